What follows belongs to an exercise in optimizing a design on an open flow for small area; a production flow would make more cautious choices.
In this exercise RTL edits were held to simulation tests only and were not proved equivalent to the original.
The runs stand in the order in which they began. Some may have run side by side, so a run need not build on the results above it, and the first need not be the original design.
The series may have gaps, and a smaller design here may also do less where the tests do not look.
Power is estimated from default activity; no workload was simulated. The clock port is modelled as an ideal driver; clocking choices that lean on that would not hold on a real chip.

### flow/config.mk
export PLATFORM = sky130hd
export DESIGN_NAME = hba_regfront
export DESIGN_NICKNAME = hba_regfront
export VERILOG_FILES = /design/flow/design.v
export SDC_FILE = /design/flow/constraint.sdc
export NUM_CORES = 4
export LEC_CHECK = 0
export CAP_MARGIN = 20
export CORE_MARGIN = 2
export CORE_UTILIZATION = 40
export SLEW_MARGIN = 20
### flow/constraint.sdc
create_clock -name core_clock -period 10.0 [get_ports {clk}]
set_input_delay 2.0000 -clock core_clock [delete_from_list [all_inputs] [get_ports {clk}]]
set_output_delay 2.0000 -clock core_clock [all_outputs]
set_load 0.01 [all_outputs]
### flow/design.v
module hba_echo_handler #(
    parameter LEN_W  = 5,
    parameter RLEN_W = 6
) (
    input  wire [LEN_W-1:0]  msg_len,
    output wire              has_reply,
    output wire [RLEN_W-1:0] reply_len
);
    assign has_reply = 1'b1;
    assign reply_len = {msg_len, 1'b0};
endmodule
module hba_regfront (
    input  wire        clk,
    input  wire        rst_n,
    input  wire        msix_avail,    
    input  wire        req_valid,
    input  wire        req_write,
    input  wire [1:0]  req_win,       
    input  wire [3:0]  req_size,      
    input  wire [15:0] req_addr,
    input  wire [31:0] req_wdata,
    output wire        rsp_valid,
    output wire [31:0] rsp_rdata,
    output wire        irq_line,
    output wire        msix_notify,
    output wire        transport_reset,
    output wire        viol_valid,
    output wire [3:0]  viol_code
);
    localparam MSG_WORDS = 31;
    localparam [1:0] S_NONE = 2'd0, S_WRITE = 2'd1, S_READ = 2'd2;
    localparam [3:0] V_PV_WIDTH            = 4'd1;
    localparam [3:0] V_PV_KEY              = 4'd2;
    localparam [3:0] V_PV_DB_INDEX         = 4'd3;
    localparam [3:0] V_PV_DB_WRITE_IN_READ = 4'd4;
    localparam [3:0] V_UA_UNKNOWN_OFFSET   = 4'd5;
    localparam [3:0] V_UA_UNIMPLEMENTED    = 4'd6;
    localparam [3:0] V_UA_DIAG_WINDOW      = 4'd7;
    localparam [3:0] V_UA_DB_FUNCTION      = 4'd8;
    localparam [3:0] V_UA_WO_READ          = 4'd9;
    localparam [3:0] R_DB     = 4'd10;    
    localparam [3:0] R_DBDATA = 4'd11;    
    localparam [3:0] R_DIAG   = 4'd12;
    localparam [3:0] R_ISTS   = 4'd13;
    localparam [3:0] R_IMASK  = 4'd14;
    localparam [3:0] R_HCB    = 4'd15;
    localparam [3:0] W_MSIX   = 4'd13;
    localparam [3:0] W_TRESET = 4'd14;
    reg        msix_inuse;
    reg        ist0;           
    reg [2:0]  imask;          
    reg [1:0]  dbstate;
    reg [4:0]  capm1;          
    reg [5:0]  cnt;            
    reg [31:0] buf_w [0:MSG_WORDS-1];
    reg [2:0]  progress;       
    reg [31:0] hcbsize;
    reg        rv;
    reg [3:0]  ev;
    wire diag_we = (progress == 3'd6);
    wire bad_width = (req_size != 4'd4) || (req_addr[1:0] != 2'b00);
    wire in_diag   = req_win[1];
    wire io_range  = (req_win == 2'd1) && (req_addr[15:8] != 8'h00);
    wire hi_zero   = (req_addr[15:8] == 8'h00);
    wire a_db      = hi_zero && (req_addr[7:0] == 8'h00);
    wire a_wrseq   = hi_zero && (req_addr[7:0] == 8'h04);
    wire a_diag    = hi_zero && (req_addr[7:0] == 8'h08);
    wire a_ists    = hi_zero && (req_addr[7:0] == 8'h30);
    wire a_imask   = hi_zero && (req_addr[7:0] == 8'h34);
    wire a_hcb     = hi_zero && (req_addr[7:0] == 8'h74);
    wire a_any     = a_db || a_wrseq || a_diag || a_ists || a_imask || a_hcb;
    reg  is_unimpl;
    always @(*) begin
        case (req_addr[7:0])
            8'h38, 8'h3C, 8'h48, 8'h6C, 8'h78, 8'h7C,
            8'hB0, 8'hB4, 8'hB8, 8'hBC, 8'hC0, 8'hC4:
                is_unimpl = hi_zero;
            default:
                is_unimpl = 1'b0;
        endcase
    end
    wire [3:0] wr_key = req_wdata[3:0];
    wire       fn_mur = (req_wdata[31:24] == 8'h40);
    wire       fn_hs  = (req_wdata[31:24] == 8'h42);
    reg [3:0] exp_key;
    always @(*) begin
        case (progress)
            3'd0: exp_key = 4'hF;
            3'd1: exp_key = 4'h4;
            3'd2: exp_key = 4'hB;
            3'd3: exp_key = 4'h2;
            3'd4: exp_key = 4'h7;
            default: exp_key = 4'hD;
        endcase
    end
    wire cap_zero  = (capm1 == 5'd31);
    wire last_word = (cnt[4:0] == capm1);
    wire all_read  = (cnt == {capm1, 1'b1});
    reg        n_ist0;
    reg [2:0]  n_imask;
    reg [1:0]  n_dbstate;
    reg [4:0]  n_capm1;
    reg [5:0]  n_cnt;
    reg [2:0]  n_progress;
    reg [31:0] n_hcbsize;
    reg        do_append;
    reg        do_eval;
    reg        do_soft;
    reg [3:0]  n_ev;
    always @(*) begin
        n_ist0     = ist0;
        n_imask    = imask;
        n_dbstate  = dbstate;
        n_capm1    = capm1;
        n_cnt      = cnt;
        n_progress = progress;
        n_hcbsize  = hcbsize;
        do_append  = 1'b0;
        do_eval    = 1'b0;
        do_soft    = 1'b0;
        n_ev       = 4'd0;
        if (req_valid) begin
            if (bad_width) begin
                n_ev = V_PV_WIDTH;
            end else if (in_diag) begin
                n_ev = V_UA_DIAG_WINDOW;
            end else if (!a_any || io_range) begin
                n_ev = (is_unimpl && !io_range) ? V_UA_UNIMPLEMENTED
                                                : V_UA_UNKNOWN_OFFSET;
            end else if (!req_write) begin
                if (a_db) begin
                    n_ev = R_DB;
                    if (dbstate == S_READ && !all_read) begin
                        n_ev  = R_DBDATA;
                        n_cnt = cnt + 6'd1;
                    end
                end else if (a_wrseq) begin
                    n_ev = V_UA_WO_READ;
                end else if (a_diag) begin
                    n_ev = R_DIAG;
                end else if (a_ists) begin
                    n_ev = R_ISTS;
                end else if (a_imask) begin
                    n_ev = R_IMASK;
                end else begin
                    n_ev = R_HCB;
                end
            end else begin
                if (a_db) begin
                    if (fn_mur) begin
                        do_soft = 1'b1;
                    end else begin
                        case (dbstate)
                            S_WRITE: begin
                                if (!cap_zero) begin
                                    do_append = 1'b1;
                                    n_cnt     = cnt + 6'd1;
                                    if (last_word) begin
                                        n_cnt     = 6'd63;
                                        n_dbstate = S_READ;
                                        n_ist0    = 1'b1;
                                        do_eval   = 1'b1;
                                    end
                                end else begin
                                    n_ev      = V_PV_DB_INDEX;
                                    n_dbstate = S_NONE;
                                end
                            end
                            S_READ: begin
                                n_ev = V_PV_DB_WRITE_IN_READ;
                            end
                            default: begin
                                if (fn_hs) begin
                                    n_dbstate = S_WRITE;
                                    n_capm1   = req_wdata[20:16] - 5'd1;
                                    n_cnt     = 6'd0;
                                    n_ist0    = 1'b1;
                                    do_eval   = 1'b1;
                                end else begin
                                    n_ev = V_UA_DB_FUNCTION;
                                end
                            end
                        endcase
                    end
                end else if (a_wrseq) begin
                    if (wr_key == 4'h0) begin
                        n_progress = 3'd0;
                    end else if (!diag_we && wr_key == exp_key) begin
                        n_progress = progress + 3'd1;
                    end else begin
                        n_ev       = V_PV_KEY;
                        n_progress = 3'd0;
                    end
                end else if (a_diag) begin
                    if (diag_we && req_wdata[2]) begin
                        do_soft    = 1'b1;
                        n_progress = 3'd0;
                        n_hcbsize  = 32'h0001_0000;
                    end
                end else if (a_ists) begin
                    if (dbstate != S_READ) begin
                        n_ist0 = 1'b0;
                    end else if (all_read) begin
                        n_dbstate = S_NONE;
                        n_ist0    = 1'b0;
                    end
                    do_eval = 1'b1;
                end else if (a_imask) begin
                    n_imask = {req_wdata[30], req_wdata[3], req_wdata[0]};
                    do_eval = 1'b1;
                end else begin
                    n_hcbsize = req_wdata;
                end
                if (do_eval && msix_inuse && n_ist0 && !n_imask[0])
                    n_ev = W_MSIX;
            end
            if (do_soft) begin
                n_ist0    = 1'b0;
                n_dbstate = S_NONE;
                do_append = 1'b0;
                n_ev      = W_TRESET;
            end
        end
    end
    always @(posedge clk) begin
        if (!rst_n) begin
            msix_inuse <= msix_avail;
            ist0       <= 1'b0;
            imask      <= 3'b111;
            dbstate    <= S_NONE;
            progress   <= 3'd0;
            hcbsize    <= 32'h0001_0000;
            rv         <= 1'b0;
            ev         <= 4'd0;
        end else begin
            ist0       <= n_ist0;
            imask      <= n_imask;
            dbstate    <= n_dbstate;
            progress   <= n_progress;
            hcbsize    <= n_hcbsize;
            rv         <= req_valid && !req_write;
            ev         <= n_ev;
        end
    end
    always @(posedge clk) begin
        capm1 <= n_capm1;
        cnt   <= n_cnt;
    end
    always @(posedge clk) begin
        if (rst_n && do_append)
            buf_w[cnt[4:0]] <= req_wdata;
    end
    wire [31:0] rword = buf_w[cnt[5:1]];
    wire [15:0] rhalf = cnt[0] ? rword[31:16] : rword[15:0];
    wire r_db     = rv && (ev == R_DB);
    wire r_dbdata = rv && (ev == R_DBDATA);
    wire r_diag   = rv && (ev == R_DIAG);
    wire r_ists   = rv && (ev == R_ISTS);
    wire r_imask  = rv && (ev == R_IMASK);
    wire r_hcb    = rv && (ev == R_HCB);
    assign rsp_valid = rv;
    assign rsp_rdata =
          ({32{r_db}}     & ((dbstate == S_NONE) ? 32'h0000_0001 : 32'h0800_0000))
        | ({32{r_dbdata}} & {16'h0800, rhalf})
        | ({32{r_diag}}   & {24'd0, diag_we, 7'd0})
        | ({32{r_ists}}   & {31'd0, ist0})
        | ({32{r_imask}}  & {1'b0, imask[2], 26'd0, imask[1], 2'b00, imask[0]})
        | ({32{r_hcb}}    & hcbsize);
    assign irq_line        = !msix_inuse && ist0 && !imask[0];
    assign msix_notify     = !rv && (ev == W_MSIX);
    assign transport_reset = !rv && (ev == W_TRESET);
    assign viol_valid      = (ev != 4'd0) && (ev <= 4'd9);
    assign viol_code       = viol_valid ? ev : 4'd0;
endmodule
### flow/run.sh
#!/bin/bash
# synth_recipe.tcl (not shown) runs the flow's synth.tcl, then flattens the netlist and writes it again
# the make line also repeats each setting of config.mk as NAME=value (left out here)
make -C /OpenROAD-flow-scripts/flow DESIGN_CONFIG=/design/flow/config.mk WORK_HOME=/design/flow/orfs CLKGATE_MAP_FILE= SYNTH_SCRIPT=/design/flow/synth_recipe.tcl finish
==> flow_metrics.py, run 1 <==
metrics = {
    "status": {
        "status": "no timing/DRC/antenna violations",
    },
    "timing": {
        "tns_ns": 0,
        "fin_crit_sh_pct": 69.14,
        "fmax_ghz": 0.1446,
        "report.final.hold_viol_count": 0,
        "rsz0062_at_grt": "no",
        "fin_skew_ns": 0.01708,
        "maxSlewViolCount": 0,
        "setup_viol": 0,
        "slew_headroom_pct": 26.70,
        "worstMarginPinSlew_ns": 1.099,
        "worst_slack_ns": 3.086,
        "fin_crit_ns": 6.914,
    },
    "global_routing": {
        "grt_pass1_wl_um": 149200,
        "antenna_found_initial": 7,
        "overflow": 0,
        "grt_use_total_pct": 19.38,
        "grt_pass1_vias": 21326,
        "grt_max_degree": 135,
    },
    "detailed_routing": {
        "wl_per_cell_um": 28.26,
        "drc": 0,
        "wl_met1_um": 42140,
        "vias": 20939,
        "ant_nets": 0,
        "drt_iter0_markers": 2385,
        "drt-total-wl_um": 103900,
        "route.met3.wl_um": 6871,
        "wl_met2_um": 51400,
        "avgViaCountPerCell": 5.693,
        "top_layer": "met5",
        "first_pass_iters": 7,
    },
    "pwr": {
        "clock_power_share_pct": 44.2,
        "p_switching_uw": 1745,
        "power_density_nw_per_um2": 184.4,
        "internal_power_uw": 7134,
        "max-vdd-ir-drop_mv": 0.1525,
        "p_seq_share_pct": 54.4,
        "pwr-share-comb_pct": 1.4,
        "sw_frac_of_total_pct": 19.65,
        "p_leak_uw": 0.01491,
        "finalPower_uw": 8879,
    },
    "job": {
        "max_cap_viol_count": 0,
    },
    "setup_path": {
        "worstPathArrival_ns": 4.91,
        "reg2reg_to": "buf_w[22][17]",
        "slowest_delay_ns": 0.90,
        "cpLargestDelayFamily": "buffers and inverters",
        "worst_ep_required_time_ns": 8.00,
        "crit_fanout": 88,
        "reg2reg_depth": 7,
        "rrSetupSlack_ns": 6.40,
        "crit_chain": "buf_12 > mux4_2 > mux4_2 > a22o_1 > a21oi_1 > o21ai_0 > clkdlybuf4s50_1",
        "cp_num_buf_inv": 2,
        "cp_slowest_cell": "dfxtp_4",
        "r2r-start": "dbstate[1]",
        "start_kind": "flip-flop",
        "endpoint_kind": "primary output",
        "cp_common_cell": "mux4_2",
        "critical_path_class": "reg -> out",
    },
    "synthesis": {
        "synthCells": 2055,
        "synthesis.nets": 2126,
        "syn_area_per_cell_um2": 20.33,
        "synth_edf_count": 1004,
        "yosys_warnings": 1,
        "synthDistinctLibCells": 64,
        "synth_ff_type": "edfxtp_1",
        "ys_seq_area_share_pct": 74.60,
        "synth_area_um2": 41780,
        "ys_async_sr_fraction_pct": 0,
        "synth_area_leaders": "edfxtp_1, mux4_2, dfxtp_1",
        "synth_top_cell_by_area": "edfxtp_1",
        "ys_ff_latch": 1055,
        "synth_top_area_share_pct": 72.15,
    },
    "clock_tree": {
        "clockRootBuffer": "clkbuf_16",
        "cts_hold_buffers": 0,
        "clock_sinks": 1055,
        "h-tree-depth": 3,
        "clk_pin_slew_ns": 0.06,
        "cts_resized": 0,
        "cts_inserted_buffers": 104,
        "cts_tree": "done",
        "clk_latency_ns": 0.67,
        "cts_max_path_buffers": 3,
        "post_cts_buffers": 0,
    },
    "placed_design": {
        "dp.cells": 3481,
        "io_buffers": 98,
        "place_hpwl_um": 57260,
        "placed_area_um2": 44760,
        "dpl_worst_slack_ns": 2.957,
        "gp_congestion": 0.8721,
    },
    "finish": {
        "layout-drive-gt1-share_pct": 25.47,
        "final_area_um2": 48150,
        "fill_cells": 8563,
        "finalNetCount": 2278,
        "finalNonFillerCells": 3678,
        "layout_commonest_cell": "edfxtp_1",
        "final_cell_mix": "edfxtp_1, mux4_2, nand2_1, clkbuf_16, clkdlybuf4s50_1",
        "area_growth_syn_to_layout_pct": 15.24,
    },
    "die": {
        "io_pins": 100,
        "coreArea_um2": 103500,
        "rows": 118,
        "die_h_um": 327.2,
        "die_width_um": 327.2,
        "start_util_pct": 40.37,
        "die-area_um2": 107100,
    },
    "min_path": {
        "whs_path_depth": 2,
        "worstHoldEndpoint": "hcbsize[9]",
        "worstHoldPathType": "reg -> reg",
        "min_from": "hcbsize[9]",
    },
}
==> final cells by class <==
class	instances	area [µm²]	area share [%]
clock inverter	67	650.6	1.351
antenna	1	2.502	0.005197
clock buffer	129	2799	5.813
sequential	1055	31180	64.76
tap	1380	1727	3.586
timing repair buffer	161	1426	2.962
multi-input combinational	863	10280	21.35
inverter	22	82.58	0.1715
==> how the worst max path moves through the flow <==
| stage | from | to | cells after the start |
|---|---|---|---|
| after floorplan | req_addr[9] | buf_w[13][0] | 7 |
| after CTS | flip-flop | rsp_rdata[7] | 6 |
| after global placement | req_addr[9] | buf_w[22][6] | 9 |
| after detailed placement | req_addr[9] | buf_w[22][25] | 9 |
| final | flip-flop | rsp_rdata[15] | 7 |
| after global routing | flip-flop | rsp_rdata[14] | 7 |
==> routing by layer <==
metal	vias to the layer above	GRT usage [%]
met4	6	6.332
li1	8819	-
met1	11163	25.90
met2	790	32.10
met3	161	3.760
met5	-	0
==> cells by family (layout without fill, tap and decap cells) <==
family / count (synthesis) / in the layout / share of synthesized area (%)
buffers and inverters: 137 / 379 / 1.383
AND/OR/NAND/NOR: 311 / 311 / 3.602
XOR/XNOR: 21 / 21 / 0.4402
multiplexers: 349 / 349 / 17.03
AO/OA/AOI/OAI: 170 / 170 / 2.584
flip-flops: 1055 / 1055 / 74.60
adder cells (fa/ha/maj): 12 / 12 / 0.3593
other: 0 / 1 / 0
==> stage by stage <==
| step | util (%) | hold slack [ns] |
|---|---|---|
| 2_1_floorplan | - | 0.4268 |
| 3_3_place_gp | 43.25 | 0.4379 |
| 3_5_place_dp | 43.24 | 0.4439 |
| 4_1_cts | 46.58 | 0.4527 |
| 5_1_grt | 46.52 | 0.4728 |
| 6_report | 46.53 | 0.4517 |
==> worst min-delay path, stage by stage, from the launching register on <==
cell,delay [ns]
dfxtp_1,0.31
nand2_1,0.05
a21oi_1,0.05
==> cell usage after synthesis (5+ instances only) <==
cell type	instances
mux2_2	15
a2111oi_0	5
nor3_1	17
nand4_1	7
xnor2_1	16
ha_1	12
xor2_1	5
inv_1	22
nor4_1	9
buf_1	18
nand2_1	106
edfxtp_1	1004
buf_2	32
dfxtp_1	51
o21ai_0	48
a21oi_1	57
a22oi_1	21
and3_1	7
nor2_1	70
mux4_2	288
mux2i_1	45
and2_1	18
clkbuf_1	61
nand3_1	40
a22o_1	5
==> registers in the layout (all words and copies together) (netlist names), named ones only <==
name and flops:
dbstate 2, hcbsize 32, capm1 5, cnt 6, ist0 1, progress 3, buf_w 992, imask 3
rv 1, msix_inuse 1, ev 4
==> power by group through the flow <==
stage	clock [µW]	sequential [µW]	combinational (µW)
after global placement	0	4930	115
after global routing	4150	4830	130
after detailed placement	0	4930	122
final	3930	4830	120
after floorplan	0	4930	18.8
after CTS	3990	4830	123
==> inputs of run 2 (changes only) <==
--- a/flow/design.v
+++ b/flow/design.v
@@ -50,9 +50,9 @@
     reg        ist0;           
     reg [2:0]  imask;          
     reg [1:0]  dbstate;
-    reg [4:0]  capm1;          
+    reg [4:0]  cap;            
     reg [5:0]  cnt;            
-    reg [31:0] buf_w [0:MSG_WORDS-1];
+    reg [31:0] chain [0:MSG_WORDS-1];
     reg [2:0]  progress;       
     reg [31:0] hcbsize;
     reg        rv;
@@ -93,17 +93,19 @@
             default: exp_key = 4'hD;
         endcase
     end
-    wire cap_zero  = (capm1 == 5'd31);
-    wire last_word = (cnt[4:0] == capm1);
-    wire all_read  = (cnt == {capm1, 1'b1});
+    wire [5:0] cnt_inc   = cnt + 6'd1;
+    wire       cap_zero  = (cap == 5'd0);
+    wire       last_word = (cnt_inc[4:0] == cap);
+    wire       all_read  = (cnt == {cap, 1'b0});
     reg        n_ist0;
     reg [2:0]  n_imask;
     reg [1:0]  n_dbstate;
-    reg [4:0]  n_capm1;
+    reg [4:0]  n_cap;
     reg [5:0]  n_cnt;
     reg [2:0]  n_progress;
     reg [31:0] n_hcbsize;
     reg        do_append;
+    reg        do_rshift;      
     reg        do_eval;
     reg        do_soft;
     reg [3:0]  n_ev;
@@ -111,11 +113,12 @@
         n_ist0     = ist0;
         n_imask    = imask;
         n_dbstate  = dbstate;
-        n_capm1    = capm1;
+        n_cap      = cap;
         n_cnt      = cnt;
         n_progress = progress;
         n_hcbsize  = hcbsize;
         do_append  = 1'b0;
+        do_rshift  = 1'b0;
         do_eval    = 1'b0;
         do_soft    = 1'b0;
         n_ev       = 4'd0;
@@ -131,8 +134,9 @@
                 if (a_db) begin
                     n_ev = R_DB;
                     if (dbstate == S_READ && !all_read) begin
-                        n_ev  = R_DBDATA;
-                        n_cnt = cnt + 6'd1;
+                        n_ev      = R_DBDATA;
+                        n_cnt     = cnt_inc;
+                        do_rshift = !cnt[0] && (cnt != 6'd0);
                     end
                 end else if (a_wrseq) begin
                     n_ev = V_UA_WO_READ;
@@ -154,9 +158,9 @@
                             S_WRITE: begin
                                 if (!cap_zero) begin
                                     do_append = 1'b1;
-                                    n_cnt     = cnt + 6'd1;
+                                    n_cnt     = cnt_inc;
                                     if (last_word) begin
-                                        n_cnt     = 6'd63;
+                                        n_cnt     = 6'd0;
                                         n_dbstate = S_READ;
                                         n_ist0    = 1'b1;
                                         do_eval   = 1'b1;
@@ -172,7 +176,7 @@
                             default: begin
                                 if (fn_hs) begin
                                     n_dbstate = S_WRITE;
-                                    n_capm1   = req_wdata[20:16] - 5'd1;
+                                    n_cap     = req_wdata[20:16];
                                     n_cnt     = 6'd0;
                                     n_ist0    = 1'b1;
                                     do_eval   = 1'b1;
@@ -243,15 +247,31 @@
         end
     end
     always @(posedge clk) begin
-        capm1 <= n_capm1;
+        cap   <= n_cap;
         cnt   <= n_cnt;
     end
+    wire       en15 = cap[4];
+    wire [3:0] rem  = cap[4] ? cap[3:0] : cap[3:0] - 4'd1;
+    wire [31:0] s4 = en15   ? chain[16] : req_wdata;
+    wire [31:0] s3 = rem[3] ? chain[8]  : s4;
+    wire [31:0] s2 = rem[2] ? chain[4]  : s3;
+    wire [31:0] s1 = rem[1] ? chain[2]  : s2;
+    wire [31:0] s0 = rem[0] ? chain[1]  : s1;
+    wire shift = rst_n && (do_append || do_rshift);
+    integer k;
     always @(posedge clk) begin
-        if (rst_n && do_append)
-            buf_w[cnt[4:0]] <= req_wdata;
-    end
-    wire [31:0] rword = buf_w[cnt[5:1]];
-    wire [15:0] rhalf = cnt[0] ? rword[31:16] : rword[15:0];
+        if (shift) begin
+            for (k = 0; k < MSG_WORDS - 1; k = k + 1)
+                chain[k] <= chain[k + 1];
+            chain[30] <= req_wdata;
+            chain[15] <= s4;
+            chain[7]  <= s3;
+            chain[3]  <= s2;
+            chain[1]  <= s1;
+            chain[0]  <= s0;
+        end
+    end
+    wire [15:0] rhalf = cnt[0] ? chain[0][15:0] : chain[0][31:16];
     wire r_db     = rv && (ev == R_DB);
     wire r_dbdata = rv && (ev == R_DBDATA);
     wire r_diag   = rv && (ev == R_DIAG);
==> run 2 against run 1 <==
- first-iteration DRC count shrank 26%
- largest power group unchanged
- clock-buffer cell count grew 7
- largest cell class unchanged
- wire length shrank 41%
- sequential power shrank 2%
- sequential share of layout area grew 10 points
==> flow_metrics.py, run 2 <==
metrics = {
    "status": {
        "status": "no timing/DRC/antenna violations",
    },
    "setup_path": {
        "cp-startpoint": "req_addr[1]",
        "reg2reg_depth": 7,
        "slowest_delay_ns": 0.86,
        "worstPathArrival_ns": 5.96,
        "cp_slowest_cell": "nor3_4",
        "cpLargestDelayFamily": "simple AND/OR/NAND/NOR gates",
        "path_depth": 8,
        "r2r-start": "cap[4]",
        "endpoint_kind": "flip-flop",
        "crit_fanout": 208,
        "worst_ep_required_time_ns": 10.27,
        "crit_chain": "clkdlybuf4s50_1 > nor2_1 > nand3_2 > nor2_2 > and2_1 > nand3_4 > nor3_4 > buf_12",
        "critPathCapture": "chain[16][5]",
        "start_kind": "input port",
        "critical_path_class": "in -> reg",
        "rrSetupSlack_ns": 5.91,
        "reg2reg_to": "chain[16][5]",
        "cp_num_buf_inv": 2,
    },
    "synthesis": {
        "ys_seq_area_share_pct": 87.24,
        "synth_area_um2": 35620,
        "ys_ff_latch": 1050,
        "yosysMostFrequentCell": "edfxtp_1",
        "synthCells": 1750,
        "synth_top_cell_by_area": "edfxtp_1",
        "synth_ff_type": "edfxtp_1",
        "syn_area_per_cell_um2": 20.35,
        "synth_top_area_share_pct": 84.65,
        "synthesis.nets": 1820,
        "synth_edf_count": 1004,
        "synth_area_leaders": "edfxtp_1, mux2_2, dfxtp_1",
        "yosys_warnings": 2,
        "ys_async_sr_fraction_pct": 0,
        "synthTopCellsByCount": "edfxtp_1, mux2_2, a21oi_1",
        "synthDistinctLibCells": 61,
    },
    "die": {
        "die_width_um": 302.4,
        "die-area_um2": 91440,
        "start_util_pct": 40.30,
        "io_pins": 100,
        "rows": 109,
        "coreArea_um2": 88370,
        "die_h_um": 302.4,
    },
    "pwr": {
        "power_density_nw_per_um2": 206.2,
        "p_leak_uw": 0.01319,
        "max-vdd-ir-drop_mv": 0.1616,
    },
    "timing": {
        "fin_skew_ns": 0.04044,
        "tns_ns": 0,
        "rsz0062_at_grt": "no",
        "maxSlewViolCount": 0,
        "fin_crit_sh_pct": 56.93,
        "fmax_ghz": 0.1757,
        "report.final.hold_viol_count": 0,
        "worst_slack_ns": 4.307,
        "setup_viol": 0,
        "fin_hold_ws_ns": 0.3980,
        "slew_headroom_pct": 20.62,
        "fin_crit_ns": 5.693,
        "worstMarginPinSlew_ns": 1.191,
    },
    "clock_tree": {
        "clk_latency_ns": 0.67,
        "cts_max_path_buffers": 3,
        "cts_hold_buffers": 0,
        "cts_inserted_buffers": 101,
        "clockRootBuffer": "clkbuf_16",
        "cts_tree": "done",
        "cts_resized": 0,
        "clock_sinks": 1050,
        "post_cts_buffers": 0,
        "clk_pin_slew_ns": 0.06,
        "h-tree-depth": 3,
    },
    "min_path": {
        "worstHoldPathType": "reg -> reg",
    },
    "global_routing": {
        "grt_max_degree": 209,
        "grt_pass1_vias": 15586,
        "grt_pass1_wl_um": 93050,
        "overflow": 0,
        "antenna_found_initial": 7,
        "grt_use_total_pct": 13.40,
    },
    "detailed_routing": {
        "avgViaCountPerCell": 4.982,
        "wl_per_cell_um": 19.18,
        "first_pass_iters": 7,
        "drt_iter0_markers": 1755,
        "vias": 15814,
        "ant_nets": 0,
        "drc": 0,
        "drt-total-wl_um": 60880,
    },
    "placed_design": {
        "dp.cells": 2982,
        "place_hpwl_um": 35940,
        "dpl_worst_slack_ns": 3.721,
        "gp_congestion": 0.8409,
        "io_buffers": 98,
    },
    "finish": {
        "layout_commonest_cell": "edfxtp_1",
        "largest_reg_flops": 992,
        "fill_cells": 7307,
        "layout-drive-gt1-share_pct": 14.36,
        "finalNonFillerCells": 3174,
        "final_cell_mix": "edfxtp_1, clkbuf_16, mux2_2, clkdlybuf4s50_1, a21oi_1",
        "post-route-util_pct": 46.89,
        "finalNetCount": 1991,
        "area_growth_syn_to_layout_pct": 16.34,
    },
    "job": {
        "max_cap_viol_count": 0,
    },
}
-- run 2: changes by cell type after synthesis, sizes merged, moves of 18 or more --
cell	previous run	this run
mux4	288	0
mux2	16	98
buf	53	17
nand2	106	70
inv	22	50
clkbuf	62	36
o21ai	48	26
a22oi	21	2
a21oi	57	75
-- run 2: how the worst min path moves through the flow --
stage	startpoint	to	slack [ns]	cells after the start
finish	chain[3][16]	chain[2][16]	0.40	0
detailed placement	chain[12][29]	chain[11][29]	0.40	0
global placement	chain[9][17]	chain[8][17]	0.40	0
floorplan	chain[11][0]	chain[10][0]	0.40	0
CTS	chain[3][16]	chain[2][16]	0.39	0
global route	chain[12][20]	chain[11][20]	0.41	0
-- run 2: kinds of logic (layout without fill, tap and decap cells) --
group	after synthesis	in the layout	share of synthesized area, %
compound gates	138	138	2.241
xor+xnor	20	20	0.5551
fa+ha+maj	11	11	0.3864
buf+inv	104	360	1.163
flops	1050	1050	87.24
mux	151	151	4.588
other cells	0	3	0
simple gates	276	276	3.829
-- run 2: cell type report --
class	instances	area (µm²)	share of cell area, %
Antenna cell	3	7.507	0.01812
Clock buffer	136	2769	6.683
Clock inverter	52	509.2	1.229
Inverter	51	191.4	0.4620
Multi-Input combinational cell	596	4217	10.18
Sequential cell	1050	31070	74.98
Tap cell	1165	1458	3.518
Timing Repair Buffer	121	1214	2.929
-- run 2: power breakdown --
group / total [µW] / leakage [µW] / switching [µW] / internal [µW]
clock: 3720 / 0.00160 / 1590 / 2130
combinational: 75.9 / 0.00220 / 45.6 / 30.3
sequential: 4750 / 0.00939 / 1.07 / 4750
-- run 2: metrics by stage --
| stage | power [µW] | instance area (µm²) |
|---|---|---|
| 2_1_floorplan | 4860 | 35670 |
| 3_3_place_gp | 4915 | 38140 |
| 3_5_place_dp | 4916 | 38140 |
| 4_1_cts | 8642 | 41420 |
| 5_1_grt | 8830 | 41430 |
| 6_report | 8542 | 41430 |
-- run 2: metal layers --
| layer | global-route usage, % | part of all wire [%] | vias to the layer above |
|---|---|---|---|
| met4 | 3.824 | 1.9 | 12 |
| li1 | - | - | 7132 |
| met3 | 3.634 | 7.4 | 106 |
| met1 | 21.12 | 49 | 8083 |
| met5 | 0 | 0.11 | - |
| met2 | 18.12 | 42 | 481 |
==> inputs of run 3 (changes only) <==
--- a/flow/config.mk
+++ b/flow/config.mk
@@ -8,4 +8,7 @@
 export CAP_MARGIN = 20
 export CORE_MARGIN = 2
 export CORE_UTILIZATION = 40
+export CTS_BUF_LIST = sky130_fd_sc_hd__clkbuf_8
+export CTS_CLUSTER_DIAMETER = 40
+export CTS_CLUSTER_SIZE = 20
 export SLEW_MARGIN = 20
==> run 3 against run 2 <==
- global-route usage about the same
- flip-flop and latch count stayed put
- design area down 1.5%
- sequential share of layout area grew 1.1 points
- non-clock buffer count unchanged
- highest routed layer unchanged
- still clean
- maximum frequency is 0.81% higher
- hold slack lost 0.0011 ns
- register-to-register slack improved by 0.07 ns
- sequential power is essentially flat
==> flow_metrics.py, run 3 <==
metrics = {
    "placed_design": {
        "placed_area_um2": 38140,
        "place_hpwl_um": 35940,
        "io_buffers": 98,
        "gp_congestion": 0.8409,
    },
    "clock_tree": {
        "cts_inserted_buffers": 111,
        "cts_hold_buffers": 0,
        "cts_tree": "done",
        "post_cts_buffers": 0,
        "clk_pin_slew_ns": 0.11,
        "cts_resized": 0,
        "clockRootBuffer": "clkbuf_8",
        "clock_sinks": 1050,
        "h-tree-depth": 3,
        "clk_latency_ns": 0.75,
        "cts_max_path_buffers": 3,
    },
    "min_path": {
        "worstHoldPathType": "reg -> reg",
        "min_from": "chain[22][1]",
    },
    "setup_path": {
        "crit_chain": "clkdlybuf4s50_1 > nor2_1 > nand3_2 > nor2_2 > and2_1 > nand3_4 > nor3_4 > buf_12",
        "worstPathArrival_ns": 6.01,
        "cp_num_buf_inv": 2,
        "worst_ep_required_time_ns": 10.36,
        "slowest_delay_ns": 0.87,
        "cpLargestDelayFamily": "simple AND/OR/NAND/NOR gates",
        "critical_path_class": "in -> reg",
        "cp_slowest_cell": "nor3_4",
        "endpoint_kind": "flip-flop",
        "start_kind": "input port",
        "crit_fanout": 208,
        "cp-startpoint": "req_addr[1]",
        "r2r-start": "cap[4]",
    },
    "global_routing": {
        "grt_max_degree": 209,
        "grt_use_total_pct": 13.36,
        "grt_pass1_wl_um": 92720,
        "overflow": 0,
        "antenna_found_initial": 8,
        "grt_pass1_vias": 15553,
    },
    "synthesis": {
        "synth_top_area_share_pct": 84.65,
        "synth_area_leaders": "edfxtp_1, mux2_2, dfxtp_1",
        "synth_edf_count": 1004,
        "yosysMostFrequentCell": "edfxtp_1",
        "synthCells": 1750,
        "ys_seq_area_share_pct": 87.24,
        "ys_async_sr_fraction_pct": 0,
        "ys_ff_latch": 1050,
        "synth_area_um2": 35620,
        "synthesis.nets": 1820,
        "synth_ff_type": "edfxtp_1",
        "synth_top_cell_by_area": "edfxtp_1",
        "yosys_warnings": 2,
        "syn_area_per_cell_um2": 20.35,
        "synthTopCellsByCount": "edfxtp_1, mux2_2, a21oi_1",
        "synthDistinctLibCells": 61,
    },
    "timing": {
        "rsz0062_at_grt": "no",
        "fin_crit_ns": 5.647,
        "fin_skew_ns": 0.04415,
        "worstMarginPinSlew_ns": 1.156,
        "maxSlewViolCount": 0,
        "fmax_ghz": 0.1771,
        "setup_viol": 0,
        "slew_headroom_pct": 22.92,
        "report.final.hold_viol_count": 0,
        "tns_ns": 0,
        "fin_crit_sh_pct": 56.47,
    },
    "die": {
        "start_util_pct": 40.30,
        "die_h_um": 302.4,
        "coreArea_um2": 88370,
        "die_width_um": 302.4,
        "rows": 109,
        "die-area_um2": 91440,
        "io_pins": 100,
    },
    "pwr": {
        "p_switching_uw": 1765,
        "max-vdd-ir-drop_mv": 0.1296,
        "internal_power_uw": 6163,
        "pwr-share-comb_pct": 1.0,
        "p_seq_share_pct": 59.8,
        "p_leak_uw": 0.01294,
        "power_density_nw_per_um2": 194.2,
        "sw_frac_of_total_pct": 22.26,
        "clock_power_share_pct": 39.3,
    },
    "detailed_routing": {
        "first_pass_iters": 7,
        "drt_iter0_markers": 1665,
        "wl_per_cell_um": 19.10,
        "ant_nets": 0,
        "vias": 15932,
        "drc": 0,
        "drt-total-wl_um": 61070,
        "avgViaCountPerCell": 4.983,
    },
    "finish": {
        "final_cell_mix": "edfxtp_1, clkbuf_8, mux2_2, clkdlybuf4s50_1, a21oi_1",
        "largest_reg_flops": 992,
        "fill_cells": 7405,
        "multi_input_comb_area_um2": 4217,
        "final_area_um2": 40820,
        "layout_commonest_cell": "edfxtp_1",
        "area_growth_syn_to_layout_pct": 14.61,
        "layout-drive-gt1-share_pct": 16.85,
        "finalNetCount": 2001,
        "regArea_um2": 31070,
    },
    "job": {
        "max_cap_viol_count": 0,
    },
    "status": {
        "status": "no timing/DRC/antenna violations",
    },
}
run 3: cell counts after synthesis:
No cell type changed its count.
run 3: power groups by stage:
| stage | registers (µW) | clock network [µW] | logic, µW |
|---|---|---|---|
| after floorplan | 4840 | 0 | 20.5 |
| after CTS | 4740 | 3210 | 76.7 |
| after detailed placement | 4840 | 0 | 76.1 |
| final | 4740 | 3110 | 76.1 |
| after global placement | 4840 | 0 | 74.7 |
| after global routing | 4740 | 3390 | 81.2 |
run 3: kinds of logic (layout without fill, tap and decap cells):
kind of cell | count (synthesis) | count (layout) | share of synthesized area [%]
AND/OR/NAND/NOR | 276 | 276 | 3.829
other | 0 | 2 | 0
flip-flops | 1050 | 1050 | 87.24
buffers and inverters | 104 | 384 | 1.163
multiplexers | 151 | 151 | 4.588
AO/OA/AOI/OAI | 138 | 138 | 2.241
XOR/XNOR | 20 | 20 | 0.5551
adder cells (fa/ha/maj) | 11 | 11 | 0.3864
run 3: path summary, 6_finish.rpt:
check / to / slack [ns] / depth (start not counted)
min: chain[21][1] / 0.40 / 0
min reg2reg: chain[21][1] / 0.40 / 0
max: chain[23][5] / 4.35 / 8
max reg2reg: chain[23][5] / 5.98 / 7
run 3: layout make-up:
type	count	area share, %
antenna	2	0.01226
clock buffer	119	4.012
clock inverter	93	2.517
inverter	51	0.4690
multi-input combinational	596	10.33
sequential	1050	76.12
tap	1165	3.571
timing repair buffer	121	2.973
run 3: metrics by stage:
stage          utilization, %  instances  worst slack [ns]  total power [µW]  hold WS (ns)
2_1_floorplan               -       1750            -16.95              4860        0.4003
3_3_place_gp            43.16       2982             3.820              4915        0.4002
3_5_place_dp            43.16       2982             3.721              4916        0.4045
4_1_cts                 46.18       3194             4.538              8031        0.4078
5_1_grt                 46.19       3196             4.272              8207        0.4029
6_report                46.19       3197             4.353              7928        0.3969
run 3: per-layer routing:
layer  track usage, %  share of wire, %
met2            18.16                41
met3            3.534               7.5
met5                0              0.11
met1            20.93                49
met4            4.046               2.4
==> inputs of run 4 (changes only) <==
--- a/flow/config.mk
+++ b/flow/config.mk
@@ -8,7 +8,7 @@
 export CAP_MARGIN = 20
 export CORE_MARGIN = 2
 export CORE_UTILIZATION = 40
-export CTS_BUF_LIST = sky130_fd_sc_hd__clkbuf_8
-export CTS_CLUSTER_DIAMETER = 40
-export CTS_CLUSTER_SIZE = 20
+export CTS_BUF_LIST = sky130_fd_sc_hd__clkbuf_16
+export CTS_CLUSTER_DIAMETER = 50
+export CTS_CLUSTER_SIZE = 30
 export SLEW_MARGIN = 20
==> run 4 against run 3 <==
- largest cell class unchanged
- hold slack improved by 0.0052 ns
- flip-flop and latch count unchanged
- global-route usage decreased by 0.10 points
==> flow_metrics.py, run 4 <==
metrics = {
    "job": {
        "max_cap_viol_count": 0,
    },
    "detailed_routing": {
        "drc": 0,
        "wl_per_cell_um": 19.30,
        "first_pass_iters": 7,
        "avgViaCountPerCell": 5.030,
        "drt_iter0_markers": 1790,
        "ant_nets": 0,
        "drt-total-wl_um": 60700,
        "vias": 15818,
    },
    "synthesis": {
        "yosysMostFrequentCell": "edfxtp_1",
        "synthAdderAreaFrac_pct": 0.3864,
        "synth_top_area_share_pct": 84.65,
        "synthesis.nets": 1820,
        "synth_area_leaders": "edfxtp_1, mux2_2, dfxtp_1",
        "synth_top_cell_by_area": "edfxtp_1",
        "synthDistinctLibCells": 61,
        "syn_area_per_cell_um2": 20.35,
        "muxShareOfSynthArea_pct": 4.588,
        "yosys.area_share.simple_pct": 3.829,
        "ys_ff_latch": 1050,
        "synthCells": 1750,
        "synth_area_um2": 35620,
        "synth-xor-area-share_pct": 0.5551,
        "synth_ff_type": "edfxtp_1",
        "synth-compound-area-share_pct": 2.241,
        "yosys_warnings": 2,
        "synthTopCellsByCount": "edfxtp_1, mux2_2, a21oi_1",
        "ys_async_sr_fraction_pct": 0,
        "ys_seq_area_share_pct": 87.24,
        "synth_edf_count": 1004,
        "synth_comb_area_leader": "multiplexers",
    },
    "global_routing": {
        "grt_max_degree": 209,
        "overflow": 0,
        "grt_use_total_pct": 13.26,
        "grt_pass1_vias": 15311,
        "grt_pass1_wl_um": 92040,
        "antenna_found_initial": 6,
    },
    "setup_path": {
        "worstPathArrival_ns": 5.96,
        "critical_path_class": "in -> reg",
        "endpoint_kind": "flip-flop",
        "worst_ep_required_time_ns": 10.25,
        "start_kind": "input port",
        "crit_fanout": 208,
    },
    "clock_tree": {
        "clock_sinks": 1050,
        "h-tree-depth": 3,
        "cts_resized": 0,
        "clk_latency_ns": 0.64,
        "clockRootBuffer": "clkbuf_16",
        "post_cts_buffers": 0,
        "cts_hold_buffers": 0,
        "clk_pin_slew_ns": 0.08,
        "cts_tree": "done",
        "cts_inserted_buffers": 85,
        "cts_max_path_buffers": 3,
    },
    "placed_design": {
        "gp_congestion": 0.8409,
        "dpl_worst_slack_ns": 3.721,
        "placed_area_um2": 38140,
        "io_buffers": 98,
        "place_hpwl_um": 35940,
    },
    "finish": {
        "largest_reg_flops": 992,
        "area_growth_syn_to_layout_pct": 15.84,
        "layout-drive-gt1-share_pct": 14.71,
        "final_cell_mix": "edfxtp_1, mux2_2, clkdlybuf4s50_1, clkbuf_16, a21oi_1",
        "layout_commonest_cell": "edfxtp_1",
        "multi_input_comb_area_um2": 4217,
        "finalNetCount": 1975,
        "regArea_um2": 31070,
        "post-route-util_pct": 46.68,
        "final_area_um2": 41260,
        "fill_cells": 7289,
    },
    "die": {
        "rows": 109,
        "io_pins": 100,
        "die_width_um": 302.4,
        "die-area_um2": 91440,
        "die_h_um": 302.4,
        "coreArea_um2": 88370,
        "start_util_pct": 40.30,
    },
    "timing": {
        "fin_crit_sh_pct": 57.11,
        "fin_crit_ns": 5.711,
        "worst_slack_ns": 4.289,
        "maxSlewViolCount": 0,
        "slew_headroom_pct": 26.16,
        "fin_skew_ns": 0.03263,
        "report.final.hold_viol_count": 0,
        "setup_viol": 0,
        "rsz0062_at_grt": "no",
        "tns_ns": 0,
        "fmax_ghz": 0.1751,
        "worstMarginPinSlew_ns": 1.092,
    },
    "pwr": {
        "max-vdd-ir-drop_mv": 0.1615,
        "power_density_nw_per_um2": 203.4,
        "p_leak_uw": 0.01311,
    },
    "min_path": {
        "worstHoldPathType": "reg -> reg",
    },
    "status": {
        "status": "no timing/DRC/antenna violations",
    },
}
==> run 4: cell counts after synthesis <==
No cell type changed its count.
==> run 4: layout make-up <==
cell class              instances  share of cell area (%)
multi-input cells             596                   10.22
flip-flops and latches       1050                   75.31
repair buffers                121                   2.942
clock buffers                  89                   5.398
clock inverters                71                   2.120
well taps                    1165                   3.533
diodes                          2                 0.01213
inverters                      51                  0.4640
==> run 4: routing by layer <==
| metal | GRT usage [%] | routed length, µm |
|---|---|---|
| met3 | 3.124 | 4395 |
| met4 | 4.175 | 1477 |
| met5 | 0 | 66 |
| met2 | 18.15 | 25240 |
| met1 | 20.85 | 29530 |
==> run 4: kinds of logic (layout without fill, tap and decap cells) <==
| logic type | after synthesis | after routing |
|---|---|---|
| DFF | 1050 | 1050 |
| and+or+nand+nor | 276 | 276 |
| muxes | 151 | 151 |
| AOI/OAI and AO/OA | 138 | 138 |
| buffers and inverters | 104 | 332 |
| xor gates and xnor gates | 20 | 20 |
| adders and majority gates | 11 | 11 |
| other | 0 | 2 |
==> run 4: report_power, final <==
part,internal [µW],leakage (µW),switching (µW),total (µW)
Clock,1820,0.00152,1760,3580
Sequential,4740,0.00939,0.999,4740
Combinational,30.3,0.00220,45.5,75.9
Total,6590,0.0131,1800,8390
==> run 4: worst paths after layout <==
path | start | to | slack, ns | depth (start not counted)
min reg2reg | chain[13][25] | chain[12][25] | 0.40 | 0
min | chain[13][25] | chain[12][25] | 0.40 | 0
max reg2reg | cap[4] | chain[13][5] | 5.96 | 7
max | req_addr[1] | chain[13][5] | 4.29 | 8
==> run 4: worst max-delay path, stage by stage <==
cell and delay, ns:
clkdlybuf4s50_1 0.42, nor2_1 0.66, nand3_2 0.29, nor2_2 0.24, and2_1 0.34, nand3_4 0.15, nor3_4 0.86, buf_12 0.75
==> run 4: stage by stage <==
stage / total power, µW / hold slack, ns / std cells
2_1_floorplan: 4860 / 0.4003 / 1750
3_3_place_gp: 4915 / 0.4002 / 2982
3_5_place_dp: 4916 / 0.4045 / 2982
4_1_cts: 8501 / 0.4044 / 3142
5_1_grt: 8668 / 0.4132 / 3143
6_report: 8393 / 0.4021 / 3145
==> inputs of run 5 (changes only) <==
--- a/flow/design.v
+++ b/flow/design.v
@@ -250,13 +250,13 @@
         cap   <= n_cap;
         cnt   <= n_cnt;
     end
-    wire       en15 = cap[4];
-    wire [3:0] rem  = cap[4] ? cap[3:0] : cap[3:0] - 4'd1;
-    wire [31:0] s4 = en15   ? chain[16] : req_wdata;
-    wire [31:0] s3 = rem[3] ? chain[8]  : s4;
-    wire [31:0] s2 = rem[2] ? chain[4]  : s3;
-    wire [31:0] s1 = rem[1] ? chain[2]  : s2;
-    wire [31:0] s0 = rem[0] ? chain[1]  : s1;
+    wire       en15  = cap[4];
+    wire       head1 = cap[4] ^ cap[0];           
+    wire [2:0] rem   = (cap[4] | cap[0]) ? cap[3:1] : cap[3:1] - 3'd1;
+    wire [31:0] s3 = en15   ? chain[16] : req_wdata;
+    wire [31:0] s2 = rem[2] ? chain[8]  : s3;
+    wire [31:0] s1 = rem[1] ? chain[4]  : s2;
+    wire [31:0] s0 = rem[0] ? chain[2]  : s1;
     wire shift = rst_n && (do_append || do_rshift);
     integer k;
     always @(posedge clk) begin
@@ -264,14 +264,14 @@
             for (k = 0; k < MSG_WORDS - 1; k = k + 1)
                 chain[k] <= chain[k + 1];
             chain[30] <= req_wdata;
-            chain[15] <= s4;
-            chain[7]  <= s3;
-            chain[3]  <= s2;
-            chain[1]  <= s1;
-            chain[0]  <= s0;
+            chain[15] <= s3;
+            chain[7]  <= s2;
+            chain[3]  <= s1;
+            chain[1]  <= s0;
         end
     end
-    wire [15:0] rhalf = cnt[0] ? chain[0][15:0] : chain[0][31:16];
+    wire [31:0] rword = head1 ? chain[1] : chain[0];
+    wire [15:0] rhalf = cnt[0] ? rword[15:0] : rword[31:16];
     wire r_db     = rv && (ev == R_DB);
     wire r_dbdata = rv && (ev == R_DBDATA);
     wire r_diag   = rv && (ev == R_DIAG);
==> flow/config.mk (replaced) <==
export PLATFORM = sky130hd
export DESIGN_NAME = hba_regfront
export DESIGN_NICKNAME = hba_regfront
export VERILOG_FILES = /design/flow/design.v
export SDC_FILE = /design/flow/constraint.sdc
export NUM_CORES = 4
export LEC_CHECK = 0
export CAP_MARGIN = 20
export CORE_MARGIN = 2
export CORE_UTILIZATION = 80
export CTS_BUF_LIST = sky130_fd_sc_hd__clkbuf_8
export CTS_CLUSTER_DIAMETER = 40
export CTS_CLUSTER_SIZE = 14
export PLACE_DENSITY = 0.85
export SLEW_MARGIN = 20
==> run 5 against run 4 <==
- non-clock buffer count decreased by 2
- highest routed layer unchanged
- via count increased by 3.8%
- clock-buffer cell count increased by 16
- largest cell class unchanged
- flip-flop and latch count unchanged
- hold slack got worse by 0.0033 ns
- design area decreased by 4.5%
- area after synthesis decreased by 0.53%
==> flow_metrics.py, run 5 <==
metrics = {
    "status": {
        "status": "no timing/DRC/antenna violations",
    },
    "timing": {
        "report.final.hold_viol_count": 0,
        "rsz0062_at_grt": "no",
        "fin_crit_ns": 5.541,
        "maxSlewViolCount": 0,
        "slew_headroom_pct": 23.39,
        "fin_skew_ns": 0.05220,
        "setup_viol": 0,
        "fin_crit_sh_pct": 55.41,
        "worstMarginPinSlew_ns": 1.149,
        "fmax_ghz": 0.1805,
    },
    "clock_tree": {
        "cts_resized": 0,
        "clk_latency_ns": 0.76,
        "post_cts_buffers": 0,
        "clock_sinks": 1050,
        "clockRootBuffer": "clkbuf_8",
        "cts_max_path_buffers": 3,
        "h-tree-depth": 3,
        "cts_tree": "done",
        "clk_pin_slew_ns": 0.13,
        "cts_hold_buffers": 0,
        "cts_inserted_buffers": 102,
    },
    "pwr": {
        "internal_power_uw": 5975,
        "clock_power_share_pct": 36.5,
        "finalPower_uw": 7586,
        "power_density_nw_per_um2": 192.5,
        "sw_frac_of_total_pct": 21.24,
        "p_seq_share_pct": 62.5,
        "p_leak_uw": 0.01234,
        "p_switching_uw": 1611,
        "max-vdd-ir-drop_mv": 0.1802,
        "pwr-share-comb_pct": 1.0,
    },
    "setup_path": {
        "endpoint_kind": "flip-flop",
        "path_depth": 9,
        "crit_chain": "clkdlybuf4s50_1 > nor4_2 > nor2_1 > a211o_1 > or3_1 > a21oi_4 > buf_16 > buf_4 > buf_4",
        "cp_common_cell": "buf_4",
        "start_kind": "input port",
        "critical_path_class": "in -> reg",
        "cp_num_buf_inv": 4,
        "slowest_delay_ns": 0.64,
        "reg2reg_depth": 10,
        "worst_ep_required_time_ns": 10.35,
        "crit_fanout": 62,
        "cpLargestDelayFamily": "buffers and inverters",
        "worstPathArrival_ns": 5.89,
        "cp_slowest_cell": "buf_4",
    },
    "placed_design": {
        "place_hpwl_um": 36420,
        "gp_congestion": 0.8731,
        "io_buffers": 98,
    },
    "global_routing": {
        "grt_use_total_pct": 31.50,
        "grt_max_degree": 174,
        "grt_pass1_vias": 16432,
        "antenna_found_initial": 1,
        "grt_pass1_wl_um": 103600,
        "overflow": 0,
    },
    "detailed_routing": {
        "vias": 16425,
        "route.met3.wl_um": 7039,
        "wl_met1_um": 25690,
        "avgViaCountPerCell": 6.612,
        "drc": 0,
        "drt-total-wl_um": 71430,
        "first_pass_iters": 6,
        "wl_met2_um": 35970,
        "top_layer": "met5",
        "drt_iter0_markers": 2419,
        "wl_per_cell_um": 28.76,
        "ant_nets": 0,
    },
    "min_path": {
        "whs_path_depth": 0,
        "worstHoldPathType": "reg -> reg",
    },
    "synthesis": {
        "synth_top_cell_by_area": "edfxtp_1",
        "ys_ff_latch": 1050,
        "synth_edf_count": 1004,
        "synth_area_um2": 35430,
        "ys_async_sr_fraction_pct": 0,
        "synthAdderAreaFrac_pct": 0.3885,
        "synth_ff_type": "edfxtp_1",
        "synth_comb_area_leader": "multiplexers",
        "syn_area_per_cell_um2": 21.71,
        "yosys.area_share.simple_pct": 3.348,
        "ys_seq_area_share_pct": 87.70,
        "muxShareOfSynthArea_pct": 5.283,
        "yosys_warnings": 2,
        "synth-xor-area-share_pct": 0.5757,
        "synthesis.nets": 1702,
        "synthTopCellsByCount": "edfxtp_1, mux2_2, nand2_1",
        "yosysMostFrequentCell": "edfxtp_1",
        "synth-compound-area-share_pct": 1.988,
        "synth_top_area_share_pct": 85.10,
        "synth_area_leaders": "edfxtp_1, mux2_2, dfxtp_1",
        "synthDistinctLibCells": 66,
        "synthCells": 1632,
    },
    "die": {
        "die-area_um2": 45980,
        "rows": 77,
        "die_h_um": 214.4,
        "start_util_pct": 80.64,
        "die_width_um": 214.4,
        "io_pins": 100,
        "coreArea_um2": 43930,
    },
    "job": {
        "max_cap_viol_count": 0,
    },
    "finish": {
        "n_antenna_cell": 0,
        "layout_commonest_cell": "edfxtp_1",
        "post-route-util_pct": 89.70,
        "finalNetCount": 1878,
        "final_cell_mix": "edfxtp_1, mux2_2, clkbuf_8, clkdlybuf4s50_1, nand2_1",
        "layout-drive-gt1-share_pct": 18.39,
        "largest_reg_flops": 992,
        "fill_cells": 1308,
        "area_growth_syn_to_layout_pct": 11.23,
    },
}
-- run 5: changes by cell type in the layout (fill, tap and decap cells not counted), sizes merged, moves of 5 or more --
cell and delta:
nand2 -8, o21ai -15, a22o +14, a21oi -25
and2 +8, inv -36, clkbuf +15, bufinv +5
clkinvlp +12, and3 -16, mux4 +16, mux2 +30
nor2 -27, mux2i -46
-- run 5: cell families (layout without fill, tap and decap cells) --
kind of cell               after synthesis  count (layout)
DFF                                   1050            1050
xor gates and xnor gates                20              20
adders and majority gates               11              11
and+or+nand+nor                        227             227
AOI/OAI and AO/OA                      109             109
buffers and inverters                   64             324
muxes                                  151             151
-- run 5: stage by stage --
stage	hold slack (ns)	TNS (ns)	area (µm²)	cells	worst slack (ns)
floorplan	0.4003	-9861.60	35460	1632	-9.941
global placement	0.4004	0	37230	2294	3.524
detailed placement	0.4045	0	37230	2294	3.391
CTS	0.3921	0	39350	2482	4.171
global route	0.3944	0	39410	2484	4.312
finish	0.3987	0	39410	2484	4.459
-- run 5: power by group through the flow --
stage / Combinational, µW / Sequential (µW) / Clock, µW
floorplan: 21.2 / 4840 / 0
global placement: 67.5 / 4840 / 0
detailed placement: 69.6 / 4840 / 0
CTS: 71.5 / 4740 / 2780
global route: 75.1 / 4740 / 2940
finish: 73.8 / 4740 / 2770
-- run 5: final cells by class --
class | count | area [µm²] | share of cell area [%]
well taps | 592 | 740.7 | 1.880
flip-flops and latches | 1050 | 31070 | 78.84
repair buffers | 119 | 1216 | 3.086
multi-input cells | 518 | 4194 | 10.64
clock inverters | 83 | 678.2 | 1.721
inverters | 17 | 63.81 | 0.1619
clock buffers | 105 | 1445 | 3.667
-- run 5: per-layer routing --
metal	track usage, %	up-vias
li1	-	6796
met1	43.38	8269
met2	51.31	1131
met3	6.681	227
met4	11.99	2
met5	0	-
-- run 5: worst paths after layout --
path                      from       endpoint  slack, ns
setup / recovery   req_addr[2]  chain[13][13]       4.46
hold / removal    chain[19][4]   chain[18][4]       0.40
setup reg to reg        cap[4]  chain[13][13]       5.88
hold reg to reg   chain[19][4]   chain[18][4]       0.40
==> inputs of run 6 (changes only) <==
--- a/flow/config.mk
+++ b/flow/config.mk
@@ -8,8 +8,8 @@
 export CAP_MARGIN = 20
 export CORE_MARGIN = 2
 export CORE_UTILIZATION = 80
-export CTS_BUF_LIST = sky130_fd_sc_hd__clkbuf_8
-export CTS_CLUSTER_DIAMETER = 40
-export CTS_CLUSTER_SIZE = 14
+export CTS_BUF_LIST = sky130_fd_sc_hd__clkbuf_8 sky130_fd_sc_hd__clkbuf_16
+export CTS_CLUSTER_DIAMETER = 50
+export CTS_CLUSTER_SIZE = 20
 export PLACE_DENSITY = 0.85
 export SLEW_MARGIN = 20
==> run 6 against run 5 <==
- the run now fails in global routing
- area after synthesis stayed put
- synthesized cell count stayed put
==> flow_metrics.py, run 6 <==
metrics = {
    "die": {
        "die_width_um": 214.4,
        "io_pins": 100,
        "start_util_pct": 80.64,
        "die_h_um": 214.4,
        "rows": 77,
    },
    "clock_tree": {
        "cts_resized": 0,
        "cts_max_path_buffers": 3,
        "cts_inserted_buffers": 66,
        "clockRootBuffer": "clkbuf_16",
        "cts_hold_buffers": 0,
        "clock_sinks": 1050,
        "post_cts_buffers": 0,
        "h-tree-depth": 3,
    },
    "synthesis": {
        "synth_area_um2": 35430,
        "yosys_warnings": 2,
        "ys_ff_latch": 1050,
        "synthesis.nets": 1702,
        "synth_edf_count": 1004,
        "syn_area_per_cell_um2": 21.71,
        "synth_top_area_share_pct": 85.10,
        "synth_area_leaders": "edfxtp_1, mux2_2, dfxtp_1",
        "synth_ff_type": "edfxtp_1",
        "synth_top_cell_by_area": "edfxtp_1",
        "ys_async_sr_fraction_pct": 0,
        "synthCells": 1632,
        "synthTopCellsByCount": "edfxtp_1, mux2_2, nand2_1",
        "ys_seq_area_share_pct": 87.70,
        "yosysMostFrequentCell": "edfxtp_1",
        "synthDistinctLibCells": 66,
    },
    "placed_design": {
        "place_hpwl_um": 36420,
        "dp.cells": 2294,
        "placed_area_um2": 37230,
        "gp_congestion": 0.8731,
        "io_buffers": 98,
    },
    "status": {
        "status": "did not finish",
        "tool.error": "[ERROR DPL-0033] detailed placement checks failed during check placement.",
        "lastStage": "global routing",
    },
    "global_routing": {
        "antenna_found_initial": 6,
        "grt_max_degree": 174,
    },
}
run 6: cell counts after synthesis:
No cell type changed its count.
run 6: worst max-delay path by stage:
| stage | startpoint | to | slack [ns] | depth (start not counted) |
|---|---|---|---|---|
| floorplan | req_addr[15] | chain[0][0] | -9.94 | 5 |
| global placement | req_addr[2] | chain[15][14] | 3.52 | 8 |
| detailed placement | req_addr[2] | chain[14][15] | 3.39 | 8 |
| CTS | req_addr[2] | chain[13][22] | 3.85 | 8 |
run 6: stage by stage:
stage | worst slack, ns | utilization [%]
after detailed placement | 3.391 | 84.74
after floorplan | -9.941 | -
after CTS | 3.849 | 89.48
after global placement | 3.524 | 84.74
run 6: kinds of logic after synthesis:
family,Yosys count,synth area share [%]
buf+inv,64,0.7169
simple gates,227,3.348
fa+ha+maj,11,0.3885
compound gates,109,1.988
mux,151,5.283
xor+xnor,20,0.5757
flops,1050,87.70
run 6: power groups by stage:
stage | clock (µW) | combinational, µW | sequential [µW]
2_1_floorplan | 0 | 21.2 | 4840
3_3_place_gp | 0 | 67.5 | 4840
3_5_place_dp | 0 | 69.6 | 4840
4_1_cts | 2880 | 75.9 | 4740
==> inputs of run 7 (changes only) <==
==> flow/flow/run.sh (new file) <==
#!/bin/bash
# The standard layout (standard.sh, with its unchanged synthesis), with two
# changes: the port buffers are the smallest buffer cell instead of the
# default clkdlybuf4s50_1, and clock tree synthesis clusters the registers
# into groups driven by clkbuf_8 without adding dummy loads.
set -euo pipefail
export BUFFER_PORTS_ARGS="-buffer_cell sky130_fd_sc_hd__buf_1"
export CTS_ARGS="-sink_clustering_enable -repair_clock_nets -dont_use_dummy_load -sink_clustering_size 16 -sink_clustering_max_diameter 45 -buf_list sky130_fd_sc_hd__clkbuf_8"
bash standard.sh finish > standard.log 2>&1
==> flow/standard.sh (new file) <==
#!/bin/bash
# synth_recipe.tcl (not shown) runs the flow's synth.tcl, then flattens the netlist and writes it again
# the make line also repeats each setting of config.mk as NAME=value (left out here)
make -C /OpenROAD-flow-scripts/flow DESIGN_CONFIG=/design/flow/config.mk WORK_HOME=/design/flow/orfs CLKGATE_MAP_FILE= SYNTH_SCRIPT=/design/flow/synth_recipe.tcl "${@:-finish}"
==> flow/config.mk (replaced) <==
export PLATFORM = sky130hd
export DESIGN_NAME = hba_regfront
export DESIGN_NICKNAME = hba_regfront
export VERILOG_FILES = /design/flow/design.v
export SDC_FILE = /design/flow/constraint.sdc
export NUM_CORES = 4
export LEC_CHECK = 0
export CAP_MARGIN = 20
export CORE_MARGIN = 2
export CORE_UTILIZATION = 70
export PLACE_DENSITY = 0.8
export SLEW_MARGIN = 20
removed: flow/run.sh
==> run 7 against run 6 <==
- the run now finishes clean
- synthesized cell count is the same
- area after synthesis is the same
==> flow_metrics.py, run 7 <==
metrics = {
    "pwr": {
        "p_switching_uw": 1264,
        "sw_frac_of_total_pct": 18.50,
        "internal_power_uw": 5567,
        "finalPower_uw": 6830,
        "max-vdd-ir-drop_mv": 0.1514,
        "pwr-share-comb_pct": 0.8,
        "clock_power_share_pct": 29.8,
        "p_seq_share_pct": 69.4,
        "power_density_nw_per_um2": 179.9,
        "p_leak_uw": 0.01157,
    },
    "setup_path": {
        "cp_num_buf_inv": 3,
        "critPathCapture": "chain[11][5]",
        "rrSetupSlack_ns": 5.87,
        "crit_chain": "buf_1 > nor4_2 > nor2_1 > a211o_1 > or3_1 > a21oi_4 > buf_4 > buf_12",
        "reg2reg_to": "chain[11][5]",
        "slowest_delay_ns": 0.71,
        "critical_path_class": "in -> reg",
        "worst_ep_required_time_ns": 10.27,
        "crit_fanout": 207,
        "r2r-start": "cap[4]",
        "start_kind": "input port",
        "reg2reg_depth": 9,
        "cp-startpoint": "req_addr[2]",
        "cpLargestDelayFamily": "buffers and inverters",
        "path_depth": 8,
        "cp_slowest_cell": "buf_12",
        "worstPathArrival_ns": 5.62,
        "endpoint_kind": "flip-flop",
    },
    "synthesis": {
        "yosys_warnings": 2,
        "synth-compound-area-share_pct": 1.988,
        "ys_async_sr_fraction_pct": 0,
        "synth_area_leaders": "edfxtp_1, mux2_2, dfxtp_1",
        "synthesis.nets": 1702,
        "synth_top_cell_by_area": "edfxtp_1",
        "yosysMostFrequentCell": "edfxtp_1",
        "syn_area_per_cell_um2": 21.71,
        "synth_ff_type": "edfxtp_1",
        "synth_comb_area_leader": "multiplexers",
        "synthCells": 1632,
        "synthTopCellsByCount": "edfxtp_1, mux2_2, nand2_1",
        "muxShareOfSynthArea_pct": 5.283,
        "synth-xor-area-share_pct": 0.5757,
        "synthAdderAreaFrac_pct": 0.3885,
        "synth_edf_count": 1004,
        "yosys.area_share.simple_pct": 3.348,
        "ys_ff_latch": 1050,
        "synth_area_um2": 35430,
        "synth_top_area_share_pct": 85.10,
        "ys_seq_area_share_pct": 87.70,
        "synthDistinctLibCells": 66,
    },
    "finish": {
        "largest_reg_flops": 992,
        "fill_cells": 2575,
        "post-route-util_pct": 75.84,
        "layout_commonest_cell": "edfxtp_1",
        "area_growth_syn_to_layout_pct": 7.187,
        "finalNonFillerCells": 2463,
        "finalNetCount": 1862,
        "layout-drive-gt1-share_pct": 15.31,
        "final_cell_mix": "edfxtp_1, mux2_2, buf_1, clkbuf_8, nand2_1",
    },
    "clock_tree": {
        "clk_latency_ns": 0.73,
        "cts_max_path_buffers": 3,
        "cts_inserted_buffers": 91,
        "cts_hold_buffers": 0,
        "clockRootBuffer": "clkbuf_8",
        "cts_resized": 0,
        "cts_tree": "done",
        "clock_sinks": 1050,
        "post_cts_buffers": 0,
        "clk_pin_slew_ns": 0.09,
        "h-tree-depth": 3,
    },
    "placed_design": {
        "dp.cells": 2371,
        "dpl_worst_slack_ns": 4.013,
        "place_hpwl_um": 32040,
        "io_buffers": 98,
        "gp_congestion": 0.8662,
    },
    "timing": {
        "fin_crit_ns": 5.354,
        "maxSlewViolCount": 0,
        "worst_slack_ns": 4.646,
        "fmax_ghz": 0.1868,
        "rsz0062_at_grt": "no",
        "slew_headroom_pct": 23.61,
        "setup_viol": 0,
        "worstMarginPinSlew_ns": 1.146,
        "fin_crit_sh_pct": 53.54,
        "fin_skew_ns": 0.1244,
        "report.final.hold_viol_count": 0,
        "tns_ns": 0,
    },
    "die": {
        "rows": 82,
        "die-area_um2": 52430,
        "start_util_pct": 70.76,
        "die_width_um": 229.0,
        "coreArea_um2": 50070,
        "die_h_um": 229.0,
        "io_pins": 100,
    },
    "detailed_routing": {
        "drt-total-wl_um": 56160,
        "avgViaCountPerCell": 6.072,
        "first_pass_iters": 5,
        "vias": 14956,
        "drc": 0,
        "drt_iter0_markers": 1427,
        "wl_per_cell_um": 22.80,
        "ant_nets": 0,
    },
    "job": {
        "max_cap_viol_count": 0,
    },
    "global_routing": {
        "grt_pass1_vias": 14707,
        "overflow": 0,
        "antenna_found_initial": 1,
        "grt_use_total_pct": 21.73,
        "grt_max_degree": 214,
        "grt_pass1_wl_um": 84390,
    },
    "min_path": {
        "worstHoldPathType": "reg -> reg",
    },
    "status": {
        "status": "no timing/DRC/antenna violations",
    },
}
-- run 7: cell counts after synthesis --
Identical to the previous run, type by type.
-- run 7: power groups by stage --
stage               Sequential [µW]  Combinational [µW]  Clock [µW]
finish                         4740                55.9        2030
global placement               4840                52.9           0
global route                   4740                58.5        2230
detailed placement             4840                54.3           0
floorplan                      4840                21.2           0
CTS                            4740                54.9        2080
-- run 7: layer usage --
| metal | GRT usage, % | vias to the layer above | share of wire, % |
|---|---|---|---|
| li1 | - | 6680 | - |
| met1 | 32.59 | 7587 | 44 |
| met2 | 32.47 | 550 | 46 |
| met3 | 4.221 | 139 | 6.6 |
| met4 | 8.766 | 0 | 3.8 |
| met5 | 0 | - | 0 |
-- run 7: layout make-up --
type | count | area, µm² | area share (%)
antenna | 1 | 2.502 | 0.006590
sequential | 1050 | 31070 | 81.82
inverter | 17 | 63.81 | 0.1680
timing repair buffer | 114 | 550.5 | 1.450
clock buffer | 91 | 1252 | 3.298
tap | 672 | 840.8 | 2.214
multi-input combinational | 518 | 4194 | 11.04
-- run 7: how the worst min path moves through the flow --
stage,startpoint,end,slack (ns),cells after the start
after global placement,chain[9][30],chain[8][30],0.40,0
after floorplan,chain[11][0],chain[10][0],0.40,0
final,chain[19][23],chain[18][23],0.35,0
after CTS,chain[9][0],chain[8][0],0.36,0
after global routing,chain[19][23],chain[18][23],0.35,0
after detailed placement,chain[12][12],chain[11][12],0.40,0
-- run 7: cell families (layout without fill, tap and decap cells) --
family / after synthesis / in the layout
buf+inv: 64 / 222
xor+xnor: 20 / 20
mux: 151 / 151
simple gates: 227 / 227
compound gates: 109 / 109
flops: 1050 / 1050
fa+ha+maj: 11 / 11
other cells: 0 / 1
-- run 7: stage by stage --
step	area (µm²)	hold slack, ns
floorplan	35460	0.4003
global placement	36720	0.4002
detailed placement	36720	0.4045
CTS	37970	0.3614
global route	37970	0.3501
finish	37970	0.3490
-- run 7: worst register-to-register path, stage by stage (launching register included) --
cell and delay [ns]:
edfxtp_1 0.35, buf_4 0.59, xnor2_1 0.16, nand4_1 0.13
o31ai_1 0.17, nor2_1 0.19, nand3_2 0.12, a21oi_4 0.71
buf_4 0.46, buf_12 0.71
==> inputs of run 8 (changes only) <==
==> flow/flow/run.sh (replaced) <==
#!/bin/bash
# The standard layout (standard.sh, with its unchanged synthesis), with two
# changes: the port buffers are the smallest buffer cell instead of the
# default clkdlybuf4s50_1, and clock tree synthesis clusters the registers
# into groups driven by clkbuf_16 without adding dummy loads.
set -euo pipefail
export BUFFER_PORTS_ARGS="-buffer_cell sky130_fd_sc_hd__buf_1"
export CTS_ARGS="-sink_clustering_enable -repair_clock_nets -dont_use_dummy_load -sink_clustering_size 36 -sink_clustering_max_diameter 70 -buf_list sky130_fd_sc_hd__clkbuf_16"
bash standard.sh finish > standard.log 2>&1
==> run 8 against run 7 <==
- still clean on timing, DRC and antenna
- hold slack better by 0.042 ns
- clock skew down 0.061 ns
- sequential power about the same
- setup slack worse by 0.21 ns
- cell count shrank 2.1%
- largest cell class unchanged
- maximum frequency decreased by 3.8%
- via count down 1.8%
==> flow_metrics.py, run 8 <==
metrics = {
    "detailed_routing": {
        "wl_met1_um": 24410,
        "top_layer": "met4",
        "drt_iter0_markers": 1594,
        "vias": 14689,
        "drt-total-wl_um": 56530,
        "first_pass_iters": 5,
        "wl_met2_um": 26730,
        "ant_nets": 0,
        "avgViaCountPerCell": 6.090,
        "wl_per_cell_um": 23.43,
        "route.met3.wl_um": 3657,
        "drc": 0,
    },
    "finish": {
        "multi_input_comb_area_um2": 4194,
        "regArea_um2": 31070,
        "layout-drive-gt1-share_pct": 12.87,
        "final_cell_mix": "edfxtp_1, mux2_2, buf_1, nand2_1, a21oi_1",
        "fill_cells": 2642,
        "area_growth_syn_to_layout_pct": 6.541,
        "largest_reg_flops": 992,
        "layout_commonest_cell": "edfxtp_1",
        "finalNetCount": 1812,
        "n_antenna_cell": 0,
    },
    "setup_path": {
        "reg2reg_to": "chain[15][12]",
        "worst_ep_required_time_ns": 10.22,
        "r2r-start": "cap[4]",
        "slowest_delay_ns": 0.72,
        "start_kind": "input port",
        "endpoint_kind": "flip-flop",
        "crit_chain": "buf_1 > nor4_2 > nor2_1 > a211o_1 > or3_1 > a21oi_4 > buf_4 > buf_12",
        "reg2reg_depth": 9,
        "worstPathArrival_ns": 5.79,
        "cpLargestDelayFamily": "buffers and inverters",
        "cp_slowest_cell": "a21oi_4",
        "critical_path_class": "in -> reg",
        "rrSetupSlack_ns": 5.75,
        "cp_num_buf_inv": 3,
        "crit_fanout": 207,
    },
    "synthesis": {
        "synthTopCellsByCount": "edfxtp_1, mux2_2, nand2_1",
        "synth_top_area_share_pct": 85.10,
        "synthCells": 1632,
        "synth_ff_type": "edfxtp_1",
        "synth_area_um2": 35430,
        "synth_edf_count": 1004,
        "synthDistinctLibCells": 66,
        "synth_top_cell_by_area": "edfxtp_1",
        "syn_area_per_cell_um2": 21.71,
        "synth_area_leaders": "edfxtp_1, mux2_2, dfxtp_1",
        "synthesis.nets": 1702,
        "yosys_warnings": 2,
        "ys_ff_latch": 1050,
        "ys_async_sr_fraction_pct": 0,
        "yosysMostFrequentCell": "edfxtp_1",
        "ys_seq_area_share_pct": 87.70,
    },
    "clock_tree": {
        "cts_inserted_buffers": 41,
        "clockRootBuffer": "clkbuf_16",
        "clk_latency_ns": 0.61,
        "post_cts_buffers": 0,
        "clock_sinks": 1050,
        "cts_tree": "done",
        "h-tree-depth": 2,
        "cts_max_path_buffers": 3,
        "clk_pin_slew_ns": 0.11,
        "cts_resized": 0,
        "cts_hold_buffers": 0,
    },
    "status": {
        "status": "no timing/DRC/antenna violations",
    },
    "pwr": {
        "p_leak_uw": 0.01142,
        "finalPower_uw": 6697,
        "power_density_nw_per_um2": 177.4,
        "max-vdd-ir-drop_mv": 0.1818,
    },
    "global_routing": {
        "grt_max_degree": 214,
        "grt_pass1_wl_um": 84400,
        "overflow": 0,
        "grt_use_total_pct": 21.75,
        "antenna_found_initial": 1,
        "grt_pass1_vias": 14316,
    },
    "placed_design": {
        "dpl_worst_slack_ns": 4.013,
        "io_buffers": 98,
        "place_hpwl_um": 32040,
        "gp_congestion": 0.8662,
    },
    "timing": {
        "maxSlewViolCount": 0,
        "fin_crit_sh_pct": 55.66,
        "report.final.hold_viol_count": 0,
        "slew_headroom_pct": 22.10,
        "worstMarginPinSlew_ns": 1.168,
        "rsz0062_at_grt": "no",
        "worst_slack_ns": 4.434,
        "setup_viol": 0,
        "fmax_ghz": 0.1797,
        "fin_crit_ns": 5.566,
        "fin_skew_ns": 0.06376,
    },
    "min_path": {
        "whs_path_depth": 0,
        "worstHoldPathType": "reg -> reg",
        "min_from": "chain[15][7]",
        "worstHoldEndpoint": "chain[14][7]",
    },
    "die": {
        "io_pins": 100,
        "start_util_pct": 70.76,
        "die-area_um2": 52430,
        "coreArea_um2": 50070,
        "die_width_um": 229.0,
        "die_h_um": 229.0,
        "rows": 82,
    },
    "job": {
        "max_cap_viol_count": 0,
    },
}
-- run 8: cell counts after synthesis --
No cell type changed its count.
-- run 8: layer usage --
metal  vias to the layer above  GRT usage [%]
li1                       6576              -
met1                      7507          32.26
met2                       508          33.97
met3                        98          3.424
met4                         0          7.731
met5                         -              0
-- run 8: cell type report --
class	count	area share, %
multi-input combinational	518	11.11
timing repair buffer	114	1.459
inverter	17	0.1691
sequential	1050	82.32
tap	672	2.228
clock buffer	41	2.718
-- run 8: how the worst max path moves through the flow --
stage                 startpoint            end  depth (start not counted)
CTS                  req_addr[2]   chain[11][5]                          8
global route         req_addr[2]   chain[11][5]                          8
floorplan           req_addr[15]    chain[0][0]                          5
finish               req_addr[2]  chain[15][12]                          8
detailed placement   req_addr[2]   chain[21][8]                          8
global placement    req_addr[15]   chain[18][8]                          8
-- run 8: cells by family after synthesis --
group / after synthesis / share of synthesized area [%]
AO/OA/AOI/OAI: 109 / 1.988
AND/OR/NAND/NOR: 227 / 3.348
flip-flops: 1050 / 87.70
XOR/XNOR: 20 / 0.5757
multiplexers: 151 / 5.283
adder cells (fa/ha/maj): 11 / 0.3885
buffers and inverters: 64 / 0.7169
-- run 8: where the power goes --
part           switching, µW  total, µW  internal, µW
sequential              1.31       4740          4740
clock                   1160       1900           743
combinational           40.3       55.7          15.4
total                   1200       6700          5500
-- run 8: through the flow --
| step | instances | util [%] | cell area (µm²) | hold slack [ns] | setup TNS (ns) |
|---|---|---|---|---|---|
| final | 2412 | 75.39 | 37750 | 0.3906 | 0 |
| after global routing | 2412 | 75.39 | 37750 | 0.3877 | 0 |
| after CTS | 2412 | 75.39 | 37750 | 0.3829 | 0 |
| after detailed placement | 2371 | 73.34 | 36720 | 0.4045 | 0 |
| after global placement | 2371 | 73.34 | 36720 | 0.4002 | 0 |
| after floorplan | 1632 | - | 35460 | 0.4003 | -9861.60 |
==> inputs of run 9 (changes only) <==
==> flow/flow/run.sh (replaced) <==
#!/bin/bash
# The standard layout (standard.sh, with its unchanged synthesis), with two
# changes: the port buffers are the smallest buffer cell instead of the
# default clkdlybuf4s50_1, and clock tree synthesis clusters the registers
# into groups driven by clkbuf_8 without adding dummy loads.
set -euo pipefail
export BUFFER_PORTS_ARGS="-buffer_cell sky130_fd_sc_hd__buf_1"
export CTS_ARGS="-sink_clustering_enable -repair_clock_nets -dont_use_dummy_load -sink_clustering_size 19 -sink_clustering_max_diameter 55 -buf_list sky130_fd_sc_hd__clkbuf_8"
bash standard.sh finish > standard.log 2>&1
--- a/flow/config.mk
+++ b/flow/config.mk
@@ -8,5 +8,7 @@
 export CAP_MARGIN = 20
 export CORE_MARGIN = 2
 export CORE_UTILIZATION = 70
+export GPL_ROUTABILITY_DRIVEN = 0
+export GPL_TIMING_DRIVEN = 0
 export PLACE_DENSITY = 0.8
 export SLEW_MARGIN = 20
==> run 9 against run 8 <==
- sequential share of layout area decreased by 2.4 points
- global-route usage increased by 0.79 points
- non-clock buffer count increased by 78
- die area unchanged
- critical path depth increased by 1
- clock skew decreased by 0.017 ns
- critical endpoint is now rsp_rdata[5]
==> flow_metrics.py, run 9 <==
metrics = {
    "synthesis": {
        "synth_area_leaders": "edfxtp_1, mux2_2, dfxtp_1",
        "yosysMostFrequentCell": "edfxtp_1",
        "synthTopCellsByCount": "edfxtp_1, mux2_2, nand2_1",
        "synthesis.nets": 1702,
        "syn_area_per_cell_um2": 21.71,
        "ys_ff_latch": 1050,
        "synth_edf_count": 1004,
        "synthCells": 1632,
        "synthDistinctLibCells": 66,
        "synth_top_cell_by_area": "edfxtp_1",
        "synth_area_um2": 35430,
        "synth_ff_type": "edfxtp_1",
        "yosys_warnings": 2,
        "ys_seq_area_share_pct": 87.70,
        "synth_top_area_share_pct": 85.10,
        "ys_async_sr_fraction_pct": 0,
    },
    "setup_path": {
        "r2r-start": "cnt[0]",
        "endpoint_kind": "primary output",
        "reg2reg_depth": 16,
        "worst_ep_required_time_ns": 8.00,
        "start_kind": "flip-flop",
        "reg2reg_to": "chain[26][18]",
        "worstPathArrival_ns": 4.42,
        "slowest_delay_ns": 0.76,
        "cp_slowest_cell": "buf_1",
        "critical_path_class": "reg -> out",
        "crit_chain": "buf_4 > clkbuf_1 > inv_1 > ha_1 > clkbuf_1 > buf_1 > mux4_2 > a22o_1 > buf_1",
        "rrSetupSlack_ns": 5.03,
        "crit_fanout": 10,
    },
    "detailed_routing": {
        "first_pass_iters": 5,
        "wl_per_cell_um": 22.90,
        "drt-total-wl_um": 57670,
        "vias": 15345,
        "ant_nets": 0,
        "drt_iter0_markers": 1550,
        "avgViaCountPerCell": 6.094,
        "drc": 0,
    },
    "timing": {
        "setup_viol": 0,
        "maxSlewViolCount": 0,
        "worst_slack_ns": 3.579,
        "fin_skew_ns": 0.04717,
        "rsz0062_at_grt": "no",
        "worstMarginPinSlew_ns": 0.9535,
        "fin_crit_sh_pct": 64.21,
        "report.final.hold_viol_count": 0,
        "fmax_ghz": 0.1557,
        "fin_hold_ws_ns": 0.3892,
        "fin_crit_ns": 6.421,
        "slew_headroom_pct": 35.85,
    },
    "min_path": {
        "min_from": "chain[26][13]",
        "worstHoldEndpoint": "chain[25][13]",
        "worstHoldPathType": "reg -> reg",
        "whs_path_depth": 0,
    },
    "status": {
        "status": "no timing/DRC/antenna violations",
    },
    "die": {
        "coreArea_um2": 50070,
        "die-area_um2": 52430,
        "io_pins": 100,
        "rows": 82,
        "start_util_pct": 70.76,
        "die_h_um": 229.0,
        "die_width_um": 229.0,
    },
    "global_routing": {
        "overflow": 0,
        "grt_pass1_vias": 15348,
        "grt_use_total_pct": 22.54,
        "grt_pass1_wl_um": 87660,
        "antenna_found_initial": 2,
        "grt_max_degree": 28,
    },
    "pwr": {
        "p_leak_uw": 0.01191,
        "finalPower_uw": 6569,
        "max-vdd-ir-drop_mv": 0.1489,
        "power_density_nw_per_um2": 169.0,
    },
    "clock_tree": {
        "cts_max_path_buffers": 3,
        "cts_inserted_buffers": 68,
        "h-tree-depth": 3,
        "clockRootBuffer": "clkbuf_8",
        "post_cts_buffers": 0,
        "cts_tree": "done",
        "clock_sinks": 1050,
        "clk_pin_slew_ns": 0.10,
        "clk_latency_ns": 0.67,
        "cts_resized": 0,
        "cts_hold_buffers": 0,
    },
    "placed_design": {
        "place_hpwl_um": 38550,
        "io_buffers": 96,
        "dpl_worst_slack_ns": 3.796,
    },
    "finish": {
        "final_cell_mix": "edfxtp_1, mux2_2, buf_1, clkbuf_8, nand2_1",
        "finalNetCount": 1917,
        "layout-drive-gt1-share_pct": 15.61,
        "largest_reg_flops": 992,
        "area_growth_syn_to_layout_pct": 9.698,
        "layout_commonest_cell": "edfxtp_1",
    },
    "job": {
        "max_cap_viol_count": 0,
    },
}
[run 9: worst max-delay path, delay by kind of cell (launching register included)]
family          cells  cell delay [ns]
buf+inv             6             2.21
mux                 1             0.61
flops               1             0.33
fa+ha+maj           1             0.31
compound gates      1             0.26
[run 9: stage by stage]
stage / utilization, % / instances / instance area (µm²) / TNS [ns]
2_1_floorplan: - / 1632 / 35460 / -9861.60
3_3_place_gp: 73.22 / 2400 / 36660 / -
3_5_place_dp: 75.75 / 2449 / 37930 / 0
4_1_cts: 77.62 / 2517 / 38860 / 0
5_1_grt: 77.62 / 2518 / 38860 / 0
6_report: 77.62 / 2518 / 38860 / 0
[run 9: power by group]
part | switching [µW] | internal (µW) | total [µW]
Clock | 1160 | 616 | 1770
Combinational | 41.1 | 15.5 | 56.6
Sequential | 0.680 | 4740 | 4740
Total | 1200 | 5370 | 6570
[run 9: cells by family (layout without fill, tap and decap cells)]
family | count (synthesis) | in the layout | synth area share, %
DFF | 1050 | 1050 | 87.70
muxes | 151 | 151 | 5.283
adders and majority gates | 11 | 11 | 0.3885
AOI/OAI and AO/OA | 109 | 109 | 1.988
xor gates and xnor gates | 20 | 20 | 0.5757
buffers and inverters | 64 | 277 | 0.7169
and+or+nand+nor | 227 | 227 | 3.348
other | 0 | 1 | 0
[run 9: layout make-up]
type | instances | area (µm²)
Antenna cell | 1 | 2.502
Clock buffer | 68 | 935.9
Sequential cell | 1050 | 31070
Timing Repair Buffer | 145 | 1622
Inverter | 17 | 63.81
Tap cell | 672 | 840.8
Multi-Input combinational cell | 518 | 4139
Fill cell | 2502 | 11200
Buffer | 47 | 190.2
[run 9: routing by layer]
metal	wire (µm)	track usage (%)	vias to the layer above
met5	0	0	-
met4	2174	8.584	0
met3	3631	4.096	147
met2	27370	35.02	596
li1	-	-	6789
met1	24490	32.93	7813
[run 9: how the worst max path moves through the flow]
| stage | startpoint | slack (ns) | depth (start not counted) | end |
|---|---|---|---|---|
| after global placement | req_addr[15] | -14.64 | 6 | chain[30][17] |
| after floorplan | req_addr[15] | -9.94 | 5 | chain[0][0] |
| after CTS | cap[4] | 3.44 | 9 | rsp_rdata[6] |
| after global routing | cap[4] | 3.27 | 9 | rsp_rdata[10] |
| after detailed placement | req_addr[2] | 3.80 | 16 | chain[24][17] |
| final | cap[4] | 3.58 | 9 | rsp_rdata[5] |
==> inputs of run 10 (changes only) <==
--- a/flow/config.mk
+++ b/flow/config.mk
@@ -8,7 +8,5 @@
 export CAP_MARGIN = 20
 export CORE_MARGIN = 2
 export CORE_UTILIZATION = 70
-export GPL_ROUTABILITY_DRIVEN = 0
-export GPL_TIMING_DRIVEN = 0
 export PLACE_DENSITY = 0.8
 export SLEW_MARGIN = 20
==> run 10 against run 9 <==
- largest cell class unchanged
- clock skew increased by 0.025 ns
- highest routed layer unchanged
- non-clock buffer count decreased by 78
- setup slack improved by 1.1 ns
==> flow_metrics.py, run 10 <==
metrics = {
    "placed_design": {
        "dpl_worst_slack_ns": 4.013,
        "gp_congestion": 0.8662,
        "place_hpwl_um": 32040,
        "io_buffers": 98,
        "dp.cells": 2371,
    },
    "detailed_routing": {
        "avgViaCountPerCell": 6.044,
        "drt_iter0_markers": 1536,
        "wl_per_cell_um": 22.63,
        "ant_nets": 0,
        "first_pass_iters": 5,
        "drc": 0,
        "drt-total-wl_um": 55230,
        "vias": 14748,
    },
    "synthesis": {
        "yosys_warnings": 2,
        "synth_ff_type": "edfxtp_1",
        "synthesis.nets": 1702,
        "synth_top_area_share_pct": 85.10,
        "ys_ff_latch": 1050,
        "synthAdderAreaFrac_pct": 0.3885,
        "synth-compound-area-share_pct": 1.988,
        "yosys.area_share.simple_pct": 3.348,
        "synth-xor-area-share_pct": 0.5757,
        "ys_seq_area_share_pct": 87.70,
        "synth_area_leaders": "edfxtp_1, mux2_2, dfxtp_1",
        "syn_area_per_cell_um2": 21.71,
        "synthCells": 1632,
        "synth_area_um2": 35430,
        "muxShareOfSynthArea_pct": 5.283,
        "synthTopCellsByCount": "edfxtp_1, mux2_2, nand2_1",
        "synth_comb_area_leader": "multiplexers",
        "synthDistinctLibCells": 66,
        "synth_edf_count": 1004,
        "ys_async_sr_fraction_pct": 0,
        "yosysMostFrequentCell": "edfxtp_1",
        "synth_top_cell_by_area": "edfxtp_1",
    },
    "clock_tree": {
        "h-tree-depth": 3,
        "clk_latency_ns": 0.67,
        "clock_sinks": 1050,
        "cts_inserted_buffers": 68,
        "cts_hold_buffers": 0,
        "clk_pin_slew_ns": 0.09,
        "cts_tree": "done",
        "cts_max_path_buffers": 3,
        "cts_resized": 0,
        "post_cts_buffers": 0,
        "clockRootBuffer": "clkbuf_8",
    },
    "global_routing": {
        "grt_pass1_vias": 14365,
        "antenna_found_initial": 1,
        "grt_use_total_pct": 21.40,
        "grt_pass1_wl_um": 82940,
        "grt_max_degree": 214,
        "overflow": 0,
    },
    "finish": {
        "final_cell_mix": "edfxtp_1, mux2_2, buf_1, clkbuf_8, nand2_1",
        "largest_reg_flops": 992,
        "area_growth_syn_to_layout_pct": 6.294,
        "layout-drive-gt1-share_pct": 14.20,
        "finalNonFillerCells": 2440,
        "layout_commonest_cell": "edfxtp_1",
        "finalNetCount": 1839,
    },
    "die": {
        "rows": 82,
        "io_pins": 100,
        "die-area_um2": 52430,
        "die_h_um": 229.0,
        "start_util_pct": 70.76,
        "die_width_um": 229.0,
        "coreArea_um2": 50070,
    },
    "timing": {
        "fin_crit_sh_pct": 53.60,
        "rsz0062_at_grt": "no",
        "report.final.hold_viol_count": 0,
        "fmax_ghz": 0.1866,
        "maxSlewViolCount": 0,
        "slew_headroom_pct": 24.55,
        "tns_ns": 0,
        "fin_crit_ns": 5.360,
        "setup_viol": 0,
        "fin_hold_ws_ns": 0.3796,
        "worst_slack_ns": 4.640,
        "worstMarginPinSlew_ns": 1.132,
        "fin_skew_ns": 0.07169,
    },
    "pwr": {
        "internal_power_uw": 5370,
        "sw_frac_of_total_pct": 18.29,
        "power_density_nw_per_um2": 174.5,
        "p_leak_uw": 0.01140,
        "p_seq_share_pct": 72.1,
        "clock_power_share_pct": 27.0,
        "finalPower_uw": 6572,
        "max-vdd-ir-drop_mv": 0.1493,
        "p_switching_uw": 1202,
        "pwr-share-comb_pct": 0.8,
    },
    "status": {
        "status": "no timing/DRC/antenna violations",
    },
    "setup_path": {
        "reg2reg_depth": 9,
        "critical_path_class": "in -> reg",
        "endpoint_kind": "flip-flop",
        "worstPathArrival_ns": 5.64,
        "worst_ep_required_time_ns": 10.28,
        "crit_fanout": 207,
        "start_kind": "input port",
    },
    "min_path": {
        "worstHoldPathType": "reg -> reg",
        "whs_path_depth": 0,
    },
    "job": {
        "max_cap_viol_count": 0,
    },
}
## run 10: cell count changes in the layout (fill, tap and decap cells not counted), sizes merged
| cell | delta |
|---|---|
| clkbuf | -37 |
| buf | -41 |
## run 10: logic make-up (layout without fill, tap and decap cells)
kind of cell               Yosys count  in the layout
muxes                              151            151
adders and majority gates           11             11
other                                0              1
AOI/OAI and AO/OA                  109            109
DFF                               1050           1050
and+or+nand+nor                    227            227
xor gates and xnor gates            20             20
buffers and inverters               64            199
## run 10: worst max-delay path, stage by stage
cell	delay, ns
buf_1	0.24
nor4_2	0.42
nor2_1	0.13
a211o_1	0.35
or3_1	0.42
a21oi_4	0.71
buf_4	0.44
buf_12	0.75
## run 10: layout make-up
cell class / count / area [µm²]
flip-flops and latches: 1050 / 31070
clock buffers: 68 / 935.9
multi-input cells: 518 / 4194
fillers: 2616 / 12410
inverters: 17 / 63.81
diodes: 1 / 2.502
repair buffers: 114 / 550.5
well taps: 672 / 840.8
## run 10: worst paths after layout
path | startpoint | end | slack [ns]
min reg2reg | chain[15][25] | chain[14][25] | 0.38
max | req_addr[2] | chain[18][5] | 4.64
min | chain[15][25] | chain[14][25] | 0.38
max reg2reg | cap[4] | chain[18][5] | 5.85
## run 10: per-stage QoR
step                utilization, %  instance area [µm²]
global route                 75.21                37660
detailed placement           73.34                36720
floorplan                        -                35460
CTS                          75.21                37650
finish                       75.21                37660
global placement             73.34                36720
## run 10: layer usage
metal | part of all wire [%] | track usage (%) | up-vias
li1 | - | - | 6627
met4 | 3.7 | 8.360 | 0
met2 | 46 | 31.95 | 483
met1 | 44 | 32.41 | 7503
met5 | 0 | 0 | -
met3 | 5.8 | 3.947 | 135
## run 10: power groups by stage
stage	combinational, µW	sequential (µW)	clock, µW
finish	55.3	4740	1780
global route	58.4	4740	1980
CTS	54.7	4740	1840
detailed placement	54.3	4840	0
global placement	52.9	4840	0
floorplan	21.2	4840	0
==> inputs of run 11 (changes only) <==
--- a/flow/config.mk
+++ b/flow/config.mk
@@ -5,8 +5,8 @@
 export SDC_FILE = /design/flow/constraint.sdc
 export NUM_CORES = 4
 export LEC_CHECK = 0
-export CAP_MARGIN = 20
+export CAP_MARGIN = 0
 export CORE_MARGIN = 2
 export CORE_UTILIZATION = 70
 export PLACE_DENSITY = 0.8
-export SLEW_MARGIN = 20
+export SLEW_MARGIN = 0
==> run 11 against run 10 <==
- still clean on timing, DRC and antenna
- sequential power is essentially flat
- first-iteration DRC count is the same
- utilization is the same
- critical path depth is the same
- cell count is the same
- wire length is the same
- clock power is essentially flat
- flip-flop and latch count is the same
- clock skew is the same
- non-clock buffer count is the same
- clock-buffer cell count is the same
- setup slack is the same
- highest routed layer unchanged
==> flow_metrics.py, run 11 <==
metrics = {
    "synthesis": {
        "ys_seq_area_share_pct": 87.70,
        "synthCells": 1632,
        "synth_area_leaders": "edfxtp_1, mux2_2, dfxtp_1",
        "ys_async_sr_fraction_pct": 0,
        "synth_area_um2": 35430,
        "synth_edf_count": 1004,
        "syn_area_per_cell_um2": 21.71,
        "synthesis.nets": 1702,
        "yosys_warnings": 2,
        "synthTopCellsByCount": "edfxtp_1, mux2_2, nand2_1",
        "synth_ff_type": "edfxtp_1",
        "synth_top_area_share_pct": 85.10,
        "ys_ff_latch": 1050,
        "synth_top_cell_by_area": "edfxtp_1",
        "yosysMostFrequentCell": "edfxtp_1",
        "synthDistinctLibCells": 66,
    },
    "detailed_routing": {
        "drc": 0,
        "drt-total-wl_um": 55230,
        "avgViaCountPerCell": 6.044,
        "first_pass_iters": 5,
        "vias": 14748,
        "drt_iter0_markers": 1536,
        "wl_per_cell_um": 22.63,
        "ant_nets": 0,
    },
    "finish": {
        "final_cell_mix": "edfxtp_1, mux2_2, buf_1, clkbuf_8, nand2_1",
        "largest_reg_flops": 992,
        "finalNetCount": 1839,
        "fill_cells": 2616,
        "finalNonFillerCells": 2440,
        "area_growth_syn_to_layout_pct": 6.294,
        "layout_commonest_cell": "edfxtp_1",
        "layout-drive-gt1-share_pct": 14.20,
    },
    "setup_path": {
        "crit_chain": "buf_1 > nor4_2 > nor2_1 > a211o_1 > or3_1 > a21oi_4 > buf_4 > buf_12",
        "cpLargestDelayFamily": "buffers and inverters",
        "r2r-start": "cap[4]",
        "cp_slowest_cell": "buf_12",
        "path_depth": 8,
        "crit_fanout": 207,
        "slowest_delay_ns": 0.75,
        "start_kind": "input port",
        "endpoint_kind": "flip-flop",
        "reg2reg_to": "chain[18][5]",
        "critical_path_class": "in -> reg",
        "worstPathArrival_ns": 5.64,
        "rrSetupSlack_ns": 5.85,
        "worst_ep_required_time_ns": 10.28,
        "cp_num_buf_inv": 3,
        "reg2reg_depth": 9,
    },
    "placed_design": {
        "dpl_worst_slack_ns": 4.013,
        "gp_congestion": 0.8662,
        "dp.cells": 2371,
        "io_buffers": 98,
        "place_hpwl_um": 32040,
    },
    "clock_tree": {
        "clk_latency_ns": 0.67,
        "cts_resized": 0,
        "cts_tree": "done",
        "clockRootBuffer": "clkbuf_8",
        "cts_inserted_buffers": 68,
        "post_cts_buffers": 0,
        "clk_pin_slew_ns": 0.09,
        "clock_sinks": 1050,
        "cts_hold_buffers": 0,
        "h-tree-depth": 3,
        "cts_max_path_buffers": 3,
    },
    "timing": {
        "worst_slack_ns": 4.640,
        "slew_headroom_pct": 24.55,
        "maxSlewViolCount": 0,
        "report.final.hold_viol_count": 0,
        "rsz0062_at_grt": "no",
        "fin_skew_ns": 0.07169,
        "worstMarginPinSlew_ns": 1.132,
        "fmax_ghz": 0.1866,
        "fin_crit_sh_pct": 53.60,
        "fin_crit_ns": 5.360,
        "setup_viol": 0,
    },
    "pwr": {
        "max-vdd-ir-drop_mv": 0.1493,
        "p_leak_uw": 0.01140,
        "power_density_nw_per_um2": 174.5,
    },
    "min_path": {
        "worstHoldPathType": "reg -> reg",
        "worstHoldEndpoint": "chain[14][25]",
        "whs_path_depth": 0,
        "min_from": "chain[15][25]",
    },
    "global_routing": {
        "grt_pass1_wl_um": 82940,
        "grt_max_degree": 214,
        "antenna_found_initial": 1,
        "grt_pass1_vias": 14365,
        "grt_use_total_pct": 21.40,
        "overflow": 0,
    },
    "job": {
        "max_cap_viol_count": 0,
    },
    "die": {
        "die_h_um": 229.0,
        "die_width_um": 229.0,
        "io_pins": 100,
        "coreArea_um2": 50070,
        "rows": 82,
        "start_util_pct": 70.76,
        "die-area_um2": 52430,
    },
    "status": {
        "status": "no timing/DRC/antenna violations",
    },
}
-- run 11: worst max path at each step --
| stage | end | slack (ns) | start |
|---|---|---|---|
| after floorplan | chain[0][0] | -9.94 | req_addr[15] |
| after global placement | chain[18][8] | 4.12 | req_addr[15] |
| after detailed placement | chain[21][8] | 4.01 | req_addr[2] |
| after CTS | chain[17][11] | 4.72 | req_addr[2] |
| after global routing | chain[8][11] | 4.45 | req_addr[2] |
| final | chain[18][5] | 4.64 | req_addr[2] |
-- run 11: per-stage QoR --
step           total power (µW)  utilization, %  setup TNS [ns]  cell area (µm²)  hold WS [ns]
2_1_floorplan              4861               -        -9861.60            35460        0.4003
3_3_place_gp               4894           73.34               0            36720        0.4002
3_5_place_dp               4895           73.34               0            36720        0.4045
4_1_cts                    6634           75.21               0            37650        0.3845
5_1_grt                    6778           75.21               0            37660        0.3851
6_report                   6572           75.21               0            37660        0.3796
-- run 11: worst reg2reg max path: cells and delay by family, from the launching register on --
| family | cells | cell delay, ns |
|---|---|---|
| buf+inv | 3 | 1.80 |
| xor+xnor | 1 | 0.15 |
| flops | 1 | 0.36 |
| simple gates | 3 | 0.44 |
| compound gates | 2 | 0.89 |
-- run 11: cells by family (layout without fill, tap and decap cells) --
kind of cell	Yosys count	in the layout	synth area share, %
adders and majority gates	11	11	0.3885
DFF	1050	1050	87.70
muxes	151	151	5.283
other	0	1	0
and+or+nand+nor	227	227	3.348
xor gates and xnor gates	20	20	0.5757
buffers and inverters	64	199	0.7169
AOI/OAI and AO/OA	109	109	1.988
-- run 11: where the power goes --
group          total [µW]  internal, µW  switching [µW]
Clock                1780           615            1160
Sequential           4740          4740            1.38
Combinational        55.3          15.4            39.9
-- run 11: final cells by class --
| type | count | area, µm² | share of cell area (%) |
|---|---|---|---|
| Sequential cell | 1050 | 31070 | 82.51 |
| Clock buffer | 68 | 935.9 | 2.485 |
| Multi-Input combinational cell | 518 | 4194 | 11.14 |
| Antenna cell | 1 | 2.502 | 0.006645 |
| Inverter | 17 | 63.81 | 0.1695 |
| Timing Repair Buffer | 114 | 550.5 | 1.462 |
| Tap cell | 672 | 840.8 | 2.233 |
-- run 11: routing by layer --
metal	GRT usage, %	wire length [µm]	up-vias	share of wire, %
li1	-	-	6627	-
met1	32.41	24520	7503	44
met2	31.95	25440	483	46
met3	3.947	3206	135	5.8
met4	8.360	2058	0	3.7
met5	0	0	-	0
==> inputs of run 12 (changes only) <==
==> flow/flow/run.sh (replaced) <==
#!/bin/bash
# The standard layout (standard.sh, with its unchanged synthesis), with two
# changes: the port buffers are the smallest buffer cell instead of the
# default clkdlybuf4s50_1, and clock tree synthesis clusters the registers
# into groups driven by clkbuf_16 without adding dummy loads.
set -euo pipefail
export BUFFER_PORTS_ARGS="-buffer_cell sky130_fd_sc_hd__buf_1"
export CTS_ARGS="-sink_clustering_enable -repair_clock_nets -dont_use_dummy_load -sink_clustering_size 28 -sink_clustering_max_diameter 60 -buf_list sky130_fd_sc_hd__clkbuf_16"
bash standard.sh finish > standard.log 2>&1
--- a/flow/config.mk
+++ b/flow/config.mk
@@ -5,8 +5,8 @@
 export SDC_FILE = /design/flow/constraint.sdc
 export NUM_CORES = 4
 export LEC_CHECK = 0
-export CAP_MARGIN = 0
+export CAP_MARGIN = 20
 export CORE_MARGIN = 2
 export CORE_UTILIZATION = 70
 export PLACE_DENSITY = 0.8
-export SLEW_MARGIN = 0
+export SLEW_MARGIN = 20
==> run 12 against run 11 <==
- still clean on timing, DRC and antenna
- clock power up 19%
- utilization up 0.71 points
- first-iteration DRC count up 6.3%
- design area up 0.95%
- synthesized cell count unchanged
- register-to-register slack worse by 0.04 ns
- total power up 5.1%
- area after synthesis unchanged
- maximum frequency down 2.0%
- sequential power about the same
- hold slack worse by 0.019 ns
- critical path type unchanged
==> flow_metrics.py, run 12 <==
metrics = {
    "placed_design": {
        "io_buffers": 98,
        "dpl_worst_slack_ns": 4.013,
        "place_hpwl_um": 32040,
        "placed_area_um2": 36720,
        "gp_congestion": 0.8662,
    },
    "timing": {
        "worst_slack_ns": 4.531,
        "rsz0062_at_grt": "no",
        "fin_skew_ns": 0.06591,
        "worstMarginPinSlew_ns": 1.124,
        "maxSlewViolCount": 0,
        "setup_viol": 0,
        "report.final.hold_viol_count": 0,
        "fmax_ghz": 0.1828,
        "slew_headroom_pct": 25.09,
        "fin_crit_ns": 5.469,
        "fin_crit_sh_pct": 54.69,
    },
    "global_routing": {
        "grt_max_degree": 214,
        "antenna_found_initial": 1,
        "grt_pass1_wl_um": 86320,
        "grt_use_total_pct": 22.33,
        "overflow": 0,
        "grt_pass1_vias": 14431,
    },
    "clock_tree": {
        "cts_tree": "done",
        "clk_latency_ns": 0.64,
        "cts_resized": 0,
        "cts_inserted_buffers": 51,
        "post_cts_buffers": 0,
        "cts_max_path_buffers": 3,
        "clock_sinks": 1050,
        "clk_pin_slew_ns": 0.10,
        "h-tree-depth": 2,
        "cts_hold_buffers": 0,
        "clockRootBuffer": "clkbuf_16",
    },
    "detailed_routing": {
        "avgViaCountPerCell": 6.104,
        "drt-total-wl_um": 58110,
        "vias": 14790,
        "first_pass_iters": 5,
        "wl_per_cell_um": 23.98,
        "ant_nets": 0,
        "drc": 0,
        "drt_iter0_markers": 1633,
    },
    "die": {
        "coreArea_um2": 50070,
        "rows": 82,
        "die_h_um": 229.0,
        "start_util_pct": 70.76,
        "die_width_um": 229.0,
        "die-area_um2": 52430,
        "io_pins": 100,
    },
    "synthesis": {
        "synthesis.nets": 1702,
        "ys_async_sr_fraction_pct": 0,
        "yosys_warnings": 2,
        "synthDistinctLibCells": 66,
        "synth_area_leaders": "edfxtp_1, mux2_2, dfxtp_1",
        "ys_ff_latch": 1050,
        "syn_area_per_cell_um2": 21.71,
        "ys_seq_area_share_pct": 87.70,
        "yosysMostFrequentCell": "edfxtp_1",
        "synth_area_um2": 35430,
        "synthTopCellsByCount": "edfxtp_1, mux2_2, nand2_1",
        "synth_top_cell_by_area": "edfxtp_1",
        "synthCells": 1632,
        "synth_top_area_share_pct": 85.10,
        "synth_ff_type": "edfxtp_1",
        "synth_edf_count": 1004,
    },
    "min_path": {
        "worstHoldPathType": "reg -> reg",
    },
    "pwr": {
        "clock_power_share_pct": 30.6,
        "power_density_nw_per_um2": 181.7,
        "p_seq_share_pct": 68.6,
        "internal_power_uw": 5663,
        "p_switching_uw": 1245,
        "finalPower_uw": 6908,
        "sw_frac_of_total_pct": 18.02,
        "p_leak_uw": 0.01155,
        "pwr-share-comb_pct": 0.8,
        "max-vdd-ir-drop_mv": 0.2084,
    },
    "finish": {
        "layout-drive-gt1-share_pct": 13.42,
        "largest_reg_flops": 992,
        "final_cell_mix": "edfxtp_1, mux2_2, buf_1, nand2_1, clkbuf_16",
        "n_antenna_cell": 0,
        "finalNetCount": 1823,
        "final_area_um2": 38020,
        "area_growth_syn_to_layout_pct": 7.304,
        "layout_commonest_cell": "edfxtp_1",
    },
    "setup_path": {
        "worstPathArrival_ns": 5.66,
        "start_kind": "input port",
        "crit_fanout": 207,
        "worst_ep_required_time_ns": 10.19,
        "endpoint_kind": "flip-flop",
        "critical_path_class": "in -> reg",
    },
    "job": {
        "max_cap_viol_count": 0,
    },
    "status": {
        "status": "no timing/DRC/antenna violations",
    },
}
-- run 12: cell counts after synthesis --
Identical to the previous run, type by type.
-- run 12: logic make-up (layout without fill, tap and decap cells) --
group | count (synthesis) | count (layout) | synth area share, %
adder cells (fa/ha/maj) | 11 | 11 | 0.3885
buffers and inverters | 64 | 183 | 0.7169
AO/OA/AOI/OAI | 109 | 109 | 1.988
multiplexers | 151 | 151 | 5.283
AND/OR/NAND/NOR | 227 | 227 | 3.348
flip-flops | 1050 | 1050 | 87.70
XOR/XNOR | 20 | 20 | 0.5757
-- run 12: power by group through the flow --
| stage | Clock (µW) | Sequential [µW] | Combinational (µW) |
|---|---|---|---|
| 3_3_place_gp | 0 | 4840 | 52.9 |
| 3_5_place_dp | 0 | 4840 | 54.3 |
| 4_1_cts | 2170 | 4740 | 55.3 |
| 5_1_grt | 2300 | 4740 | 58.9 |
| 2_1_floorplan | 0 | 4840 | 21.2 |
| 6_report | 2110 | 4740 | 56.2 |
-- run 12: through the flow --
stage          util, %  hold slack [ns]  setup TNS, ns  instances
6_report         75.93           0.3604              0       2423
3_5_place_dp     73.34           0.4045              0       2371
5_1_grt          75.93           0.3646              0       2423
2_1_floorplan        -           0.4003       -9861.60       1632
4_1_cts          75.89           0.3619              0       2422
3_3_place_gp     73.34           0.4002              0       2371
-- run 12: layout make-up --
class / instances / area [µm²]
Fill cell: 2632 / 12050
Multi-Input combinational cell: 518 / 4194
Inverter: 17 / 63.81
Tap cell: 672 / 840.8
Sequential cell: 1050 / 31070
Timing Repair Buffer: 115 / 570.5
Clock buffer: 51 / 1276
-- run 12: worst paths after layout --
path | from | end | slack, ns | cells after the start
setup / recovery | req_addr[2] | chain[18][8] | 4.53 | 8
hold / removal | chain[30][0] | chain[29][0] | 0.36 | 0
setup reg to reg | cap[4] | chain[18][8] | 5.81 | 9
hold reg to reg | chain[30][0] | chain[29][0] | 0.36 | 0
-- run 12: critical path: stages --
cell	delay, ns
buf_1	0.26
nor4_2	0.42
nor2_1	0.13
a211o_1	0.35
or3_1	0.42
a21oi_4	0.71
buf_4	0.45
buf_12	0.69
-- run 12: layer usage --
metal | part of all wire, % | GRT usage, %
met2 | 48 | 34.89
met5 | 0 | 0
met4 | 3.2 | 7.752
met3 | 6.3 | 3.586
met1 | 43 | 33.13
==> inputs of run 13 (changes only) <==
==> flow/flow/run.sh (replaced) <==
#!/bin/bash
# The standard layout (standard.sh, with its unchanged synthesis), with two
# changes: the port buffers are the smallest buffer cell instead of the
# default clkdlybuf4s50_1, and clock tree synthesis clusters the registers
# into groups driven by clkbuf_4, clkbuf_8 or clkbuf_16 without adding dummy loads.
set -euo pipefail
export BUFFER_PORTS_ARGS="-buffer_cell sky130_fd_sc_hd__buf_1"
export CTS_ARGS="-sink_clustering_enable -repair_clock_nets -dont_use_dummy_load -sink_clustering_size 19 -sink_clustering_max_diameter 55 -buf_list \"sky130_fd_sc_hd__clkbuf_4 sky130_fd_sc_hd__clkbuf_8 sky130_fd_sc_hd__clkbuf_16\""
bash standard.sh finish > standard.log 2>&1
==> run 13 against run 12 <==
- still clean on timing, DRC and antenna
- flip-flop and latch count did not move
- total power grew 5.4%
- cell count is 0.66% higher
- largest cell class unchanged
==> flow_metrics.py, run 13 <==
metrics = {
    "pwr": {
        "p_leak_uw": 0.01175,
        "power_density_nw_per_um2": 189.5,
        "finalPower_uw": 7280,
        "max-vdd-ir-drop_mv": 0.1846,
    },
    "placed_design": {
        "place_hpwl_um": 32040,
        "dp.cells": 2371,
        "io_buffers": 98,
        "gp_congestion": 0.8662,
        "placed_area_um2": 36720,
    },
    "synthesis": {
        "synth_top_area_share_pct": 85.10,
        "synth_area_leaders": "edfxtp_1, mux2_2, dfxtp_1",
        "synthTopCellsByCount": "edfxtp_1, mux2_2, nand2_1",
        "synth_top_cell_by_area": "edfxtp_1",
        "synth_edf_count": 1004,
        "synthesis.nets": 1702,
        "ys_async_sr_fraction_pct": 0,
        "synth_area_um2": 35430,
        "ys_ff_latch": 1050,
        "yosys_warnings": 2,
        "ys_seq_area_share_pct": 87.70,
        "syn_area_per_cell_um2": 21.71,
        "yosysMostFrequentCell": "edfxtp_1",
        "synthDistinctLibCells": 66,
        "synthCells": 1632,
        "synth_ff_type": "edfxtp_1",
    },
    "die": {
        "coreArea_um2": 50070,
        "die_width_um": 229.0,
        "rows": 82,
        "io_pins": 100,
        "start_util_pct": 70.76,
        "die_h_um": 229.0,
        "die-area_um2": 52430,
    },
    "detailed_routing": {
        "drc": 0,
        "vias": 14977,
        "avgViaCountPerCell": 6.141,
        "drt_iter0_markers": 1679,
        "ant_nets": 0,
        "wl_per_cell_um": 24.51,
        "drt-total-wl_um": 59790,
        "first_pass_iters": 5,
    },
    "clock_tree": {
        "cts_inserted_buffers": 68,
        "cts_hold_buffers": 0,
        "clockRootBuffer": "clkbuf_16",
        "h-tree-depth": 3,
        "clk_pin_slew_ns": 0.08,
        "cts_resized": 0,
        "clk_latency_ns": 0.60,
        "clock_sinks": 1050,
        "post_cts_buffers": 0,
        "cts_tree": "done",
        "cts_max_path_buffers": 3,
    },
    "finish": {
        "final_area_um2": 38420,
        "finalNetCount": 1839,
        "largest_reg_flops": 992,
        "final_cell_mix": "edfxtp_1, mux2_2, buf_1, clkbuf_16, nand2_1",
        "layout_commonest_cell": "edfxtp_1",
        "fill_cells": 2576,
        "regArea_um2": 31070,
        "n_antenna_cell": 0,
        "multi_input_comb_area_um2": 4194,
        "layout-drive-gt1-share_pct": 14.20,
        "finalNonFillerCells": 2439,
        "area_growth_syn_to_layout_pct": 8.448,
    },
    "setup_path": {
        "critical_path_class": "in -> reg",
        "rrSetupSlack_ns": 5.81,
        "r2r-start": "cap[4]",
        "reg2reg_to": "chain[18][11]",
        "reg2reg_depth": 9,
        "crit_fanout": 207,
        "worstPathArrival_ns": 5.63,
        "endpoint_kind": "flip-flop",
        "worst_ep_required_time_ns": 10.17,
        "start_kind": "input port",
    },
    "timing": {
        "tns_ns": 0,
        "setup_viol": 0,
        "report.final.hold_viol_count": 0,
        "fin_crit_sh_pct": 54.59,
        "slew_headroom_pct": 25.76,
        "maxSlewViolCount": 0,
        "worstMarginPinSlew_ns": 1.114,
        "rsz0062_at_grt": "no",
        "fmax_ghz": 0.1832,
        "fin_crit_ns": 5.459,
        "fin_skew_ns": 0.05670,
    },
    "global_routing": {
        "grt_max_degree": 214,
        "overflow": 0,
        "grt_pass1_wl_um": 89210,
        "antenna_found_initial": 1,
        "grt_use_total_pct": 23.19,
        "grt_pass1_vias": 14855,
    },
    "min_path": {
        "whs_path_depth": 0,
        "worstHoldEndpoint": "chain[18][3]",
        "min_from": "chain[19][3]",
        "worstHoldPathType": "reg -> reg",
    },
    "job": {
        "max_cap_viol_count": 0,
    },
    "status": {
        "status": "no timing/DRC/antenna violations",
    },
}
[run 13: cell counts after synthesis]
Identical to the previous run, type by type.
[run 13: through the flow]
stage          utilization [%]  setup slack [ns]  hold slack (ns)
6_report                 76.74             4.541           0.3897
5_1_grt                  76.74             4.342           0.3904
4_1_cts                  76.74             4.601           0.3780
3_5_place_dp             73.34             4.013           0.4045
3_3_place_gp             73.34             4.125           0.4002
2_1_floorplan                -            -9.941           0.4003
[run 13: worst max path at each step]
stage | start | cells past startpoint | endpoint
2_1_floorplan | req_addr[15] | 5 | chain[0][0]
6_report | req_addr[2] | 8 | chain[18][11]
3_3_place_gp | req_addr[15] | 8 | chain[18][8]
4_1_cts | req_addr[2] | 8 | chain[17][11]
3_5_place_dp | req_addr[2] | 8 | chain[21][8]
5_1_grt | req_addr[2] | 8 | chain[8][11]
[run 13: per-layer routing]
metal	routed length [µm]	part of all wire, %	global-route usage [%]	vias to the layer above
li1	-	-	-	6641
met5	0	0	0	-
met3	3663	6.1	4.233	126
met4	1757	2.9	7.386	0
met1	25420	43	33.89	7671
met2	28940	48	36.68	539
[run 13: final cells by class]
| type | count | share of cell area, % |
|---|---|---|
| Clock buffer | 68 | 4.429 |
| Inverter | 17 | 0.1661 |
| Multi-Input combinational cell | 518 | 10.92 |
| Sequential cell | 1050 | 80.87 |
| Tap cell | 672 | 2.188 |
| Timing Repair Buffer | 114 | 1.433 |
[run 13: cell families after synthesis]
| kind of cell | synth area share (%) |
|---|---|
| flops | 87.70 |
| simple gates | 3.348 |
| mux | 5.283 |
| compound gates | 1.988 |
| buf+inv | 0.7169 |
| xor+xnor | 0.5757 |
| fa+ha+maj | 0.3885 |
[run 13: critical path: stages]
cell,delay (ns)
buf_1,0.25
nor4_2,0.42
nor2_1,0.13
a211o_1,0.35
or3_1,0.42
a21oi_4,0.71
buf_4,0.45
buf_12,0.68
[run 13: power by group]
part	leakage (µW)	internal, µW	switching (µW)
Clock	0.000838	1210	1280
Combinational	0.00152	15.4	40.7
Sequential	0.00939	4740	1.36
Total	0.0118	5960	1320
==> inputs of run 14 (changes only) <==
==> flow/flow/run.sh (replaced) <==
#!/bin/bash
# The standard layout (standard.sh, with its unchanged synthesis), with two
# changes: the port buffers are the smallest buffer cell instead of the
# default clkdlybuf4s50_1, and clock tree synthesis clusters the registers
# into groups driven by clkbuf_8 without adding dummy loads.
set -euo pipefail
export BUFFER_PORTS_ARGS="-buffer_cell sky130_fd_sc_hd__buf_1"
export CTS_ARGS="-sink_clustering_enable -repair_clock_nets -dont_use_dummy_load -sink_clustering_size 19 -sink_clustering_max_diameter 55 -buf_list sky130_fd_sc_hd__clkbuf_8"
bash standard.sh finish > standard.log 2>&1
--- a/flow/config.mk
+++ b/flow/config.mk
@@ -7,6 +7,6 @@
 export LEC_CHECK = 0
 export CAP_MARGIN = 20
 export CORE_MARGIN = 2
-export CORE_UTILIZATION = 70
-export PLACE_DENSITY = 0.8
+export CORE_UTILIZATION = 75
+export PLACE_DENSITY = 0.85
 export SLEW_MARGIN = 20
==> run 14 against run 13 <==
- die area is 6.6% lower
- register-to-register slack better by 0.04 ns
- non-clock buffer count is 1 higher
- maximum frequency is 3.5% higher
- critical path type unchanged
==> flow_metrics.py, run 14 <==
metrics = {
    "status": {
        "status": "no timing/DRC/antenna violations",
    },
    "finish": {
        "finalNetCount": 1840,
        "final_cell_mix": "edfxtp_1, mux2_2, buf_1, clkbuf_8, nand2_1",
        "layout_commonest_cell": "edfxtp_1",
        "layout-drive-gt1-share_pct": 14.25,
        "final_area_um2": 37610,
        "post-route-util_pct": 80.79,
        "area_growth_syn_to_layout_pct": 6.163,
        "largest_reg_flops": 992,
    },
    "die": {
        "rows": 79,
        "io_pins": 100,
        "die_h_um": 221.3,
        "die_width_um": 221.3,
        "die-area_um2": 48990,
        "coreArea_um2": 46560,
        "start_util_pct": 76.10,
    },
    "clock_tree": {
        "clock_sinks": 1050,
        "cts_tree": "done",
        "cts_max_path_buffers": 3,
        "h-tree-depth": 3,
        "post_cts_buffers": 0,
        "cts_hold_buffers": 0,
        "cts_inserted_buffers": 68,
        "clk_latency_ns": 0.66,
        "cts_resized": 0,
        "clk_pin_slew_ns": 0.11,
        "clockRootBuffer": "clkbuf_8",
    },
    "synthesis": {
        "synth_area_leaders": "edfxtp_1, mux2_2, dfxtp_1",
        "synthesis.nets": 1702,
        "syn_area_per_cell_um2": 21.71,
        "synth_area_um2": 35430,
        "synthCells": 1632,
        "synthDistinctLibCells": 66,
        "synth_edf_count": 1004,
        "ys_ff_latch": 1050,
        "synth_top_area_share_pct": 85.10,
        "ys_seq_area_share_pct": 87.70,
        "ys_async_sr_fraction_pct": 0,
        "synthTopCellsByCount": "edfxtp_1, mux2_2, nand2_1",
        "synth_top_cell_by_area": "edfxtp_1",
        "yosysMostFrequentCell": "edfxtp_1",
        "yosys_warnings": 2,
        "synth_ff_type": "edfxtp_1",
    },
    "placed_design": {
        "place_hpwl_um": 34220,
        "placed_area_um2": 36620,
        "gp_congestion": 0.8522,
        "io_buffers": 98,
    },
    "setup_path": {
        "crit_fanout": 153,
        "slowest_delay_ns": 0.60,
        "worstPathArrival_ns": 5.55,
        "cp_common_cell": "buf_12",
        "endpoint_kind": "flip-flop",
        "start_kind": "input port",
        "cp_slowest_cell": "buf_12",
        "worst_ep_required_time_ns": 10.27,
        "crit_chain": "buf_1 > nor4_2 > nor2_1 > a211o_1 > or3_1 > a21oi_4 > buf_12 > buf_12 > buf_16",
        "critical_path_class": "in -> reg",
    },
    "timing": {
        "setup_viol": 0,
        "fin_crit_ns": 5.277,
        "fmax_ghz": 0.1895,
        "worstMarginPinSlew_ns": 1.085,
        "slew_headroom_pct": 26.64,
        "report.final.hold_viol_count": 0,
        "fin_hold_ws_ns": 0.3708,
        "maxSlewViolCount": 0,
        "rsz0062_at_grt": "no",
        "fin_crit_sh_pct": 52.77,
        "fin_skew_ns": 0.08507,
    },
    "min_path": {
        "worstHoldPathType": "reg -> reg",
    },
    "detailed_routing": {
        "wl_per_cell_um": 24.56,
        "drt-total-wl_um": 58360,
        "drc": 0,
        "vias": 14914,
        "first_pass_iters": 5,
        "drt_iter0_markers": 1585,
        "ant_nets": 0,
        "avgViaCountPerCell": 6.277,
    },
    "global_routing": {
        "grt_pass1_wl_um": 87030,
        "grt_max_degree": 222,
        "overflow": 0,
        "antenna_found_initial": 2,
        "grt_use_total_pct": 24.12,
        "grt_pass1_vias": 14704,
    },
    "pwr": {
        "sw_frac_of_total_pct": 18.28,
        "p_seq_share_pct": 72.1,
        "power_density_nw_per_um2": 174.7,
        "p_switching_uw": 1201,
        "p_leak_uw": 0.01142,
        "internal_power_uw": 5370,
        "pwr-share-comb_pct": 0.8,
        "clock_power_share_pct": 27.0,
        "max-vdd-ir-drop_mv": 0.1753,
    },
    "job": {
        "max_cap_viol_count": 0,
    },
}
-- run 14: cell counts after synthesis --
Identical to the previous run, type by type.
-- run 14: worst paths after layout --
kind / from / to / slack [ns] / cells past startpoint
setup / recovery: req_addr[2] / chain[24][26] / 4.72 / 9
hold / removal: chain[9][16] / chain[8][16] / 0.37 / 0
setup reg to reg: cap[4] / chain[24][26] / 5.85 / 10
hold reg to reg: chain[9][16] / chain[8][16] / 0.37 / 0
-- run 14: cell type report --
cell class	instances	area, µm²
flip-flops and latches	1050	31070
fillers	2049	8945
multi-input cells	518	4194
clock buffers	68	935.9
well taps	607	759.5
repair buffers	115	585.6
inverters	17	63.81
diodes	1	2.502
-- run 14: through the flow --
| step | power, µW | setup TNS (ns) | worst slack (ns) | std cells |
|---|---|---|---|---|
| finish | 6571 | 0 | 4.723 | 2376 |
| global route | 6750 | 0 | 4.518 | 2376 |
| CTS | 6606 | 0 | 4.929 | 2373 |
| detailed placement | 4894 | 0 | 4.225 | 2305 |
| global placement | 4892 | 0 | 4.302 | 2305 |
| floorplan | 4861 | -9861.60 | -9.941 | 1632 |
-- run 14: power groups by stage --
stage | Sequential (µW) | Combinational (µW) | Clock, µW
after floorplan | 4840 | 21.2 | 0
after global placement | 4840 | 51.5 | 0
after detailed placement | 4840 | 53.6 | 0
after CTS | 4740 | 54.2 | 1810
after global routing | 4740 | 58.1 | 1950
final | 4740 | 55.0 | 1780
-- run 14: worst max-delay path, delay by kind of cell --
family | cells | cell delay (ns)
buf+inv | 4 | 1.77
compound gates | 2 | 0.59
simple gates | 3 | 0.95
-- run 14: metal layers --
layer / GRT usage, % / wire, µm / up-vias
met5: 0 / 0 / -
met2: 37.65 / 28310 / 531
met1: 36.18 / 25140 / 7658
met3: 3.837 / 3439 / 106
met4: 8.010 / 1467 / 0
li1: - / - / 6619
-- run 14: cells by family after synthesis --
group | share of synthesized area, %
muxes | 5.283
AOI/OAI and AO/OA | 1.988
buffers and inverters | 0.7169
xor gates and xnor gates | 0.5757
and+or+nand+nor | 3.348
DFF | 87.70
adders and majority gates | 0.3885

-- re-timing with driven ports --
Ports are ideal in the flow. The routed layouts listed here were re-timed in OpenROAD. Step 1 assumes that a clkbuf_16 drives the clock port and a buf_2 every other input. Step 2 adds t to the input delays and takes it off the output delays; t is the mean of the earliest and latest rising clock arrival at the registers after step 1. Input paths then give back, and output paths get back, about the clock's delay inside the block. a / b / c = no drivers / after step 1 / after step 2; a / b = the first two.
| run | t, ns | setup slack, ns | hold WS [ns] | worst register clock-pin slew, ns | cell pins on the clock port's net |
|---|---|---|---|---|---|
| run 1 | 0.736 | 3.086 / 3.014 / 2.845 | 0.452 / 0.452 / 0.452 | 0.06 / 0.06 | 1 |
| run 2 | 0.710 | 4.307 / 4.345 / 3.634 | 0.398 / 0.398 / 0.398 | 0.07 / 0.07 | 1 |
| run 3 | 0.787 | 4.353 / 4.390 / 3.603 | 0.397 / 0.397 / 0.397 | 0.11 / 0.11 | 1 |
| run 4 | 0.686 | 4.289 / 4.325 / 3.639 | 0.402 / 0.402 / 0.402 | 0.09 / 0.09 | 1 |
| run 5 | 0.778 | 4.459 / 4.492 / 3.713 | 0.399 / 0.399 / 0.399 | 0.13 / 0.13 | 1 |
| run 7 | 0.726 | 4.646 / 4.680 / 3.955 | 0.349 / 0.349 / 0.349 | 0.10 / 0.10 | 1 |
| run 8 | 0.641 | 4.434 / 4.472 / 3.830 | 0.391 / 0.391 / 0.391 | 0.12 / 0.12 | 1 |
| run 9 | 0.703 | 3.579 / 3.524 / 3.754 | 0.389 / 0.389 / 0.389 | 0.11 / 0.11 | 1 |
| run 10 | 0.693 | 4.640 / 4.674 / 3.981 | 0.380 / 0.380 / 0.380 | 0.12 / 0.12 | 1 |
| run 11 | 0.693 | 4.640 / 4.674 / 3.981 | 0.380 / 0.380 / 0.380 | 0.12 / 0.12 | 1 |
| run 12 | 0.651 | 4.531 / 4.565 / 3.914 | 0.360 / 0.360 / 0.360 | 0.10 / 0.10 | 1 |
| run 13 | 0.631 | 4.541 / 4.576 / 3.945 | 0.390 / 0.390 / 0.390 | 0.08 / 0.08 | 1 |
| run 14 | 0.677 | 4.723 / 4.758 / 4.081 | 0.371 / 0.371 / 0.371 | 0.12 / 0.12 | 1 |
After both steps every run listed still meets setup and hold. The setup slack of run 3, which loses most, moves by +0.037 ns with the drivers and by -0.750 ns with both steps.
